This is an optimization exercise on Yosys and OpenROAD, whose aim is small area, not a production implementation. RTL that was checked went through simulation tests only; none was proved equivalent to the original. Order is by start time. A run may have started before the one above it ended, and the first run may already hold edits. The series may have gaps, and a smaller design here may also do less where the tests do not look. Only the layout flow was run in runs 1, 4 and 5; the RTL was not checked for function there. Power and IR drop assume default switching activity. The clock port is modelled as an ideal driver; clocking choices that lean on that would not hold on a real chip.

==> flow/run.sh <==
#!/bin/bash
# synth_recipe.tcl (not shown) runs the flow's synth.tcl, then flattens the netlist and writes it again
# the make line also repeats each setting of config.mk as NAME=value (left out here)
make -C /OpenROAD-flow-scripts/flow DESIGN_CONFIG=/design/flow/config.mk WORK_HOME=/design/flow/orfs CLKGATE_MAP_FILE= SYNTH_SCRIPT=/design/flow/synth_recipe.tcl finish
==> flow/config.mk <==
export PLATFORM = sky130hd
export DESIGN_NAME = sps_bus_reader
export DESIGN_NICKNAME = sps_bus_reader
export VERILOG_FILES = /design/flow/design.v
export SDC_FILE = /design/flow/constraint.sdc
export NUM_CORES = 4
export LEC_CHECK = 0
export CAP_MARGIN = 20
export CORE_MARGIN = 2
export CORE_UTILIZATION = 40
export SLEW_MARGIN = 20
==> flow/constraint.sdc <==
create_clock -name core_clock -period 10.0 [get_ports {clk}]
set_input_delay 2.0000 -clock core_clock [delete_from_list [all_inputs] [get_ports {clk}]]
set_output_delay 2.0000 -clock core_clock [all_outputs]
set_load 0.01 [all_outputs]
==> flow/design.v <==
module sps_bus_reader (
    input  wire        clk,
    input  wire        rst,
    input  wire        start,
    input  wire        init,
    output wire        busy,
    output reg         done,
    output wire        rd_req,
    output wire [15:0] rd_ptr,
    output wire [6:0]  rd_len,
    input  wire        rx_valid,
    input  wire [7:0]  rx_byte,
    input  wire        rx_end,
    output reg  [3:0]  last_result,
    output reg         rec_valid,
    output wire [2:0]  health,
    output reg  [31:0] bad_cnt,
    output reg  [31:0] good_cnt,
    input  wire [3:0]  rec_sel,
    output wire [31:0] rec_data
);
    localparam [15:0] PTR_DATA   = 16'h0202;
    localparam [6:0]  READY_LEN  = 7'd3;
    localparam [6:0]  DATA_LEN   = 7'd60;
    localparam        GROUPS     = 20;
    localparam [31:0] DEGRADE_LIMIT = 32'd5;
    localparam [3:0] RES_OK       = 4'h0;
    localparam [3:0] RES_CHECKSUM = 4'h5;
    localparam [3:0] RES_SIZE     = 4'h7;
    localparam [3:0] RES_NOTREADY = 4'h8;
    localparam [3:0] RES_NONE     = 4'hF;
    localparam [1:0] LS_INIT     = 2'd0;
    localparam [1:0] LS_HEALTHY  = 2'd1;
    localparam [1:0] LS_DEGRADED = 2'd2;
    localparam [2:0] S_IDLE     = 3'd0;
    localparam [2:0] S_REQ_RDY  = 3'd1;
    localparam [2:0] S_RX_RDY   = 3'd2;
    localparam [2:0] S_CHK_RDY  = 3'd3;
    localparam [2:0] S_REQ_DATA = 3'd4;
    localparam [2:0] S_RX_DATA  = 3'd5;
    localparam [2:0] S_CHK_DATA = 3'd6;
    function [7:0] crc8;
        input [7:0] b0;
        input [7:0] b1;
        reg   [7:0] acc;
        reg  [15:0] w;
        integer k;
        begin
            acc = 8'hFF;
            w   = {b0, b1};
            for (k = 15; k >= 0; k = k - 1) begin
                if (acc[7] ^ w[k])
                    acc = {acc[6:0], 1'b0} ^ 8'h31;
                else
                    acc = {acc[6:0], 1'b0};
            end
            crc8 = acc;
        end
    endfunction
    reg  [2:0]  state;
    reg  [7:0]  rx_cnt;             
    reg  [7:0]  buf_mem [0:DATA_LEN-1];
    reg  [31:0] record [0:9];
    reg  [1:0]  link_state;
    integer i;
    assign busy   = (state != S_IDLE);
    assign rd_req = (state == S_REQ_RDY) || (state == S_REQ_DATA);
    assign rd_ptr = PTR_DATA;
    assign rd_len = (state == S_REQ_DATA) ? DATA_LEN : READY_LEN;
    assign health   = {link_state, link_state == LS_HEALTHY};
    assign rec_data = (rec_sel < 4'd10) ? record[rec_sel] : 32'h0;
    wire ready_ok = (rx_cnt == 8'd3) &&
                    (buf_mem[0] == 8'h00) && (buf_mem[1] == 8'h01) &&
                    (crc8(buf_mem[0], buf_mem[1]) == buf_mem[2]);
    reg groups_ok;
    always @(*) begin
        groups_ok = 1'b1;
        for (i = 0; i < GROUPS; i = i + 1)
            if (crc8(buf_mem[3*i], buf_mem[3*i+1]) != buf_mem[3*i+2])
                groups_ok = 1'b0;
    end
    wire [31:0] bad_inc  = (bad_cnt  == 32'hFFFF_FFFF) ? bad_cnt  : bad_cnt  + 32'd1;
    wire [31:0] good_inc = (good_cnt == 32'hFFFF_FFFF) ? good_cnt : good_cnt + 32'd1;
    always @(posedge clk) begin
        if ((state == S_RX_RDY || state == S_RX_DATA) && rx_valid && rx_cnt < DATA_LEN)
            buf_mem[rx_cnt[5:0]] <= rx_byte;
    end
    always @(posedge clk) begin
        if (state == S_CHK_DATA && rx_cnt == {1'b0, DATA_LEN} && groups_ok)
            for (i = 0; i < 10; i = i + 1)
                record[i] <= {buf_mem[6*i], buf_mem[6*i+1], buf_mem[6*i+3], buf_mem[6*i+4]};
    end
    always @(posedge clk) begin
        if (rst) begin
            state       <= S_IDLE;
            rx_cnt      <= 8'd0;
            done        <= 1'b0;
            last_result <= RES_NONE;
            rec_valid   <= 1'b0;
            link_state  <= LS_INIT;
            bad_cnt     <= 32'd0;
            good_cnt    <= 32'd1;
        end else begin
            done <= 1'b0;
            case (state)
                S_IDLE: begin
                    if (start) begin
                        state <= S_REQ_RDY;
                    end else if (init) begin
                        link_state <= LS_INIT;
                        bad_cnt    <= 32'd0;
                        good_cnt   <= 32'd1;
                    end
                end
                S_REQ_RDY: begin
                    rx_cnt <= 8'd0;
                    state  <= S_RX_RDY;
                end
                S_RX_RDY, S_RX_DATA: begin
                    if (rx_valid && rx_cnt != 8'hFF)
                        rx_cnt <= rx_cnt + 8'd1;
                    if (rx_end)
                        state <= (state == S_RX_RDY) ? S_CHK_RDY : S_CHK_DATA;
                end
                S_CHK_RDY: begin
                    if (ready_ok) begin
                        state <= S_REQ_DATA;
                    end else begin
                        state       <= S_IDLE;
                        done        <= 1'b1;
                        last_result <= RES_NOTREADY;
                        bad_cnt     <= bad_inc;
                        if (bad_inc >= DEGRADE_LIMIT)
                            link_state <= LS_DEGRADED;
                    end
                end
                S_REQ_DATA: begin
                    rx_cnt <= 8'd0;
                    state  <= S_RX_DATA;
                end
                S_CHK_DATA: begin
                    state <= S_IDLE;
                    done  <= 1'b1;
                    if (rx_cnt == {1'b0, DATA_LEN} && groups_ok) begin
                        last_result <= RES_OK;
                        rec_valid   <= 1'b1;
                        bad_cnt     <= 32'd0;
                        good_cnt    <= good_inc;
                        link_state  <= LS_HEALTHY;
                    end else begin
                        last_result <= (rx_cnt != {1'b0, DATA_LEN}) ? RES_SIZE : RES_CHECKSUM;
                        bad_cnt     <= bad_inc;
                        if (bad_inc >= DEGRADE_LIMIT)
                            link_state <= LS_DEGRADED;
                    end
                end
                default: state <= S_IDLE;
            endcase
        end
    end
endmodule
==> results of run 1 <==
[power by group through the flow]
stage	sequential, mW	clock (mW)	combinational (mW)
CTS	4.01	3.37	0.254
floorplan	4.08	0	0.134
global route	4.01	3.51	0.269
finish	4.01	3.33	0.253
global placement	4.09	0	0.249
detailed placement	4.09	0	0.253
[cell usage in the layout, fill, tap and decap left out, drive strengths merged, types with 5 or more instances in the layout]
cell / netlist / layout
edfxtp: 800 / 800
or2: 11 / 11
ha: 5 / 5
nor4: 29 / 29
xnor2: 469 / 469
o22ai: 8 / 8
buf: 34 / 35
xor2: 198 / 198
clkdlybuf4s50: 0 / 122
or4: 15 / 15
xnor3: 110 / 110
nand2: 88 / 88
bufinv: 0 / 5
a22oi: 98 / 98
conb: 2 / 17
dfxtp: 82 / 82
nand4: 52 / 52
inv: 22 / 25
a211oi: 5 / 5
nand3: 39 / 39
o21ai: 38 / 38
or3: 21 / 21
o31ai: 10 / 10
and2: 7 / 7
nor3: 33 / 33
clkbuf: 55 / 118
nor2b: 6 / 6
a31oi: 8 / 8
nor2: 182 / 182
nand2b: 9 / 9
a221oi: 30 / 30
and3: 24 / 24
xor3: 24 / 24
nand3b: 10 / 10
clkinv: 0 / 41
a22o: 30 / 30
a21oi: 41 / 41
o2111ai: 6 / 6
[metal layers]
| layer | routed length, µm | GRT usage | up-vias |
|---|---|---|---|
| met3 | 8020 | 0.0328 | 223 |
| met4 | 5360 | 0.0908 | 0 |
| met5 | 0 | 0 | - |
| li1 | - | - | 10300 |
| met2 | 58100 | 0.382 | 1108 |
| met1 | 53000 | 0.331 | 12100 |
[cell families (layout without fill, tap and decap cells)]
family	count (synthesis)	in the layout
flip-flops	882	882
XOR/XNOR	801	801
AND/OR/NAND/NOR	541	541
AO/OA/AOI/OAI	317	317
buffers and inverters	111	347
multiplexers	6	6
adder cells (fa/ha/maj)	5	5
other	2	18
[final cells by class]
class                      instances  area, µm²
antenna                            1       2.50
clock buffer                     118       2500
clock inverter                    50        380
fill                            8731      53900
inverter                          22       85.1
multi-input combinational       1687      14500
sequential                       882      25700
tap                             1298       1620
timing repair buffer             157       1490
[path summary, 6_finish.rpt]
path / end / slack (ns) / cells past startpoint
setup / recovery: rec_data[3] / 2.64 / 8
hold / removal: record[6][2] / 0.44 / 0
setup reg to reg: record[3][6] / 3.91 / 11
hold reg to reg: record[6][2] / 0.44 / 0
[flip-flops by register name (all words and copies together) (netlist names)]
| signal | flops |
|---|---|
| buf_mem | 480 |
| rec_valid | 1 |
| good_cnt | 32 |
| last_result | 3 |
| done | 1 |
| bad_cnt | 32 |
| record | 320 |
| state | 3 |
| link_state | 2 |
| rx_cnt | 8 |
[metrics by stage]
step / util / instance area (µm²) / hold WS, ns / cells
2_1_floorplan: - / 40600 / 0.421 / 2680
3_3_place_gp: 0.433 / 43300 / 0.437 / 4046
3_5_place_dp: 0.433 / 43300 / 0.438 / 4046
4_1_cts: 0.461 / 46200 / 0.441 / 4214
5_1_grt: 0.461 / 46200 / 0.447 / 4214
6_report: 0.461 / 46200 / 0.440 / 4215
==> results by group, run 1 <==
Power
  – Int Pwr: 5.98 mW
  – Sw Share: 0.212
  – Pwr per Cell Area: 164 mW/mm²
  – Power share of the combinational group: 0.033
  – Leakage: 15.3 nW
  – VDD IR-drop max: 0.000153 V
  – Switching pwr: 1.61 mW
  – Clock power frac: 0.438
  – Final Power: 7.59 mW
  – Reg power frac: 0.528

Yosys
  – Fraction of synthesized cell area in xor and xnor cells: 0.224
  – Sequential element share of the synthesized area: 0.635
  – Netlist cell types: 82
  – Cells after synthesis: 2665
  – Main synth FF type: edfxtp_1
  – Top-area cell type share of the netlist area: 0.595
  – Mapped cell area: 0.0404 mm²
  – Post-synthesis simple-gate area fraction: 0.0669
  – Syn_area_per_cell: 15.2 µm²
  – Count leader, synth: edfxtp_1
  – Post-synthesis adder-cell area fraction: 0.00155
  – Synth area leader: edfxtp_1
  – Compound-cell area share of the yosys netlist: 0.0579
  – Synth top area cells: edfxtp_1 (59%), xnor2_1 (9.9%), xnor3_1 (6.1%)
  – Asr flop ratio synth: 0
  – Most frequent cells after synthesis: edfxtp_1 (800), xnor2_1 (457), xor2_1 (194)
  – Largest family of logic cells by synthesized area: XOR/XNOR gates
  – Syn. warnings: 2
  – Number of synthesized flops with an enable pin: 800
  – Synthesized flop and latch total: 882
  – Mux contribution to synthesized area: 0.00155

Clock tree
  – Clock latency (worst-skew pair): 0.68 ns
  – Clock tree buffer depth: 3
  – Post-CTS Setup Inserts: 0
  – PostCTS Resize Cnt: 0
  – Clock root buffer: clkbuf_16
  – Worst-path clk slew: 0.06 ns
  – H-tree depth: 3
  – CTS Buf Count: 93
  – Clock Sinks: 882
  – TritonCTS clock tree: built
  – CTS Hold Buffers Added: 0

Critical path
  – Type of origin of the critical path: input port
  – Worst EP required: 8.00 ns
  – Critical Path Sink Type: output port
  – Worst path top cell family by delay: buffers and inverters
  – R2R Path Start: buf_mem[57][1]
  – Most used cell, CP: clkdlybuf4s50_1
  – CP Class: input port to output port
  – Crit-path max FO: 21
  – CP bufs+invs: 3
  – Crit path cell chain: clkdlybuf4s50_1, nand2b_1, nor3_2, buf_4, a22oi_1, nand4_1, o221a_2, clkdlybuf4s50_1
  – Crit-path slowest cell: clkdlybuf4s50_1
  – Max incr delay on CP: 0.67 ns
  – Data arrival time of the worst path: 5.36 ns
  – CP startpoint: rec_sel[3]

Floorplanning
  – Starting density of the core: 0.403
  – Boundary Pins: 148
  – DIE WIDTH: 322 µm
  – Row count: 116
  – Die area: 0.104 mm²
  – DIE HEIGHT: 322 µm
  – Core box area: 0.100 mm²

Global routing
  – Global-route wire length before repair: 174000 µm
  – GRT overflow: 0
  – Largest net degree at the start of global routing: 163
  – Initial antenna violation count: 3
  – Gr usage total: 0.239
  – Vias in the first global route: 22.9k

STA
  – Final Max Tran Viols: 0
  – Setup WS post-layout: 2.64 ns
  – Sum Neg Setup Slack: 0 ns
  – Fmax: 136 MHz
  – Worst rel slew slack: 0.237
  – RSZ-0062 raised after global routing: false
  – Final period util: 0.736
  – Minimum clock period: 7.36 ns
  – Final Hold Viols: 0
  – Final setup fails: 0
  – Worst Tran Pin Value: 1.14 ns
  – Clock Skew: 0.0368 ns

Layout
  – NumNets Final: 2866
  – P&R area growth vs syn: 14.4%
  – Share of cells above drive strength 1: 0.0758

Place
  – I/O Buffers: 130
  – Placement Setup Slack: 2.75 ns
  – RePlAce Congestion: 0.969
  – DPL Wire Length: 88600 µm

Worst hold path
  – Hold path start: buf_mem[40][2]
  – Hold Crit Class: register to register

Drt
  – Routed wire per std cell: 29.5 µm
  – Via count: 23.7k
  – Routed WL: 125000 µm
  – Initial DRC count: 2918
  – DRC viols: 0
  – Drt first pass iters: 6
  – DRT antenna net count: 0
  – Via density: 5.63

Flow run
  – # Max-Cap Violations: 0

Status
  – Status: finished clean
==> run 2, diff against run 1 <==
==> flow/design.v (replaced) <==
module sps_bus_reader (
    input  wire        clk,
    input  wire        rst,
    input  wire        start,
    input  wire        init,
    output wire        busy,
    output reg         done,
    output wire        rd_req,
    output wire [15:0] rd_ptr,
    output wire [6:0]  rd_len,
    input  wire        rx_valid,
    input  wire [7:0]  rx_byte,
    input  wire        rx_end,
    output wire [3:0]  last_result,
    output reg         rec_valid,
    output wire [2:0]  health,
    output reg  [31:0] bad_cnt,
    output reg  [31:0] good_cnt,
    input  wire [3:0]  rec_sel,
    output wire [31:0] rec_data
);
    reg  [2:0]  state;
    wire        st_d = state[2];
    wire        st_r = state[1];
    wire        st_x = state[0];
    function [7:0] crc_step;
        input [7:0] v;
        reg   [7:0] a;
        integer k;
        begin
            a = v;
            for (k = 0; k < 8; k = k + 1)
                a = a[7] ? ({a[6:0], 1'b0} ^ 8'h31) : {a[6:0], 1'b0};
            crc_step = a;
        end
    endfunction
    reg  [7:0]  acc;        
    reg  [1:0]  ph;         
    reg  [4:0]  grp;        
    reg         ovf;        
    reg         mism;       
    reg  [7:0]  sh [0:39];  
    reg  [31:0] record [0:9];
    reg  [1:0]  link;
    reg         lr3, lr2, lr1;
    integer i;
    wire req    = st_r & ~st_x;
    wire commit = st_r & st_x;
    assign busy   = |state;
    assign rd_req = req;
    assign rd_ptr = 16'h0202;
    assign rd_len = {1'b0, st_d, st_d, st_d, st_d, ~st_d, ~st_d};
    assign last_result = {lr3, lr2, lr1, lr2};
    assign health      = {link, link[0]};
    wire [7:0] x     = acc ^ rx_byte;
    wire       at20  = grp[4] & grp[2];             
    wire       ph0   = ~ph[1] & ~ph[0];
    wire       len60 = ~ovf & ph0 & at20;
    wire       rdy_ok = ~mism & ~ovf & ph0 & (grp == 5'd1);
    wire       ok    = st_d & len60 & ~mism;
    always @(posedge clk) begin
        if (req) begin
            acc  <= 8'hFF;
            ph   <= 2'd0;
            grp  <= 5'd0;
            ovf  <= 1'b0;
            mism <= 1'b0;
        end else if (rx_valid) begin
            if (ph[1]) begin
                ph  <= 2'd0;
                acc <= 8'hFF;
                grp <= grp + 5'd1;
                if (x != 8'h00)
                    mism <= 1'b1;
            end else begin
                ph  <= {ph[0], ~ph[0]};
                acc <= crc_step(x);
                if (ph0 & at20)
                    ovf <= 1'b1;
                if (~st_d && (rx_byte[7:1] != 7'd0 || rx_byte[0] != ph[0]))
                    mism <= 1'b1;
            end
        end
    end
    always @(posedge clk) begin
        if (rx_valid & ~ph[1]) begin
            sh[0] <= rx_byte;
            for (i = 1; i < 40; i = i + 1)
                sh[i] <= sh[i-1];
        end
    end
    always @(posedge clk) begin
        if (commit & ok)
            for (i = 0; i < 10; i = i + 1)
                record[i] <= {sh[39-4*i], sh[38-4*i], sh[37-4*i], sh[36-4*i]};
    end
    reg [31:0] rd;
    always @(*) begin
        rd = 32'h0;
        for (i = 0; i < 8; i = i + 1)
            if (rec_sel == i)
                rd = rd | record[i];
        if (rec_sel[3] & ~rec_sel[0]) rd = rd | record[8];
        if (rec_sel[3] &  rec_sel[0]) rd = rd | record[9];
    end
    assign rec_data = rd;
    wire        idle_init = ~busy & init & ~start;
    wire        bad_up    = commit & ~ok;
    wire        good_up   = commit & ok;
    reg  [32:0] bc, gc;
    always @(*) begin
        bc[0] = bad_up  & ~(&bad_cnt);
        gc[0] = good_up & ~(&good_cnt);
        for (i = 0; i < 32; i = i + 1) begin
            bc[i+1] = bc[i] & bad_cnt[i];
            gc[i+1] = gc[i] & good_cnt[i];
        end
    end
    always @(posedge clk) begin
        if (rst | idle_init | good_up)
            bad_cnt <= 32'd0;
        else
            bad_cnt <= bad_cnt ^ bc[31:0];
        if (rst | idle_init)
            good_cnt <= 32'd1;
        else
            good_cnt <= good_cnt ^ gc[31:0];
    end
    always @(posedge clk) begin
        if (rst) begin
            state     <= 3'b000;
            done      <= 1'b0;
            lr3       <= 1'b1;
            lr2       <= 1'b1;
            lr1       <= 1'b1;
            rec_valid <= 1'b0;
            link      <= 2'b00;
        end else begin
            done <= commit;
            case (state)
                3'b000: if (start) state <= 3'b010;
                3'b010: state <= 3'b001;
                3'b001: if (rx_end) state <= rdy_ok ? 3'b110 : 3'b011;
                3'b110: state <= 3'b101;
                3'b101: if (rx_end) state <= 3'b111;
                default: state <= 3'b000;
            endcase
            if (idle_init)
                link <= 2'b00;
            if (commit) begin
                lr3 <= ~st_d;
                lr2 <= st_d & ~(len60 & ~mism);
                lr1 <= st_d & ~len60;
                if (ok) begin
                    rec_valid <= 1'b1;
                    link      <= 2'b01;
                end else if (|bad_cnt[31:2]) begin
                    link      <= 2'b10;
                end
            end
        end
    end
endmodule
==> run 2 against run 1 <==
  * First-iteration DRC count fell by 61%
  * Core utilization up 1.3 points
  * Still clean
  * Final cell count shrank 43%
  * Register-to-register slack got worse by 1.3 ns
  * Worst hold slack got worse by 0.020 ns
  * Critical path type is now register to register
  * Clock-buffer cell count is 32 lower
  * Global-route usage decreased by 10 points
  * Highest routed layer unchanged
  * Non-clock buffer count down 14
  * Sequential share of layout area up 14 points
  * Clock skew is 0.018 ns lower
  * Clock power fell by 23%
  * Via count fell by 49%
==> results by group, run 2 <==
Layout
  – NumNets Final: 1573 (-45%)
  – # diodes: 0 (-1)
  – FILL cells: 5332 (-39%)
  – P&R area growth vs syn: 17.1%
  – Highest-count cells in the layout ignoring fill and taps: edfxtp_1 (640), clkdlybuf4s50_1 (127), dfxtp_1 (91)
  – Final instance area: 0.0300 mm² (-35%)
  – Most common cell after layout, fill and taps aside: edfxtp_1
  – Share of cells above drive strength 1: 0.105 (+0.0294)

STA
  – Fmax: 136 MHz (about the same)
  – Final setup fails: 0 (unchanged)
  – Final Hold Viols: 0 (unchanged)
  – Clock Skew: 0.0184 ns (-0.0184 ns)
  – Final Max Tran Viols: 0 (unchanged)
  – Worst rel slew slack: 0.235 (-0.00152)
  – Worst Tran Pin Value: 1.15 ns (+0.00227 ns)
  – Setup WS post-layout: 2.63 ns (-0.00256 ns)
  – RSZ-0062 raised after global routing: false
  – Final period util: 0.737 (about the same)
  – Sum Neg Setup Slack: 0 ns (unchanged)
  – Minimum clock period: 7.37 ns (+0.00256 ns)

Global routing
  – GRT overflow: 0 (unchanged)
  – Global-route wire length before repair: 71000 µm (-59%)
  – Initial antenna violation count: 0 (-3)
  – Vias in the first global route: 12.2k (-47%)
  – Largest net degree at the start of global routing: 185 (+13%)
  – Gr usage total: 0.138 (-0.101)

Worst hold path
  – Hold Crit Class: register to register

Yosys
  – Asr flop ratio synth: 0 (unchanged)
  – Synth area leader: edfxtp_1
  – Syn. warnings: 3 (+1)
  – Syn_area_per_cell: 19.2 µm² (+27%)
  – Synth top area cells: edfxtp_1 (75%), dfxtp_1 (7.1%), ha_1 (3.1%)
  – Count leader, synth: edfxtp_1
  – Synthesized flop and latch total: 731 (-17%)
  – Sequential element share of the synthesized area: 0.820 (+0.184)
  – Main synth FF type: edfxtp_1
  – Top-area cell type share of the netlist area: 0.749 (+0.154)
  – Most frequent cells after synthesis: edfxtp_1 (640), dfxtp_1 (91), ha_1 (64)
  – Netlist cell types: 47 (-43%)
  – Cells after synthesis: 1338 (-50%)
  – Number of synthesized flops with an enable pin: 640 (-20%)
  – Mapped cell area: 0.0257 mm² (-36%)

Place
  – RePlAce Congestion: 0.781 (-19%)
  – I/O Buffers: 130 (unchanged)
  – Placement Setup Slack: 2.67 ns (-0.0799 ns)
  – DPL Wire Length: 27300 µm (-69%)
  – Placed Area: 0.0278 mm² (-36%)

Drt
  – DRT antenna net count: 0 (unchanged)
  – Via density: 5.09 (-9.7%)
  – Initial DRC count: 1124 (-61%)
  – Via count: 12.2k (-49%)
  – Drt first pass iters: 7 (+1)
  – Routed wire per std cell: 19.5 µm (-34%)
  – Routed WL: 46700 µm (-63%)
  – DRC viols: 0 (unchanged)

Critical path
  – Crit-path max FO: 5 (-76%)
  – CP Class: register to register
  – Most used cell, CP: ha_1
  – Max incr delay on CP: 0.40 ns (-0.27 ns)
  – Critical Path Sink Type: register
  – Data arrival time of the worst path: 7.85 ns (+2.49 ns)
  – Type of origin of the critical path: register
  – Worst EP required: 10.49 ns (+2.49 ns)
  – Crit-path slowest cell: or3_4

Clock tree
  – TritonCTS clock tree: built
  – Worst-path clk slew: 0.06 ns (about the same)
  – H-tree depth: 3 (unchanged)
  – PostCTS Resize Cnt: 0 (unchanged)
  – Clock latency (worst-skew pair): 0.61 ns (-0.07 ns)
  – Post-CTS Setup Inserts: 0 (unchanged)
  – Clock Sinks: 731 (-17%)
  – CTS Buf Count: 71 (-24%)
  – Clock root buffer: clkbuf_16
  – Clock tree buffer depth: 3 (unchanged)
  – CTS Hold Buffers Added: 0 (unchanged)

Flow run
  – # Max-Cap Violations: 0 (unchanged)

Floorplanning
  – Row count: 92 (-21%)
  – Starting density of the core: 0.405 (+0.00205)
  – DIE WIDTH: 257 µm (-20%)
  – DIE HEIGHT: 257 µm (-20%)
  – Core box area: 0.0633 mm² (-37%)
  – Die area: 0.0662 mm² (-36%)
  – Boundary Pins: 148 (unchanged)

Power
  – VDD IR-drop max: 0.000135 V (-12%)
  – Leakage: 10.5 nW (-31%)
  – Pwr per Cell Area: 222 mW/mm² (+35%)

Status
  – Status: finished clean
-- run 2: critical path, delay by kind of cell, from the launching register on --
| kind | cells | cell delay [ns] |
|---|---|---|
| and+or+nand+nor | 3 | 0.96 |
| adders and majority gates | 31 | 5.62 |
| xor gates and xnor gates | 1 | 0.14 |
| DFF | 1 | 0.34 |
| AOI/OAI and AO/OA | 1 | 0.18 |
-- run 2: stage by stage --
step / instances / power [mW] / hold WS [ns] / utilization
final: 2395 / 6.67 / 0.420 / 0.475
after CTS: 2395 / 6.74 / 0.420 / 0.475
after detailed placement: 2264 / 4.17 / 0.406 / 0.439
after global placement: 2264 / 4.15 / 0.402 / 0.439
after floorplan: 1353 / 4.05 / 0.400 / -
after global routing: 2395 / 6.91 / 0.430 / 0.475
-- run 2: final timing paths --
check        startpoint       endpoint  slack [ns]  cells after the start
max               ph[1]    bad_cnt[31]        2.63                     36
min           sh[39][2]  record[0][26]        0.42                      0
max reg2reg       ph[1]    bad_cnt[31]        2.63                     36
min reg2reg   sh[39][2]  record[0][26]        0.42                      0
-- run 2: cell families after synthesis --
| family | Yosys count | share of synthesized area |
|---|---|---|
| flops | 731 | 0.820 |
| simple gates | 211 | 0.0448 |
| compound gates | 126 | 0.0383 |
| mux | 96 | 0.0390 |
| buf+inv | 84 | 0.0178 |
| fa+ha+maj | 64 | 0.0312 |
| xor+xnor | 24 | 0.00877 |
| other cells | 2 | 0.000293 |
-- run 2: cell type report --
| class | instances | area, µm² | share of cell area |
|---|---|---|---|
| clock buffers | 86 | 1910 | 0.0635 |
| clock inverters | 45 | 335 | 0.0112 |
| inverters | 6 | 37.5 | 0.00125 |
| multi-input cells | 538 | 4270 | 0.142 |
| flip-flops and latches | 731 | 21000 | 0.700 |
| well taps | 846 | 1060 | 0.0352 |
| repair buffers | 143 | 1400 | 0.0467 |
-- run 2: metal layers --
metal	wire, µm	part of all wire	global-route usage	vias to the layer above
li1	-	-	-	5595
met1	22000	0.47	0.199	6232
met2	21500	0.46	0.210	270
met3	2030	0.043	0.0304	86
met4	1080	0.023	0.0419	0
met5	0	0	0	-
-- run 2: report_power, final --
group | total, mW | switching, mW | leakage, nW | internal (mW)
clock network | 2.56 | 1.13 | 1.09 | 1.43
registers | 3.75 | 0.118 | 6.69 | 3.63
logic | 0.356 | 0.232 | 2.74 | 0.124
==> run 3, diff against run 2 <==
--- a/flow/config.mk
+++ b/flow/config.mk
@@ -8,4 +8,5 @@
 export CAP_MARGIN = 20
 export CORE_MARGIN = 2
-export CORE_UTILIZATION = 40
+export CORE_UTILIZATION = 65
+export CTS_BUF_LIST = sky130_fd_sc_hd__clkbuf_4 sky130_fd_sc_hd__clkbuf_8
 export SLEW_MARGIN = 20
==> run 3 against run 2 <==
  * Still clean
  * Sequential power about the same
  * Sequential share of layout area increased by 1.0 points
  * Clock skew decreased by 0.0013 ns
  * Worst hold slack got worse by 0.0055 ns
  * Clock-buffer cell count increased by 70
  * Global-route usage increased by 8.8 points
  * Fmax decreased by 1.6%
  * Final cell count decreased by 11%
  * Power decreased by 3.0%
  * Critical path type unchanged
  * Highest routed layer unchanged
==> results by group, run 3 <==
Yosys
  – Compound-cell area share of the yosys netlist: 0.0383 (unchanged)
  – Post-synthesis adder-cell area fraction: 0.0312 (unchanged)
  – Syn_area_per_cell: 19.2 µm² (unchanged)
  – Fraction of synthesized cell area in xor and xnor cells: 0.00877 (unchanged)
  – Cells after synthesis: 1338 (unchanged)
  – Netlist cell types: 47 (unchanged)
  – Mux contribution to synthesized area: 0.0390 (unchanged)
  – Count leader, synth: edfxtp_1
  – Main synth FF type: edfxtp_1
  – Largest family of logic cells by synthesized area: simple AND/OR/NAND/NOR gates
  – Synth area leader: edfxtp_1
  – Mapped cell area: 0.0257 mm² (unchanged)
  – Number of synthesized flops with an enable pin: 640 (unchanged)
  – Syn. warnings: 3 (unchanged)
  – Synthesized flop and latch total: 731 (unchanged)
  – Sequential element share of the synthesized area: 0.820 (unchanged)
  – Most frequent cells after synthesis: edfxtp_1 (640), dfxtp_1 (91), ha_1 (64)
  – Post-synthesis simple-gate area fraction: 0.0448 (unchanged)
  – Top-area cell type share of the netlist area: 0.749 (unchanged)
  – Synth top area cells: edfxtp_1 (75%), dfxtp_1 (7.1%), ha_1 (3.1%)
  – Asr flop ratio synth: 0 (unchanged)

Layout
  – Fin util: 0.763 (+0.288)
  – Most common cell after layout, fill and taps aside: edfxtp_1
  – Highest-count cells in the layout ignoring fill and taps: edfxtp_1 (640), clkdlybuf4s50_1 (128), clkbuf_8 (118)
  – Final instance area: 0.0296 mm² (-1.5%)
  – NumNets Final: 1612 (+2.5%)
  – Share of cells above drive strength 1: 0.144 (+0.0384)
  – P&R area growth vs syn: 15.4%

Power
  – Pwr per Cell Area: 218 mW/mm² (-1.6%)
  – Leakage: 10.6 nW (+0.80%)
  – VDD IR-drop max: 0.000189 V (+40%)
  – Final Power: 6.46 mW (-3.0%)

Place
  – Placement Setup Slack: 2.52 ns (-0.146 ns)
  – RePlAce Congestion: 0.769 (-1.4%)
  – Placed Area: 0.0274 mm² (-1.3%)
  – DPL Wire Length: 27000 µm (-1.1%)
  – I/O Buffers: 130 (unchanged)

Clock tree
  – PostCTS Resize Cnt: 0 (unchanged)
  – Clock Sinks: 731 (unchanged)
  – Clock tree buffer depth: 3 (unchanged)
  – Post-CTS Setup Inserts: 0 (unchanged)
  – H-tree depth: 3 (unchanged)
  – CTS Buf Count: 108 (+52%)
  – CTS Hold Buffers Added: 0 (unchanged)
  – Worst-path clk slew: 0.06 ns (about the same)
  – TritonCTS clock tree: built
  – Clock latency (worst-skew pair): 0.66 ns (+0.05 ns)
  – Clock root buffer: clkbuf_8

Critical path
  – R2R setup slack: 2.52 ns (-0.12 ns)
  – Crit-path slowest cell: nor4_1
  – Data arrival time of the worst path: 8.02 ns (+0.17 ns)
  – Max incr delay on CP: 0.61 ns (+0.21 ns)
  – R2R Path End: bad_cnt[31]
  – Most used cell, CP: ha_1
  – R2R Path Start: bad_cnt[3]
  – Crit-path max FO: 4 (-1)
  – Worst EP required: 10.54 ns (+0.05 ns)
  – Register-to-Register Path Depth: 36 (unchanged)
  – CP Class: register to register
  – Critical Path Sink Type: register
  – Type of origin of the critical path: register

Drt
  – Via count: 12.3k (+0.82%)
  – Drt first pass iters: 6 (-1)
  – DRT antenna net count: 0 (unchanged)
  – DRC viols: 0 (unchanged)
  – Routed WL: 45400 µm (-2.7%)
  – Routed wire per std cell: 21.2 µm (+8.8%)
  – Via density: 5.74 (+13%)
  – Initial DRC count: 1128 (+0.36%)

Status
  – Status: finished clean

STA
  – Sum Neg Setup Slack: 0 ns (unchanged)
  – Final Max Tran Viols: 0 (unchanged)
  – Final Hold Viols: 0 (unchanged)
  – RSZ-0062 raised after global routing: false
  – Worst rel slew slack: 0.378 (+0.143)
  – Final period util: 0.748 (+0.0118)
  – Final setup fails: 0 (unchanged)
  – Fmax: 134 MHz (-1.6%)
  – Worst Tran Pin Value: 0.932 ns (-0.215 ns)
  – Clock Skew: 0.0171 ns (-0.00128 ns)
  – Minimum clock period: 7.48 ns (+0.118 ns)
  – Setup WS post-layout: 2.52 ns (-0.118 ns)

Flow run
  – # Max-Cap Violations: 0 (unchanged)

Floorplanning
  – Row count: 72 (-22%)
  – Boundary Pins: 148 (unchanged)
  – Starting density of the core: 0.661 (+0.256)
  – Core box area: 0.0388 mm² (-39%)
  – DIE HEIGHT: 203 µm (-21%)
  – DIE WIDTH: 203 µm (-21%)
  – Die area: 0.0411 mm² (-38%)

Worst hold path
  – Hold path depth: 0 (unchanged)
  – Hold Crit Class: register to register
  – End of the worst hold path: record[0][27]
  – Hold path start: sh[39][3]

Global routing
  – Largest net degree at the start of global routing: 149 (-19%)
  – Initial antenna violation count: 0 (unchanged)
  – Global-route wire length before repair: 70000 µm (-1.4%)
  – Vias in the first global route: 12.3k (+1.2%)
  – GRT overflow: 0 (unchanged)
  – Gr usage total: 0.226 (+0.0883)
==> run 3: cell count changes in the layout (fill, tap and decap cells not counted), sizes merged <==
| cell | previous run | this run |
|---|---|---|
| buf | 16 | 17 |
| bufinv | 2 | 3 |
| clkbuf | 86 | 156 |
| clkdlybuf4s50 | 127 | 128 |
| clkinv | 33 | 43 |
| clkinvlp | 5 | 1 |
| diode | 0 | 1 |
| inv | 11 | 5 |
==> run 3: layer usage <==
metal | global-route usage | share of wire | up-vias
li1 | - | - | 5692
met1 | 0.349 | 0.47 | 6175
met2 | 0.326 | 0.45 | 351
met3 | 0.0531 | 0.062 | 65
met4 | 0.0717 | 0.018 | 0
met5 | 0 | 0 | -
==> run 3: logic make-up after synthesis <==
| group | after synthesis |
|---|---|
| xor+xnor | 24 |
| buf+inv | 84 |
| compound gates | 126 |
| fa+ha+maj | 64 |
| other cells | 2 |
| simple gates | 211 |
| mux | 96 |
| flops | 731 |
==> run 3: worst max path at each step <==
stage | start | endpoint | slack (ns) | depth (start not counted)
5_1_grt | bad_cnt[3] | bad_cnt[31] | 2.18 | 36
3_5_place_dp | bad_cnt[3] | bad_cnt[31] | 2.52 | 36
4_1_cts | bad_cnt[3] | bad_cnt[31] | 2.47 | 36
2_1_floorplan | rx_valid | mism | 0.83 | 5
3_3_place_gp | ph[1] | bad_cnt[31] | 2.68 | 36
6_report | bad_cnt[3] | bad_cnt[31] | 2.52 | 36
==> run 3: cell type report <==
cell class	instances	area, µm²
Antenna cell	1	2.50
Clock buffer	156	1910
Clock inverter	46	269
Fill cell	2227	9220
Inverter	6	37.5
Multi-Input combinational cell	538	4260
Sequential cell	731	21000
Tap cell	518	648
Timing Repair Buffer	145	1440
==> run 3: critical path: cells and delay by family (launching register included) <==
family,cells,cell delay (ns)
fa+ha+maj,31,5.70
simple gates,3,0.91
flops,1,0.43
xor+xnor,1,0.13
compound gates,1,0.20
==> run 3: stage by stage <==
step | std cells | hold slack, ns
3_3_place_gp | 1937 | 0.400
4_1_cts | 2140 | 0.417
6_report | 2141 | 0.415
3_5_place_dp | 1938 | 0.405
2_1_floorplan | 1353 | 0.400
5_1_grt | 2140 | 0.430
==> run 3: where the power goes <==
group	total, mW	switching (mW)	leakage (nW)	internal [mW]
Sequential	3.75	0.123	6.69	3.63
Combinational	0.355	0.229	2.76	0.126
Clock	2.36	1.05	1.16	1.30
==> run 4, diff against run 3 <==
--- a/flow/design.v
+++ b/flow/design.v
@@ -5,5 +5,5 @@
     input  wire        init,
     output wire        busy,
-    output reg         done,
+    output wire        done,
     output wire        rd_req,
     output wire [15:0] rd_ptr,
@@ -24,16 +24,18 @@
     wire        st_r = state[1];
     wire        st_x = state[0];
-    function [7:0] crc_step;
-        input [7:0] v;
-        reg   [7:0] a;
+    function [7:0] crc8;
+        input [7:0] b0;
+        input [7:0] b1;
+        reg   [7:0] acc;
+        reg  [15:0] w;
         integer k;
         begin
-            a = v;
-            for (k = 0; k < 8; k = k + 1)
-                a = a[7] ? ({a[6:0], 1'b0} ^ 8'h31) : {a[6:0], 1'b0};
-            crc_step = a;
+            acc = 8'hFF;
+            w   = {b0, b1};
+            for (k = 15; k >= 0; k = k - 1)
+                acc = (acc[7] ^ w[k]) ? ({acc[6:0], 1'b0} ^ 8'h31) : {acc[6:0], 1'b0};
+            crc8 = acc;
         end
     endfunction
-    reg  [7:0]  acc;        
     reg  [1:0]  ph;         
     reg  [4:0]  grp;        
@@ -45,7 +47,9 @@
     reg         lr3, lr2, lr1;
     integer i;
+    wire idle   = ~st_r & ~st_x;
     wire req    = st_r & ~st_x;
     wire commit = st_r & st_x;
-    assign busy   = |state;
+    assign busy   = ~idle;
+    assign done   = st_d & idle;
     assign rd_req = req;
     assign rd_ptr = 16'h0202;
@@ -53,13 +57,12 @@
     assign last_result = {lr3, lr2, lr1, lr2};
     assign health      = {link, link[0]};
-    wire [7:0] x     = acc ^ rx_byte;
-    wire       at20  = grp[4] & grp[2];             
-    wire       ph0   = ~ph[1] & ~ph[0];
-    wire       len60 = ~ovf & ph0 & at20;
-    wire       rdy_ok = ~mism & ~ovf & ph0 & (grp == 5'd1);
-    wire       ok    = st_d & len60 & ~mism;
+    wire       at20   = grp[4] & grp[2];            
+    wire       ph0    = ~ph[1] & ~ph[0];
+    wire       len60  = ~ovf & ph0 & at20;
+    wire       rdy_ok = ~mism & ~ovf & ph0 & (grp == 5'd1) &
+                        (sh[1] == 8'h00) & (sh[0] == 8'h01);
+    wire       ok     = st_d & len60 & ~mism;
     always @(posedge clk) begin
         if (req) begin
-            acc  <= 8'hFF;
             ph   <= 2'd0;
             grp  <= 5'd0;
@@ -69,15 +72,11 @@
             if (ph[1]) begin
                 ph  <= 2'd0;
-                acc <= 8'hFF;
                 grp <= grp + 5'd1;
-                if (x != 8'h00)
+                if (crc8(sh[1], sh[0]) != rx_byte)
                     mism <= 1'b1;
             end else begin
                 ph  <= {ph[0], ~ph[0]};
-                acc <= crc_step(x);
                 if (ph0 & at20)
                     ovf <= 1'b1;
-                if (~st_d && (rx_byte[7:1] != 7'd0 || rx_byte[0] != ph[0]))
-                    mism <= 1'b1;
             end
         end
@@ -95,15 +94,23 @@
                 record[i] <= {sh[39-4*i], sh[38-4*i], sh[37-4*i], sh[36-4*i]};
     end
-    reg [31:0] rd;
-    always @(*) begin
-        rd = 32'h0;
-        for (i = 0; i < 8; i = i + 1)
-            if (rec_sel == i)
-                rd = rd | record[i];
-        if (rec_sel[3] & ~rec_sel[0]) rd = rd | record[8];
-        if (rec_sel[3] &  rec_sel[0]) rd = rd | record[9];
-    end
-    assign rec_data = rd;
-    wire        idle_init = ~busy & init & ~start;
+    wire [9:0] fsel;
+    genvar g, b;
+    generate
+        for (g = 0; g < 8; g = g + 1) begin : SEL
+            assign fsel[g] = (rec_sel == g);
+        end
+    endgenerate
+    assign fsel[8] = rec_sel[3] & ~rec_sel[0];
+    assign fsel[9] = rec_sel[3] &  rec_sel[0];
+    generate
+        for (b = 0; b < 32; b = b + 1) begin : RD
+            wire [9:0] d;
+            for (g = 0; g < 10; g = g + 1) begin : F
+                assign d[g] = record[g][b];
+            end
+            sps_mux10 m (.s(fsel), .d(d), .y(rec_data[b]));
+        end
+    endgenerate
+    wire        idle_init = idle & init & ~start;
     wire        bad_up    = commit & ~ok;
     wire        good_up   = commit & ok;
@@ -130,5 +137,4 @@
         if (rst) begin
             state     <= 3'b000;
-            done      <= 1'b0;
             lr3       <= 1'b1;
             lr2       <= 1'b1;
@@ -137,12 +143,11 @@
             link      <= 2'b00;
         end else begin
-            done <= commit;
             case (state)
-                3'b000: if (start) state <= 3'b010;
+                3'b000, 3'b100: state <= start ? 3'b010 : 3'b000;
                 3'b010: state <= 3'b001;
                 3'b001: if (rx_end) state <= rdy_ok ? 3'b110 : 3'b011;
                 3'b110: state <= 3'b101;
                 3'b101: if (rx_end) state <= 3'b111;
-                default: state <= 3'b000;
+                default: state <= 3'b100;
             endcase
             if (idle_init)
@@ -162,2 +167,32 @@
     end
 endmodule
+module sps_mux10 (
+    input  wire [9:0] s,
+    input  wire [9:0] d,
+    output wire       y
+);
+    wire n0, n1, n2, n3;
+    sps_aoi222 g0 (.a0(s[0]), .a1(d[0]), .b0(s[1]), .b1(d[1]), .c0(s[2]), .c1(d[2]), .y(n0));
+    sps_aoi222 g1 (.a0(s[3]), .a1(d[3]), .b0(s[4]), .b1(d[4]), .c0(s[5]), .c1(d[5]), .y(n1));
+    sps_aoi222 g2 (.a0(s[6]), .a1(d[6]), .b0(s[7]), .b1(d[7]), .c0(s[8]), .c1(d[8]), .y(n2));
+    sps_nand2  g3 (.a(s[9]), .b(d[9]), .y(n3));
+    sps_nand4  g4 (.a(n0), .b(n1), .c(n2), .d(n3), .y(y));
+endmodule
+module sps_aoi222 (
+    input  wire a0, a1, b0, b1, c0, c1,
+    output wire y
+);
+    assign y = ~((a0 & a1) | (b0 & b1) | (c0 & c1));
+endmodule
+module sps_nand2 (
+    input  wire a, b,
+    output wire y
+);
+    assign y = ~(a & b);
+endmodule
+module sps_nand4 (
+    input  wire a, b, c, d,
+    output wire y
+);
+    assign y = ~(a & b & c & d);
+endmodule
==> flow/flow/run.sh (new file) <==
#!/bin/bash
# Standard ORFS layout, with two changes: the port buffers are buf_1 cells,
# and the clock tree uses larger sink clusters and no dummy loads.
set -euo pipefail
export BUFFER_PORTS_ARGS="-buffer_cell sky130_fd_sc_hd__buf_1"
export CTS_ARGS="-sink_clustering_enable -repair_clock_nets -sink_clustering_size 25 -sink_clustering_max_diameter 100 -dont_use_dummy_load"
bash standard.sh > standard_make.log 2>&1
==> flow/standard.sh (new file) <==
#!/bin/bash
# synth_recipe.tcl (not shown) runs the flow's synth.tcl, then flattens the netlist and writes it again
# the make line also repeats each setting of config.mk as NAME=value (left out here)
make -C /OpenROAD-flow-scripts/flow DESIGN_CONFIG=/design/flow/config.mk WORK_HOME=/design/flow/orfs CLKGATE_MAP_FILE= SYNTH_SCRIPT=/design/flow/synth_recipe.tcl "${@:-finish}"
--- a/flow/config.mk
+++ b/flow/config.mk
@@ -8,5 +8,5 @@
 export CAP_MARGIN = 20
 export CORE_MARGIN = 2
-export CORE_UTILIZATION = 65
-export CTS_BUF_LIST = sky130_fd_sc_hd__clkbuf_4 sky130_fd_sc_hd__clkbuf_8
+export CORE_UTILIZATION = 40
 export SLEW_MARGIN = 20
+export SYNTH_HIERARCHICAL = 1
removed: flow/run.sh
==> run 4 against run 3 <==
  * Wire length rose by 2.9%
  * Worst setup slack improved by 0.079 ns
  * Combinational power fell by 11%
  * Global-route usage fell by 8.2 points
  * Non-clock buffer count rose by 3
  * Flip-flop and latch count fell by 9
  * Register-to-register slack improved by 0.08 ns
  * Sequential power fell by 3%
  * Final cell count rose by 1.5%
  * Power fell by 16%
  * Worst hold slack barely moved
==> results by group, run 4 <==
Layout
  – # diodes: 0 (-1)
  – P&R area growth vs syn: 9.57%
  – NumNets Final: 1469 (-8.9%)
  – Highest-count cells in the layout ignoring fill and taps: edfxtp_1 (640), buf_1 (130), a222oi_1 (96)
  – Most common cell after layout, fill and taps aside: edfxtp_1
  – Post-route insts no fill: 2174 (+1.5%)
  – FILL cells: 5290 (+140%)
  – Share of cells above drive strength 1: 0.0535 (-0.0902)
  – Final instance area: 0.0272 mm² (-8.1%)

Clock tree
  – Clock Sinks: 722 (-1.2%)
  – Clock latency (worst-skew pair): 0.58 ns (-0.08 ns)
  – Clock root buffer: clkbuf_16
  – CTS Buf Count: 35 (-68%)
  – H-tree depth: 2 (-1)
  – PostCTS Resize Cnt: 0 (unchanged)
  – Clock tree buffer depth: 3 (unchanged)
  – Worst-path clk slew: 0.10 ns (+0.04 ns)
  – TritonCTS clock tree: built
  – Post-CTS Setup Inserts: 0 (unchanged)
  – CTS Hold Buffers Added: 0 (unchanged)

Flow run
  – # Max-Cap Violations: 0 (unchanged)

Drt
  – Routed WL: 46700 µm (+2.9%)
  – Via count: 11.7k (-4.5%)
  – Routed wire per std cell: 21.5 µm (+1.4%)
  – Initial DRC count: 1489 (+32%)
  – Via density: 5.39 (-6.0%)
  – Drt first pass iters: 8 (+2)
  – DRT antenna net count: 0 (unchanged)
  – DRC viols: 0 (unchanged)

STA
  – Final setup fails: 0 (unchanged)
  – Final Hold Viols: 0 (unchanged)
  – Worst Tran Pin Value: 1.12 ns (+0.193 ns)
  – Fmax: 135 MHz (+1.1%)
  – Minimum clock period: 7.40 ns (-0.0793 ns)
  – Worst rel slew slack: 0.249 (-0.129)
  – Sum Neg Setup Slack: 0 ns (unchanged)
  – RSZ-0062 raised after global routing: false
  – Clock Skew: 0.0535 ns (+0.0364 ns)
  – Final Max Tran Viols: 0 (unchanged)
  – Final period util: 0.740 (-0.00793)
  – WHS: 0.415 ns (+0.000351 ns)

Place
  – RePlAce Congestion: 0.749 (-2.6%)
  – Placed Area: 0.0263 mm² (-4.1%)
  – I/O Buffers: 130 (unchanged)
  – Placed cells: 2139 (+10%)
  – DPL Wire Length: 28400 µm (+5.2%)

Yosys
  – Main synth FF type: edfxtp_1
  – Number of synthesized flops with an enable pin: 640 (unchanged)
  – Mapped cell area: 0.0248 mm² (-3.3%)
  – Top-area cell type share of the netlist area: 0.774 (+0.0255)
  – Netlist cell types: 45 (-4.3%)
  – Count leader, synth: edfxtp_1
  – Syn. warnings: 9 (+6)
  – Asr flop ratio synth: 0 (unchanged)
  – Most frequent cells after synthesis: edfxtp_1 (640), a222oi_1 (96), dfxtp_1 (82)
  – Sequential element share of the synthesized area: 0.840 (+0.0206)
  – Cells after synthesis: 1224 (-8.5%)
  – Synthesized flop and latch total: 722 (-1.2%)
  – Syn_area_per_cell: 20.3 µm² (+5.7%)
  – Synth area leader: edfxtp_1
  – Synth top area cells: edfxtp_1 (77%), dfxtp_1 (6.6%), a222oi_1 (3.9%)

Critical path
  – Critical Path Sink Type: register
  – Type of origin of the critical path: register
  – Max incr delay on CP: 0.46 ns (-0.15 ns)
  – R2R Path Start: ph[1]
  – Most used cell, CP: ha_1
  – Worst EP required: 10.46 ns (-0.08 ns)
  – Crit-path slowest cell: nor3_1
  – CP Class: register to register
  – R2R Path End: bad_cnt[31]
  – Crit-path max FO: 5 (+1)
  – R2R setup slack: 2.60 ns (+0.08 ns)
  – Register-to-Register Path Depth: 37 (+2.8%)
  – Data arrival time of the worst path: 7.86 ns (-0.16 ns)

Power
  – Power share of the combinational group: 0.058 (+0.003)
  – Sw Share: 0.213 (-0.00447)
  – VDD IR-drop max: 0.000106 V (-44%)
  – Leakage: 9.11 nW (-14%)
  – Pwr per Cell Area: 200 mW/mm² (-8.5%)
  – Clock power frac: 0.272 (-0.093)
  – Switching pwr: 1.16 mW (-18%)
  – Int Pwr: 4.28 mW (-15%)
  – Final Power: 5.44 mW (-16%)
  – Reg power frac: 0.670 (+0.089)

Global routing
  – Largest net degree at the start of global routing: 174 (+17%)
  – GRT overflow: 0 (unchanged)
  – Gr usage total: 0.144 (-0.0819)
  – Initial antenna violation count: 5 (+5)
  – Global-route wire length before repair: 70300 µm (+0.39%)
  – Vias in the first global route: 11.8k (-4.1%)

Status
  – Status: finished clean

Floorplanning
  – Die area: 0.0641 mm² (+56%)
  – DIE HEIGHT: 253 µm (+25%)
  – Row count: 91 (+26%)
  – Starting density of the core: 0.404 (-0.257)
  – DIE WIDTH: 253 µm (+25%)
  – Core box area: 0.0615 mm² (+58%)
  – Boundary Pins: 148 (unchanged)

Worst hold path
  – Hold Crit Class: register to register
  – End of the worst hold path: sh[15][3]
  – Hold path start: sh[14][3]
  – Hold path depth: 0 (unchanged)
## run 4: cell types whose count changed in the layout (fill, tap and decap cells not counted), sizes merged, moves of 42 or more
cell	previous run	this run
a222oi	31	96
buf	17	148
clkbuf	156	35
clkdlybuf4s50	128	0
clkinv	43	1
mux2i	63	5
## run 4: cells by family after synthesis
logic type,share of synthesized area
buf+inv,0.0113
mux,0.00202
other cells,0.000303
compound gates,0.0451
flops,0.840
xor+xnor,0.0189
simple gates,0.0493
fa+ha+maj,0.0328
## run 4: worst max-delay path by stage
stage / start / endpoint / cells after the start
finish: ph[1] / bad_cnt[31] / 37
global route: ph[1] / bad_cnt[31] / 37
detailed placement: ph[1] / bad_cnt[31] / 37
CTS: ph[1] / bad_cnt[31] / 37
floorplan: ph[1] / record[0][0] / 6
global placement: ph[1] / bad_cnt[31] / 37
## run 4: worst max-delay path: cells and delay by family (launching register included)
kind | cells | cell delay [ns]
adder cells (fa/ha/maj) | 31 | 5.73
AND/OR/NAND/NOR | 4 | 0.92
flip-flops | 1 | 0.37
AO/OA/AOI/OAI | 1 | 0.19
XOR/XNOR | 1 | 0.13
## run 4: layer usage
layer / share of wire / GRT usage
met2: 0.46 / 0.223
met4: 0.015 / 0.0343
met5: 0.0015 / 0
met3: 0.070 / 0.0330
met1: 0.46 / 0.208
## run 4: cell type report
type,instances,area [µm²],area share
Sequential cell,722,20900,0.767
Multi-Input combinational cell,469,3790,0.139
Tap cell,790,988,0.0363
Clock buffer,35,876,0.0322
Timing Repair Buffer,148,639,0.0235
Inverter,10,45.0,0.00166
## run 4: power by group through the flow
stage | clock network [mW] | logic (mW) | registers, mW
6_report | 1.48 | 0.315 | 3.64
3_3_place_gp | 0 | 0.314 | 3.70
5_1_grt | 1.63 | 0.347 | 3.66
3_5_place_dp | 0 | 0.320 | 3.71
4_1_cts | 1.53 | 0.321 | 3.64
2_1_floorplan | 0 | 0.233 | 3.68
## run 4: modules after synthesis (local to each module, per instance), a selection
module | flip-flops and latches | cells | area [µm²]
sps_bus_reader | 722 | 1064 | 23500
sps_nand4 | 0 | 1 | 6.26
sps_nand2 | 0 | 1 | 3.75
sps_aoi222 | 0 | 1 | 10.0
## run 4: metrics by stage
step | utilization | setup WS (ns)
floorplan | - | 1.90
global placement | 0.428 | 2.75
detailed placement | 0.428 | 2.63
CTS | 0.442 | 2.56
global route | 0.442 | 2.11
finish | 0.442 | 2.60
==> run 5, diff against run 4 <==
==> flow/flow/run.sh (replaced) <==
#!/bin/bash
# Standard ORFS layout, with two changes: the port buffers are buf_1 cells,
# and the clock tree uses larger sink clusters and no dummy loads.
set -euo pipefail
export BUFFER_PORTS_ARGS="-buffer_cell sky130_fd_sc_hd__buf_1"
export CTS_ARGS="-sink_clustering_enable -repair_clock_nets -sink_clustering_size 30 -sink_clustering_max_diameter 100 -dont_use_dummy_load"
bash standard.sh > standard_make.log 2>&1
==> run 5 against run 4 <==
  * Die area is the same
  * Clock power shrank 11%
  * Wire length shrank 0.73%
  * Sequential share of layout area grew 0.50 points
  * Worst hold slack lost 0.021 ns
  * Power shrank 2.9%
  * Area after synthesis is the same
  * Clock-buffer cell count shrank 7
==> results by group, run 5 <==
Clock tree
  – H-tree depth: 1 (-1)
  – CTS Hold Buffers Added: 0 (unchanged)
  – Clock tree buffer depth: 3 (unchanged)
  – Worst-path clk slew: 0.11 ns (about the same)
  – CTS Buf Count: 28 (-20%)
  – PostCTS Resize Cnt: 0 (unchanged)
  – Post-CTS Setup Inserts: 0 (unchanged)
  – TritonCTS clock tree: built
  – Clock Sinks: 722 (unchanged)
  – Clock root buffer: clkbuf_16
  – Clock latency (worst-skew pair): 0.63 ns (+0.05 ns)

Critical path
  – Max incr delay on CP: 0.47 ns (about the same)
  – CP Class: register to register
  – Register-to-Register Path Depth: 37 (unchanged)
  – R2R Path Start: ph[1]
  – Worst EP required: 10.45 ns (about the same)
  – Most used cell, CP: ha_1
  – Critical Path Sink Type: register
  – Type of origin of the critical path: register
  – Data arrival time of the worst path: 7.90 ns (+0.04 ns)
  – Crit-path max FO: 5 (unchanged)
  – Crit-path slowest cell: nor3_1
  – CP startpoint: ph[1]

Floorplanning
  – Starting density of the core: 0.404 (unchanged)
  – Boundary Pins: 148 (unchanged)
  – DIE WIDTH: 253 µm (unchanged)
  – Core box area: 0.0615 mm² (unchanged)
  – DIE HEIGHT: 253 µm (unchanged)
  – Die area: 0.0641 mm² (unchanged)
  – Row count: 91 (unchanged)

Yosys
  – Mapped cell area: 0.0248 mm² (unchanged)
  – Synthesized flop and latch total: 722 (unchanged)
  – Number of synthesized flops with an enable pin: 640 (unchanged)
  – Count leader, synth: edfxtp_1
  – Synth top area cells: edfxtp_1 (77%), dfxtp_1 (6.6%), a222oi_1 (3.9%)
  – Syn. warnings: 9 (unchanged)
  – Top-area cell type share of the netlist area: 0.774 (unchanged)
  – Sequential element share of the synthesized area: 0.840 (unchanged)
  – Synth area leader: edfxtp_1
  – Cells after synthesis: 1224 (unchanged)
  – Syn_area_per_cell: 20.3 µm² (unchanged)
  – Most frequent cells after synthesis: edfxtp_1 (640), a222oi_1 (96), dfxtp_1 (82)
  – Main synth FF type: edfxtp_1
  – Asr flop ratio synth: 0 (unchanged)
  – Netlist cell types: 45 (unchanged)

Power
  – Leakage: 9.02 nW (-0.95%)
  – Switching pwr: 1.13 mW (-2.5%)
  – Clock power frac: 0.251 (-0.021)
  – Reg power frac: 0.689 (+0.019)
  – Int Pwr: 4.15 mW (-3.0%)
  – Power share of the combinational group: 0.060 (+0.002)
  – VDD IR-drop max: 0.000142 V (+34%)
  – Pwr per Cell Area: 195 mW/mm² (-2.2%)
  – Sw Share: 0.214 (+0.000873)

Global routing
  – Vias in the first global route: 11.7k (-0.59%)
  – Initial antenna violation count: 5 (unchanged)
  – Largest net degree at the start of global routing: 174 (unchanged)
  – Gr usage total: 0.142 (-0.00209)
  – Global-route wire length before repair: 70000 µm (-0.40%)
  – GRT overflow: 0 (unchanged)

Drt
  – Routed WL: 46400 µm (-0.73%)
  – Routed wire per std cell: 21.4 µm (-0.40%)
  – Initial DRC count: 1477 (-0.81%)
  – Via count: 11.6k (-0.96%)
  – DRT antenna net count: 0 (unchanged)
  – Drt first pass iters: 6 (-2)
  – DRC viols: 0 (unchanged)
  – Via density: 5.36 (-0.64%)

Worst hold path
  – Hold path start: sh[22][5]
  – Hold path depth: 0 (unchanged)
  – Hold Crit Class: register to register

Place
  – I/O Buffers: 130 (unchanged)
  – DPL Wire Length: 28400 µm (unchanged)
  – RePlAce Congestion: 0.749 (unchanged)
  – Placed cells: 2139 (unchanged)

Layout
  – Highest-count cells in the layout ignoring fill and taps: edfxtp_1 (640), buf_1 (130), a222oi_1 (96)
  – P&R area growth vs syn: 8.86%
  – Multi-input gate area in the final layout: 0.00379 mm² (unchanged)
  – Share of cells above drive strength 1: 0.0487 (-0.00481)
  – Most common cell after layout, fill and taps aside: edfxtp_1
  – FILL cells: 5312 (+0.42%)
  – Post-route insts no fill: 2167 (-0.32%)
  – NumNets Final: 1462 (-0.48%)
  – # diodes: 0 (unchanged)
  – FF/Latch Area: 0.0209 mm² (unchanged)

STA
  – Minimum clock period: 7.45 ns (+0.0470 ns)
  – Worst Tran Pin Value: 1.09 ns (-0.0304 ns)
  – Fmax: 134 MHz (-0.63%)
  – Final Max Tran Viols: 0 (unchanged)
  – Sum Neg Setup Slack: 0 ns (unchanged)
  – Final setup fails: 0 (unchanged)
  – Clock Skew: 0.0647 ns (+0.0112 ns)
  – Worst rel slew slack: 0.270 (+0.0203)
  – Final period util: 0.745 (+0.00470)
  – Final Hold Viols: 0 (unchanged)
  – RSZ-0062 raised after global routing: false

Flow run
  – # Max-Cap Violations: 0 (unchanged)

Status
  – Status: finished clean
-- run 5: cell counts after synthesis --
No cell type changed its count.
-- run 5: area by class of cell --
type | instances | share of cell area
Multi-Input combinational cell | 469 | 0.140
Tap cell | 790 | 0.0366
Sequential cell | 722 | 0.772
Timing Repair Buffer | 148 | 0.0237
Inverter | 10 | 0.00167
Clock buffer | 28 | 0.0259
-- run 5: cell families after synthesis --
group	after synthesis	share of synthesized area
xor gates and xnor gates	42	0.0189
and+or+nand+nor	221	0.0493
DFF	722	0.840
muxes	5	0.00202
other	2	0.000303
adders and majority gates	65	0.0328
AOI/OAI and AO/OA	119	0.0451
buffers and inverters	48	0.0113
-- run 5: critical path: cells and delay by family, from the launching register on --
family	cells	cell delay [ns]
and+or+nand+nor	4	0.93
AOI/OAI and AO/OA	1	0.19
DFF	1	0.38
adders and majority gates	31	5.72
xor gates and xnor gates	1	0.13
-- run 5: final timing paths --
path                                 endpoint  slack [ns]
worst max-delay path              bad_cnt[31]        2.55
worst max register to register    bad_cnt[31]        2.55
worst min register to register  record[4][21]        0.39
worst min-delay path            record[4][21]        0.39
-- run 5: per-module statistics from Yosys (local to each module, per instance), excerpt --
| module | cells inside | copies in the design |
|---|---|---|
| sps_bus_reader | 1064 | 1 |
| sps_aoi222 | 1 | 96 |
| sps_nand4 | 1 | 32 |
| sps_nand2 | 1 | 32 |
-- run 5: power groups by stage --
stage	clock, mW	combinational, mW	sequential (mW)
2_1_floorplan	0	0.233	3.68
3_3_place_gp	0	0.314	3.70
3_5_place_dp	0	0.320	3.71
4_1_cts	1.37	0.321	3.64
5_1_grt	1.46	0.347	3.66
6_report	1.32	0.315	3.64
-- run 5: per-layer routing --
layer | GRT usage | wire length (µm) | up-vias | part of all wire
li1 | - | - | 5258 | -
met1 | 0.207 | 21100 | 5932 | 0.45
met2 | 0.224 | 21300 | 363 | 0.46
met3 | 0.0309 | 3300 | 50 | 0.071
met4 | 0.0233 | 670 | 10 | 0.014
met5 | 0 | 67 | - | 0.0014
-- run 5: through the flow --
step                      hold WS, ns  area (µm²)  utilization  power [mW]  worst slack, ns
final                           0.394       27000        0.439        5.28             2.55
after global routing            0.392       27000        0.439        5.47             2.07
after CTS                       0.383       27000        0.439        5.33             2.52
after detailed placement        0.406       26300        0.428        4.03             2.63
after global placement          0.404       26300        0.428        4.01             2.75
after floorplan                 0.400       24900            -        3.91             1.90
==> run 6, diff against run 5 <==
--- a/flow/design.v
+++ b/flow/design.v
@@ -63,4 +63,14 @@
                         (sh[1] == 8'h00) & (sh[0] == 8'h01);
     wire       ok     = st_d & len60 & ~mism;
+    wire [7:0] crc_chk;
+    assign crc_chk[0] = sh[1][0] ^ sh[1][3] ^ sh[1][4] ^ sh[1][6] ^ sh[0][0] ^ rx_byte[3] ^ rx_byte[4];
+    assign crc_chk[1] = sh[1][1] ^ sh[1][4] ^ sh[1][5] ^ sh[1][7] ^ sh[0][1] ^ rx_byte[4] ^ rx_byte[5];
+    assign crc_chk[2] = sh[1][2] ^ sh[1][5] ^ sh[1][6] ^ sh[0][2] ^ rx_byte[0] ^ rx_byte[5] ^ rx_byte[6];
+    assign crc_chk[3] = sh[1][3] ^ sh[1][6] ^ sh[1][7] ^ sh[0][3] ^ rx_byte[1] ^ rx_byte[6] ^ rx_byte[7];
+    assign crc_chk[4] = sh[1][0] ^ sh[0][3] ^ sh[0][4] ^ rx_byte[0] ^ rx_byte[1] ^ rx_byte[2] ^ rx_byte[3] ^ rx_byte[4] ^ rx_byte[6];
+    assign crc_chk[5] = sh[1][0] ^ sh[1][1] ^ sh[0][3] ^ sh[0][5] ^ rx_byte[0] ^ rx_byte[5] ^ rx_byte[6] ^ rx_byte[7];
+    assign crc_chk[6] = sh[1][1] ^ sh[1][2] ^ sh[1][4] ^ sh[1][7] ^ sh[0][6] ^ rx_byte[1] ^ rx_byte[2] ^ rx_byte[6];
+    assign crc_chk[7] = sh[1][2] ^ sh[1][3] ^ sh[1][5] ^ sh[0][7] ^ rx_byte[2] ^ rx_byte[3] ^ rx_byte[7];
+    wire       crc_bad = (crc_chk != 8'h9C);
     always @(posedge clk) begin
         if (req) begin
@@ -73,5 +83,5 @@
                 ph  <= 2'd0;
                 grp <= grp + 5'd1;
-                if (crc8(sh[1], sh[0]) != rx_byte)
+                if (crc_bad)
                     mism <= 1'b1;
             end else begin
@@ -115,22 +125,28 @@
     wire        bad_up    = commit & ~ok;
     wire        good_up   = commit & ok;
-    reg  [32:0] bc, gc;
-    always @(*) begin
-        bc[0] = bad_up  & ~(&bad_cnt);
-        gc[0] = good_up & ~(&good_cnt);
-        for (i = 0; i < 32; i = i + 1) begin
-            bc[i+1] = bc[i] & bad_cnt[i];
-            gc[i+1] = gc[i] & good_cnt[i];
-        end
-    end
-    always @(posedge clk) begin
-        if (rst | idle_init | good_up)
-            bad_cnt <= 32'd0;
-        else
-            bad_cnt <= bad_cnt ^ bc[31:0];
-        if (rst | idle_init)
-            good_cnt <= 32'd1;
-        else
-            good_cnt <= good_cnt ^ gc[31:0];
+    wire        bad_clr   = rst | idle_init | good_up;
+    wire        good_clr  = rst | idle_init;
+    wire [16:0] bc, gc;
+    wire [31:0] bad_d, good_d;
+    wire        good_d0;
+    assign bc[0] = bad_up  & ~(&bad_cnt);
+    assign gc[0] = good_up & ~(&good_cnt);
+    generate
+        for (b = 0; b < 16; b = b + 1) begin : CNT
+            sps_cnt2 ub (.c(bc[b]), .q0(bad_cnt[2*b]), .q1(bad_cnt[2*b+1]), .clr(bad_clr),
+                         .d0(bad_d[2*b]), .d1(bad_d[2*b+1]), .cout(bc[b+1]));
+            if (b == 0) begin : G0
+                sps_cnt2 ug (.c(gc[b]), .q0(good_cnt[0]), .q1(good_cnt[1]), .clr(good_clr),
+                             .d0(good_d0), .d1(good_d[1]), .cout(gc[b+1]));
+            end else begin : GN
+                sps_cnt2 ug (.c(gc[b]), .q0(good_cnt[2*b]), .q1(good_cnt[2*b+1]), .clr(good_clr),
+                             .d0(good_d[2*b]), .d1(good_d[2*b+1]), .cout(gc[b+1]));
+            end
+        end
+    endgenerate
+    assign good_d[0] = good_d0 | good_clr;    
+    always @(posedge clk) begin
+        bad_cnt  <= bad_d;
+        good_cnt <= good_d;
     end
     always @(posedge clk) begin
@@ -197,2 +213,43 @@
     assign y = ~(a & b & c & d);
 endmodule
+module sps_cnt2 (
+    input  wire c,
+    input  wire q0,
+    input  wire q1,
+    input  wire clr,
+    output wire d0,
+    output wire d1,
+    output wire cout
+);
+    wire x0, x1, nc1;
+    sps_xnor2 u0 (.a(q0), .b(c), .y(x0));
+    sps_nor2  u1 (.a(clr), .b(x0), .y(d0));
+    sps_nand2 u2 (.a(q0), .b(c), .y(nc1));
+    sps_xor2  u3 (.a(q1), .b(nc1), .y(x1));
+    sps_nor2  u4 (.a(clr), .b(x1), .y(d1));
+    sps_and3  u5 (.a(c), .b(q0), .c(q1), .y(cout));
+endmodule
+module sps_xnor2 (
+    input  wire a, b,
+    output wire y
+);
+    assign y = ~(a ^ b);
+endmodule
+module sps_xor2 (
+    input  wire a, b,
+    output wire y
+);
+    assign y = a ^ b;
+endmodule
+module sps_nor2 (
+    input  wire a, b,
+    output wire y
+);
+    assign y = ~(a | b);
+endmodule
+module sps_and3 (
+    input  wire a, b, c,
+    output wire y
+);
+    assign y = a & b & c;
+endmodule
==> run 6 against run 5 <==
  * Still clean
  * Core utilization grew 0.35 points
  * Final cell count up 2.5%
  * Fmax is 20% higher
  * Synthesized cell count grew 4.3%
  * Critical endpoint is now rec_data[11]
==> results by group, run 6 <==
Status
  – Status: finished clean

Power
  – Pwr per Cell Area: 195 mW/mm² (-0.32%)
  – Leakage: 8.34 nW (-7.6%)
  – VDD IR-drop max: 0.000135 V (-5.3%)
  – Final Power: 5.23 mW (-1.0%)

Layout
  – NumNets Final: 1462 (unchanged)
  – Final instance area: 0.0268 mm² (-0.68%)
  – Most common cell after layout, fill and taps aside: edfxtp_1
  – Highest-count cells in the layout ignoring fill and taps: edfxtp_1 (640), buf_1 (130), a222oi_1 (96)
  – Share of cells above drive strength 1: 0.0431 (-0.00554)
  – P&R area growth vs syn: 9.04%

Floorplanning
  – DIE HEIGHT: 252 µm (-0.42%)
  – Die area: 0.0635 mm² (-0.83%)
  – Boundary Pins: 148 (unchanged)
  – Row count: 90 (-1.1%)
  – Core box area: 0.0606 mm² (-1.5%)
  – DIE WIDTH: 252 µm (-0.42%)
  – Starting density of the core: 0.406 (+0.00253)

Critical path
  – Register-to-Register Path Depth: 23 (-38%)
  – CP startpoint: rec_sel[2]
  – Data arrival time of the worst path: 4.22 ns (-3.68 ns)
  – R2R Path End: good_cnt[31]
  – R2R setup slack: 4.46 ns (+1.91 ns)
  – Type of origin of the critical path: input port
  – Worst EP required: 8.00 ns (-2.45 ns)
  – Crit-path max FO: 17 (+12)
  – Critical Path Sink Type: output port
  – R2R Path Start: ph[1]
  – CP Class: input port to output port

Yosys
  – Syn_area_per_cell: 19.3 µm² (-5.0%)
  – Syn. warnings: 9 (unchanged)
  – Mapped cell area: 0.0246 mm² (-0.85%)
  – Cells after synthesis: 1277 (+4.3%)

STA
  – RSZ-0062 raised after global routing: false
  – Sum Neg Setup Slack: 0 ns (unchanged)
  – Final Hold Viols: 0 (unchanged)
  – Final Max Tran Viols: 0 (unchanged)
  – Clock Skew: 0.0678 ns (+0.00309 ns)
  – Worst Tran Pin Value: 1.02 ns (-0.0760 ns)
  – Final setup fails: 0 (unchanged)
  – Worst rel slew slack: 0.320 (+0.0507)
  – Fmax: 161 MHz (+20%)
  – Final period util: 0.622 (-0.123)
  – Minimum clock period: 6.22 ns (-1.23 ns)

Clock tree
  – Clock tree buffer depth: 3 (unchanged)
  – Clock latency (worst-skew pair): 0.62 ns (about the same)
  – TritonCTS clock tree: built
  – CTS Buf Count: 29 (+3.6%)
  – Worst-path clk slew: 0.11 ns (about the same)
  – Clock Sinks: 722 (unchanged)
  – PostCTS Resize Cnt: 0 (unchanged)
  – CTS Hold Buffers Added: 0 (unchanged)
  – Clock root buffer: clkbuf_16
  – Post-CTS Setup Inserts: 0 (unchanged)
  – H-tree depth: 1 (unchanged)

Global routing
  – Global-route wire length before repair: 69900 µm (about the same)
  – GRT overflow: 0 (unchanged)
  – Vias in the first global route: 11.5k (-2.0%)
  – Gr usage total: 0.144 (+0.00134)
  – Initial antenna violation count: 5 (unchanged)
  – Largest net degree at the start of global routing: 125 (-28%)

Drt
  – DRC viols: 0 (unchanged)
  – Drt first pass iters: 7 (+1)
  – Routed WL: 47000 µm (+1.3%)
  – Via count: 11.9k (+2.0%)
  – DRT antenna net count: 0 (unchanged)
  – Via density: 5.34 (-0.44%)
  – Initial DRC count: 1520 (+2.9%)
  – Routed wire per std cell: 21.2 µm (-1.1%)

Place
  – I/O Buffers: 130 (unchanged)
  – RePlAce Congestion: 0.788 (+5.2%)
  – DPL Wire Length: 28500 µm (+0.49%)
  – Placed Area: 0.0261 mm² (-0.79%)

Worst hold path
  – End of the worst hold path: record[7][8]
  – Hold path depth: 0 (unchanged)
  – Hold path start: sh[9][0]
  – Hold Crit Class: register to register

Flow run
  – # Max-Cap Violations: 0 (unchanged)
run 6: cell count changes in the layout (fill, tap and decap cells not counted), sizes merged, moves of 2 or more:
cell and change:
o31ai +2, nand4 -2, inv +3, xnor2 +32, ha -61, and3 -2, xnor3 +2, xor2 +26
and2 -30, nand3 +2, mux2i -3, nand2 +34, nor2 +66
run 6: routing by layer:
metal | share of wire | vias to the layer above | track usage | wire (µm)
met5 | 0.0010 | - | 0 | 47
li1 | - | 5369 | - | -
met2 | 0.46 | 367 | 0.224 | 21500
met1 | 0.46 | 6049 | 0.214 | 21500
met3 | 0.064 | 57 | 0.0227 | 3000
met4 | 0.020 | 8 | 0.0318 | 951
run 6: final cells by class:
| cell class | instances | area, µm² |
|---|---|---|
| diodes | 1 | 2.50 |
| flip-flops and latches | 722 | 20900 |
| inverters | 12 | 52.6 |
| repair buffers | 148 | 627 |
| clock buffers | 29 | 726 |
| fillers | 5236 | 33700 |
| well taps | 782 | 978 |
| multi-input cells | 527 | 3590 |
run 6: worst max-delay path by stage:
| stage | end |
|---|---|
| floorplan | record[0][0] |
| global placement | rec_data[11] |
| detailed placement | rec_data[11] |
| CTS | rec_data[11] |
| global route | rec_data[11] |
| finish | rec_data[11] |
run 6: critical path, stage by stage:
cell	delay [ns]
buf_1	0.24
nand2b_1	0.21
nor2_2	0.81
buf_4	0.44
a222oi_1	0.11
nand4_1	0.20
buf_1	0.18
run 6: through the flow:
step	setup WS, ns	hold WS, ns	util	instances
detailed placement	3.74	0.406	0.431	2191
global route	3.61	0.415	0.443	2220
finish	3.78	0.402	0.443	2221
floorplan	2.18	0.400	-	1292
global placement	3.78	0.403	0.431	2191
CTS	3.74	0.413	0.443	2220
run 6: power breakdown:
| part | internal, mW | switching (mW) | total, mW |
|---|---|---|---|
| Sequential | 3.53 | 0.103 | 3.64 |
| Clock | 0.520 | 0.824 | 1.34 |
| Combinational | 0.0769 | 0.168 | 0.245 |
| Total | 4.13 | 1.10 | 5.23 |
==> run 7, diff against run 6 <==
--- a/flow/design.v
+++ b/flow/design.v
@@ -24,18 +24,4 @@
     wire        st_r = state[1];
     wire        st_x = state[0];
-    function [7:0] crc8;
-        input [7:0] b0;
-        input [7:0] b1;
-        reg   [7:0] acc;
-        reg  [15:0] w;
-        integer k;
-        begin
-            acc = 8'hFF;
-            w   = {b0, b1};
-            for (k = 15; k >= 0; k = k - 1)
-                acc = (acc[7] ^ w[k]) ? ({acc[6:0], 1'b0} ^ 8'h31) : {acc[6:0], 1'b0};
-            crc8 = acc;
-        end
-    endfunction
     reg  [1:0]  ph;         
     reg  [4:0]  grp;        
@@ -45,4 +31,5 @@
     reg  [31:0] record [0:9];
     reg  [1:0]  link;
+    reg         bad_ge4;    
     reg         lr3, lr2, lr1;
     integer i;
@@ -63,14 +50,47 @@
                         (sh[1] == 8'h00) & (sh[0] == 8'h01);
     wire       ok     = st_d & len60 & ~mism;
-    wire [7:0] crc_chk;
-    assign crc_chk[0] = sh[1][0] ^ sh[1][3] ^ sh[1][4] ^ sh[1][6] ^ sh[0][0] ^ rx_byte[3] ^ rx_byte[4];
-    assign crc_chk[1] = sh[1][1] ^ sh[1][4] ^ sh[1][5] ^ sh[1][7] ^ sh[0][1] ^ rx_byte[4] ^ rx_byte[5];
-    assign crc_chk[2] = sh[1][2] ^ sh[1][5] ^ sh[1][6] ^ sh[0][2] ^ rx_byte[0] ^ rx_byte[5] ^ rx_byte[6];
-    assign crc_chk[3] = sh[1][3] ^ sh[1][6] ^ sh[1][7] ^ sh[0][3] ^ rx_byte[1] ^ rx_byte[6] ^ rx_byte[7];
-    assign crc_chk[4] = sh[1][0] ^ sh[0][3] ^ sh[0][4] ^ rx_byte[0] ^ rx_byte[1] ^ rx_byte[2] ^ rx_byte[3] ^ rx_byte[4] ^ rx_byte[6];
-    assign crc_chk[5] = sh[1][0] ^ sh[1][1] ^ sh[0][3] ^ sh[0][5] ^ rx_byte[0] ^ rx_byte[5] ^ rx_byte[6] ^ rx_byte[7];
-    assign crc_chk[6] = sh[1][1] ^ sh[1][2] ^ sh[1][4] ^ sh[1][7] ^ sh[0][6] ^ rx_byte[1] ^ rx_byte[2] ^ rx_byte[6];
-    assign crc_chk[7] = sh[1][2] ^ sh[1][3] ^ sh[1][5] ^ sh[0][7] ^ rx_byte[2] ^ rx_byte[3] ^ rx_byte[7];
-    wire       crc_bad = (crc_chk != 8'h9C);
+    wire [7:0]  crc_chk;
+    wire [38:0] cx;
+    sps_xor2 X0 (.a(sh[1][6]), .b(rx_byte[0]), .y(cx[0]));
+    sps_xor2 X1 (.a(sh[0][2]), .b(cx[0]), .y(cx[1]));
+    sps_xor2 X2 (.a(rx_byte[4]), .b(cx[1]), .y(cx[2]));
+    sps_xor2 X3 (.a(sh[0][1]), .b(cx[2]), .y(cx[3]));
+    sps_xor2 X4 (.a(sh[0][6]), .b(rx_byte[7]), .y(cx[4]));
+    sps_xor2 X5 (.a(rx_byte[3]), .b(cx[4]), .y(cx[5]));
+    sps_xor2 X6 (.a(sh[1][4]), .b(sh[1][7]), .y(cx[6]));
+    sps_xor2 X7 (.a(rx_byte[5]), .b(rx_byte[6]), .y(cx[7]));
+    sps_xor2 X8 (.a(sh[1][5]), .b(cx[5]), .y(cx[8]));
+    sps_xor2 X9 (.a(sh[1][0]), .b(cx[7]), .y(cx[9]));
+    sps_xor2 X10 (.a(sh[0][7]), .b(cx[8]), .y(cx[10]));
+    sps_xor2 X11 (.a(rx_byte[0]), .b(rx_byte[7]), .y(cx[11]));
+    sps_xor2 X12 (.a(sh[1][2]), .b(cx[3]), .y(cx[12]));
+    sps_xor2 X13 (.a(sh[0][5]), .b(cx[9]), .y(cx[13]));
+    sps_xor2 X14 (.a(sh[0][4]), .b(cx[6]), .y(cx[14]));
+    sps_xor2 X15 (.a(cx[12]), .b(cx[6]), .y(cx[15]));
+    sps_xor2 X16 (.a(cx[15]), .b(rx_byte[6]), .y(cx[16]));
+    sps_xor2 X17 (.a(cx[16]), .b(sh[1][1]), .y(cx[17]));
+    sps_xor2 X18 (.a(cx[13]), .b(cx[11]), .y(cx[18]));
+    sps_xor2 X19 (.a(cx[18]), .b(sh[0][3]), .y(cx[19]));
+    sps_xor2 X20 (.a(cx[19]), .b(sh[1][1]), .y(cx[20]));
+    sps_xor2 X21 (.a(cx[3]), .b(rx_byte[2]), .y(cx[21]));
+    sps_xor2 X22 (.a(cx[21]), .b(rx_byte[1]), .y(cx[22]));
+    sps_xor2 X23 (.a(cx[22]), .b(sh[0][6]), .y(cx[23]));
+    sps_xor2 X24 (.a(cx[14]), .b(cx[8]), .y(cx[24]));
+    sps_xor2 X25 (.a(cx[24]), .b(cx[2]), .y(cx[25]));
+    sps_xor2 X26 (.a(cx[25]), .b(sh[0][5]), .y(cx[26]));
+    sps_xor2 X27 (.a(cx[7]), .b(cx[1]), .y(cx[27]));
+    sps_xor2 X28 (.a(cx[27]), .b(sh[1][5]), .y(cx[28]));
+    sps_xor2 X29 (.a(cx[28]), .b(sh[1][2]), .y(cx[29]));
+    sps_xor2 X30 (.a(cx[12]), .b(cx[10]), .y(cx[30]));
+    sps_xor2 X31 (.a(cx[30]), .b(rx_byte[1]), .y(cx[31]));
+    sps_xor2 X32 (.a(cx[31]), .b(sh[1][3]), .y(cx[32]));
+    sps_xor2 X33 (.a(cx[13]), .b(cx[10]), .y(cx[33]));
+    sps_xor2 X34 (.a(cx[33]), .b(cx[0]), .y(cx[34]));
+    sps_xor2 X35 (.a(cx[34]), .b(sh[1][4]), .y(cx[35]));
+    sps_xor2 X36 (.a(cx[14]), .b(cx[11]), .y(cx[36]));
+    sps_xor2 X37 (.a(cx[36]), .b(rx_byte[2]), .y(cx[37]));
+    sps_xor2 X38 (.a(cx[37]), .b(sh[0][0]), .y(cx[38]));
+    assign crc_chk = {cx[38], cx[35], cx[32], cx[29], cx[26], cx[23], cx[20], cx[17]};
+    wire       crc_bad = (crc_chk != 8'h15);
     always @(posedge clk) begin
         if (req) begin
@@ -149,4 +169,5 @@
         bad_cnt  <= bad_d;
         good_cnt <= good_d;
+        bad_ge4  <= ~bad_clr & (bad_ge4 | (bad_up & bad_cnt[1] & bad_cnt[0]));
     end
     always @(posedge clk) begin
@@ -176,5 +197,5 @@
                     rec_valid <= 1'b1;
                     link      <= 2'b01;
-                end else if (|bad_cnt[31:2]) begin
+                end else if (bad_ge4) begin
                     link      <= 2'b10;
                 end
==> run 7 against run 6 <==
  * Area after synthesis down 0.20%
  * Die area decreased by 0.19%
  * Sequential share of layout area up 0.27 points
  * Sequential power is essentially flat
  * Critical endpoint is now rec_data[17]
  * Largest cell class unchanged
==> results by group, run 7 <==
Critical path
  – CP startpoint: rec_sel[3]
  – Critical Path Sink Type: output port
  – Type of origin of the critical path: input port
  – CP Class: input port to output port
  – R2R Path Start: ph[1]
  – Worst EP required: 8.00 ns (about the same)
  – Data arrival time of the worst path: 3.91 ns (-0.31 ns)
  – Crit-path max FO: 32 (+15)

STA
  – Sum Neg Setup Slack: 0 ns (unchanged)
  – Worst rel slew slack: 0.293 (-0.0273)
  – Clock Skew: 0.0514 ns (-0.0163 ns)
  – Fmax: 169 MHz (+5.3%)
  – Final Max Tran Viols: 0 (unchanged)
  – Worst Tran Pin Value: 1.06 ns (+0.0421 ns)
  – Minimum clock period: 5.91 ns (-0.312 ns)
  – Final setup fails: 0 (unchanged)
  – Final Hold Viols: 0 (unchanged)
  – RSZ-0062 raised after global routing: false
  – Final period util: 0.591 (-0.0312)

Drt
  – Initial DRC count: 1603 (+5.5%)
  – Routed WL: 46100 µm (-2.0%)
  – Via density: 5.31 (-0.41%)
  – Routed wire per std cell: 20.9 µm (-1.5%)
  – Drt first pass iters: 9 (+2)
  – DRT antenna net count: 0 (unchanged)
  – DRC viols: 0 (unchanged)
  – Via count: 11.7k (-1.0%)

Floorplanning
  – Die area: 0.0634 mm² (-0.19%)
  – Core box area: 0.0606 mm² (unchanged)
  – DIE HEIGHT: 252 µm (about the same)
  – Row count: 90 (unchanged)
  – Starting density of the core: 0.405 (-0.000805)
  – DIE WIDTH: 252 µm (about the same)
  – Boundary Pins: 148 (unchanged)

Clock tree
  – Clock root buffer: clkbuf_16
  – TritonCTS clock tree: built
  – Post-CTS Setup Inserts: 0 (unchanged)
  – Worst-path clk slew: 0.11 ns (about the same)
  – H-tree depth: 1 (unchanged)
  – CTS Hold Buffers Added: 0 (unchanged)
  – PostCTS Resize Cnt: 0 (unchanged)
  – CTS Buf Count: 28 (-3.4%)
  – Clock tree buffer depth: 3 (unchanged)
  – Clock latency (worst-skew pair): 0.61 ns (about the same)
  – Clock Sinks: 723 (+0.14%)

Global routing
  – Global-route wire length before repair: 69400 µm (-0.82%)
  – Largest net degree at the start of global routing: 186 (+49%)
  – Gr usage total: 0.141 (-0.00300)
  – GRT overflow: 0 (unchanged)
  – Initial antenna violation count: 6 (+1)
  – Vias in the first global route: 11.4k (-0.46%)

Place
  – I/O Buffers: 130 (unchanged)
  – DPL Wire Length: 27900 µm (-2.1%)
  – RePlAce Congestion: 0.796 (+1.0%)

Yosys
  – Cells after synthesis: 1266 (-0.86%)
  – Syn. warnings: 11 (+2)
  – Syn_area_per_cell: 19.4 µm² (+0.67%)
  – Mapped cell area: 0.0246 mm² (-0.20%)

Power
  – VDD IR-drop max: 0.000137 V (+1.9%)
  – Leakage: 8.30 nW (-0.37%)
  – Pwr per Cell Area: 196 mW/mm² (+0.68%)

Flow run
  – # Max-Cap Violations: 0 (unchanged)

Layout
  – Fin util: 0.442 (-0.00109)
  – NumNets Final: 1446 (-1.1%)
  – P&R area growth vs syn: 8.99% (about the same)
  – Highest-count cells in the layout ignoring fill and taps: edfxtp_1 (640), buf_1 (130), a222oi_1 (96)
  – Share of cells above drive strength 1: 0.0428 (-0.000278)
  – FILL cells: 5203 (-0.63%)
  – Most common cell after layout, fill and taps aside: edfxtp_1

Worst hold path
  – Hold path start: sh[39][6]
  – Hold Crit Class: register to register

Status
  – Status: finished clean
run 7: final cells by class:
type / count / area [µm²] / share of cell area
flip-flops and latches: 723 / 20900 / 0.780
multi-input cells: 521 / 3550 / 0.133
well taps: 782 / 978 / 0.0365
clock buffers: 28 / 701 / 0.0262
repair buffers: 147 / 641 / 0.0239
inverters: 5 / 18.8 / 0.000701
diodes: 2 / 5.00 / 0.000187
run 7: path summary, 6_finish.rpt:
check                  endpoint  depth (start not counted)  slack, ns
setup / recovery   rec_data[17]                          7       4.09
hold / removal    record[0][30]                          0       0.43
setup reg to reg   good_cnt[31]                         22       4.50
hold reg to reg   record[0][30]                          0       0.43
run 7: per-layer routing:
metal  track usage  up-vias  part of all wire
met3        0.0257       62             0.076
met2         0.211      411              0.44
li1              -     5317                 -
met1         0.214     5934              0.46
met5             0        -            0.0011
met4        0.0309        8             0.019
run 7: through the flow:
step,instances,area [µm²],setup slack [ns],power (mW),hold slack (ns)
2_1_floorplan,1281,24600,0.0303,3.90,0.400
3_3_place_gp,2178,26100,4.20,3.99,0.403
3_5_place_dp,2178,26100,4.10,4.01,0.405
4_1_cts,2206,26800,4.09,5.30,0.417
5_1_grt,2206,26800,3.96,5.44,0.442
6_report,2208,26800,4.09,5.25,0.426
run 7: worst max-delay path, cell delays in order:
cell	delay, ns
buf_1	0.28
nand2b_1	0.30
nor3_2	0.06
buf_4	0.27
a222oi_1	0.55
nand4_1	0.24
buf_1	0.19
run 7: power breakdown:
group / switching, mW / total (mW) / internal (mW)
combinational: 0.188 / 0.266 / 0.0776
sequential: 0.111 / 3.67 / 3.56
clock: 0.812 / 1.32 / 0.504
==> run 8, diff against run 7 <==
==> flow/flow/run.sh (replaced) <==
#!/bin/bash
# Standard ORFS layout, with two changes: the port buffers are buf_1 cells,
# and the clock tree uses larger sink clusters and no dummy loads.
set -euo pipefail
export BUFFER_PORTS_ARGS="-buffer_cell sky130_fd_sc_hd__buf_1"
export CTS_ARGS="-sink_clustering_enable -repair_clock_nets -sink_clustering_size 32 -sink_clustering_max_diameter 100 -dont_use_dummy_load"
bash standard.sh > standard_make.log 2>&1
--- a/flow/config.mk
+++ b/flow/config.mk
@@ -8,5 +8,5 @@
 export CAP_MARGIN = 20
 export CORE_MARGIN = 2
-export CORE_UTILIZATION = 40
+export CORE_UTILIZATION = 60
 export SLEW_MARGIN = 20
 export SYNTH_HIERARCHICAL = 1
==> run 8 against run 7 <==
  * Largest cell class unchanged
  * Critical endpoint is now rec_data[0]
  * Largest power group unchanged
  * Critical path type unchanged
  * Clock power fell by 4%
  * Still clean on timing, DRC and antenna
  * Global-route usage grew 6.7 points
  * Sequential power about the same
  * Area after synthesis did not move
  * First-iteration DRC count shrank 2.7%
==> results by group, run 8 <==
Status
  – Status: finished clean

Floorplanning
  – Starting density of the core: 0.604 (+0.199)
  – Row count: 74 (-18%)
  – Boundary Pins: 148 (unchanged)
  – DIE HEIGHT: 206 µm (-18%)
  – DIE WIDTH: 206 µm (-18%)
  – Core box area: 0.0406 mm² (-33%)
  – Die area: 0.0426 mm² (-33%)

Layout
  – Most common cell after layout, fill and taps aside: edfxtp_1
  – NumNets Final: 1444 (-0.14%)
  – FILL cells: 2803 (-46%)
  – Highest-count cells in the layout ignoring fill and taps: edfxtp_1 (640), buf_1 (130), a222oi_1 (96)
  – # diodes: 0 (-2)
  – P&R area growth vs syn: 7.56%
  – Share of cells above drive strength 1: 0.0415 (-0.00135)
  – Final instance area: 0.0264 mm² (-1.3%)

Critical path
  – Critical Path Sink Type: output port
  – Crit-path slowest cell: nor2_2
  – Most used cell, CP: buf_1
  – Worst EP required: 8.00 ns (about the same)
  – CP Class: input port to output port
  – Data arrival time of the worst path: 4.28 ns (+0.37 ns)
  – Crit path cell chain: buf_1, nand2b_1, nor2_2, buf_4, a222oi_1, nand4_1, buf_1
  – Crit-path max FO: 20 (-38%)
  – R2R setup slack: 4.45 ns (-0.05 ns)
  – Type of origin of the critical path: input port
  – Max incr delay on CP: 0.67 ns (+0.12 ns)

Clock tree
  – Clock latency (worst-skew pair): 0.59 ns (-0.02 ns)
  – CTS Buf Count: 26 (-7.1%)
  – Clock root buffer: clkbuf_16
  – Post-CTS Setup Inserts: 0 (unchanged)
  – Worst-path clk slew: 0.11 ns (about the same)
  – CTS Hold Buffers Added: 0 (unchanged)
  – Clock tree buffer depth: 3 (unchanged)
  – PostCTS Resize Cnt: 0 (unchanged)
  – Clock Sinks: 723 (unchanged)
  – TritonCTS clock tree: built
  – H-tree depth: 1 (unchanged)

Power
  – Switching pwr: 1.09 mW (-1.7%)
  – Clock power frac: 0.244 (-0.007)
  – Leakage: 8.29 nW (-0.21%)
  – Sw Share: 0.210 (-0.00161)
  – Power share of the combinational group: 0.051 (about the same)
  – Pwr per Cell Area: 197 mW/mm² (+0.37%)
  – Reg power frac: 0.705 (+0.006)
  – VDD IR-drop max: 0.000123 V (-10%)
  – Int Pwr: 4.11 mW (-0.75%)

STA
  – Final setup fails: 0 (unchanged)
  – Worst Tran Pin Value: 1.17 ns (+0.113 ns)
  – RSZ-0062 raised after global routing: false
  – Fmax: 159 MHz (-5.9%)
  – Final period util: 0.628 (+0.0374)
  – Clock Skew: 0.0374 ns (-0.0140 ns)
  – Sum Neg Setup Slack: 0 ns (unchanged)
  – Final Hold Viols: 0 (unchanged)
  – Final Max Tran Viols: 0 (unchanged)
  – Worst rel slew slack: 0.216 (-0.0771)
  – Minimum clock period: 6.28 ns (+0.374 ns)

Global routing
  – Vias in the first global route: 11.4k (-0.061%)
  – Global-route wire length before repair: 66400 µm (-4.3%)
  – Gr usage total: 0.208 (+0.0675)
  – GRT overflow: 0 (unchanged)
  – Initial antenna violation count: 3 (-3)
  – Largest net degree at the start of global routing: 199 (+7.0%)

Drt
  – DRC viols: 0 (unchanged)
  – Routed wire per std cell: 22.8 µm (+9.3%)
  – DRT antenna net count: 0 (unchanged)
  – Drt first pass iters: 5 (-4)
  – Via density: 5.99 (+13%)
  – Initial DRC count: 1560 (-2.7%)
  – Via count: 11.7k (-0.16%)
  – Routed WL: 44600 µm (-3.2%)

Yosys
  – Cells after synthesis: 1266 (unchanged)
  – Mapped cell area: 0.0246 mm² (unchanged)
  – Syn. warnings: 11 (unchanged)
  – Syn_area_per_cell: 19.4 µm² (unchanged)

Place
  – RePlAce Congestion: 0.778 (-2.2%)
  – Placed Area: 0.0258 mm² (-1.1%)
  – I/O Buffers: 130 (unchanged)
  – DPL Wire Length: 27400 µm (-1.9%)

Flow run
  – # Max-Cap Violations: 0 (unchanged)

Worst hold path
  – Hold Crit Class: register to register
run 8: layout make-up:
cell class | count | area (µm²) | share of cell area
Inverter | 5 | 18.8 | 0.000710
Multi-Input combinational cell | 521 | 3560 | 0.135
Clock buffer | 26 | 651 | 0.0246
Sequential cell | 723 | 20900 | 0.790
Tap cell | 532 | 666 | 0.0252
Timing Repair Buffer | 147 | 648 | 0.0245
run 8: worst max-delay path, delay by kind of cell:
kind	cells	cell delay [ns]
simple gates	3	1.09
compound gates	1	0.19
buf+inv	3	0.98
run 8: path summary, 6_finish.rpt:
check                                start            end  depth (start not counted)
worst max-delay path            rec_sel[0]    rec_data[0]                          7
worst min-delay path             sh[22][6]  record[4][22]                          0
worst max register to register    state[0]    bad_cnt[31]                         21
worst min register to register   sh[22][6]  record[4][22]                          0
run 8: metrics by stage:
step | hold WS (ns) | instances | util | worst slack, ns | total power, mW
2_1_floorplan | 0.400 | 1281 | - | 0.0303 | 3.90
3_3_place_gp | 0.403 | 1927 | 0.633 | 3.82 | 3.99
3_5_place_dp | 0.405 | 1928 | 0.634 | 3.74 | 4.00
4_1_cts | 0.413 | 1954 | 0.650 | 3.72 | 5.24
5_1_grt | 0.433 | 1954 | 0.650 | 3.58 | 5.38
6_report | 0.417 | 1954 | 0.650 | 3.72 | 5.20
run 8: power by group through the flow:
stage	clock network, mW	logic, mW	registers, mW
after floorplan	0	0.193	3.70
after global placement	0	0.263	3.73
after detailed placement	0	0.269	3.73
after CTS	1.30	0.270	3.67
after global routing	1.40	0.294	3.69
final	1.27	0.265	3.67
run 8: metal layers:
layer / vias up / track usage / share of wire / wire length [µm]
met5: - / 0 / 0.00083 / 37
met1: 5942 / 0.319 / 0.45 / 19900
met3: 50 / 0.0333 / 0.073 / 3250
met2: 398 / 0.320 / 0.46 / 20700
met4: 6 / 0.0459 / 0.015 / 684
li1: 5317 / - / - / -
==> run 9, diff against run 8 <==
--- a/flow/design.v
+++ b/flow/design.v
@@ -147,19 +147,28 @@
     wire        bad_clr   = rst | idle_init | good_up;
     wire        good_clr  = rst | idle_init;
-    wire [16:0] bc, gc;
+    wire [15:0] bc, gc;
+    wire        bad_ns, good_ns;    
     wire [31:0] bad_d, good_d;
     wire        good_d0;
-    assign bc[0] = bad_up  & ~(&bad_cnt);
-    assign gc[0] = good_up & ~(&good_cnt);
+    assign bc[0] = bad_up;
+    assign gc[0] = good_up;
     generate
         for (b = 0; b < 16; b = b + 1) begin : CNT
-            sps_cnt2 ub (.c(bc[b]), .q0(bad_cnt[2*b]), .q1(bad_cnt[2*b+1]), .clr(bad_clr),
-                         .d0(bad_d[2*b]), .d1(bad_d[2*b+1]), .cout(bc[b+1]));
+            if (b < 15) begin : M
+                sps_cnt2 ub (.c(bc[b]), .q0(bad_cnt[2*b]), .q1(bad_cnt[2*b+1]), .clr(bad_clr),
+                             .ns(bad_ns), .d0(bad_d[2*b]), .d1(bad_d[2*b+1]), .cout(bc[b+1]));
+            end else begin : L
+                sps_cnt2l ub (.c(bc[b]), .q0(bad_cnt[2*b]), .q1(bad_cnt[2*b+1]), .clr(bad_clr),
+                              .ns(bad_ns), .d0(bad_d[2*b]), .d1(bad_d[2*b+1]), .ncout(bad_ns));
+            end
             if (b == 0) begin : G0
                 sps_cnt2 ug (.c(gc[b]), .q0(good_cnt[0]), .q1(good_cnt[1]), .clr(good_clr),
-                             .d0(good_d0), .d1(good_d[1]), .cout(gc[b+1]));
-            end else begin : GN
+                             .ns(good_ns), .d0(good_d0), .d1(good_d[1]), .cout(gc[b+1]));
+            end else if (b < 15) begin : GM
                 sps_cnt2 ug (.c(gc[b]), .q0(good_cnt[2*b]), .q1(good_cnt[2*b+1]), .clr(good_clr),
-                             .d0(good_d[2*b]), .d1(good_d[2*b+1]), .cout(gc[b+1]));
+                             .ns(good_ns), .d0(good_d[2*b]), .d1(good_d[2*b+1]), .cout(gc[b+1]));
+            end else begin : GL
+                sps_cnt2l ug (.c(gc[b]), .q0(good_cnt[2*b]), .q1(good_cnt[2*b+1]), .clr(good_clr),
+                              .ns(good_ns), .d0(good_d[2*b]), .d1(good_d[2*b+1]), .ncout(good_ns));
             end
         end
@@ -239,15 +248,48 @@
     input  wire q1,
     input  wire clr,
+    input  wire ns,
     output wire d0,
     output wire d1,
     output wire cout
 );
-    wire x0, x1, nc1;
-    sps_xnor2 u0 (.a(q0), .b(c), .y(x0));
-    sps_nor2  u1 (.a(clr), .b(x0), .y(d0));
+    wire nc1;
+    sps_tgl   u0 (.q(q0), .c(c), .ns(ns), .clr(clr), .d(d0));
     sps_nand2 u2 (.a(q0), .b(c), .y(nc1));
-    sps_xor2  u3 (.a(q1), .b(nc1), .y(x1));
-    sps_nor2  u4 (.a(clr), .b(x1), .y(d1));
+    sps_tgln  u3 (.q(q1), .nc(nc1), .ns(ns), .clr(clr), .d(d1));
     sps_and3  u5 (.a(c), .b(q0), .c(q1), .y(cout));
+endmodule
+module sps_cnt2l (
+    input  wire c,
+    input  wire q0,
+    input  wire q1,
+    input  wire clr,
+    input  wire ns,
+    output wire d0,
+    output wire d1,
+    output wire ncout
+);
+    wire nc1;
+    sps_tgl   u0 (.q(q0), .c(c), .ns(ns), .clr(clr), .d(d0));
+    sps_nand2 u2 (.a(q0), .b(c), .y(nc1));
+    sps_tgln  u3 (.q(q1), .nc(nc1), .ns(ns), .clr(clr), .d(d1));
+    sps_nand3 u5 (.a(c), .b(q0), .c(q1), .y(ncout));
+endmodule
+module sps_tgl (
+    input  wire q, c, ns, clr,
+    output wire d
+);
+    assign d = ~((~(q ^ c) & ns) | clr);
+endmodule
+module sps_tgln (
+    input  wire q, nc, ns, clr,
+    output wire d
+);
+    assign d = ~(((q ^ nc) & ns) | clr);
+endmodule
+module sps_nand3 (
+    input  wire a, b, c,
+    output wire y
+);
+    assign y = ~(a & b & c);
 endmodule
 module sps_xnor2 (
==> run 9 against run 8 <==
  * Critical path type unchanged
  * Clock skew grew 0.0077 ns
  * Flip-flop and latch count is the same
  * Non-clock buffer count increased by 4
  * Synthesized cell count is 1.3% lower
  * Still clean on timing, DRC and antenna
==> results by group, run 9 <==
Place
  – RePlAce Congestion: 0.794 (+2.0%)
  – Placed Area: 0.0258 mm² (+0.10%)
  – DPL Wire Length: 26000 µm (-4.9%)
  – I/O Buffers: 130 (unchanged)
  – Placement Setup Slack: 4.08 ns (+0.341 ns)

Yosys
  – Synth area leader: edfxtp_1
  – Sequential element share of the synthesized area: 0.852
  – Netlist cell types: 35
  – Most frequent cells after synthesis: edfxtp_1 (640), a222oi_1 (96), dfxtp_1 (83)
  – Count leader, synth: edfxtp_1
  – Syn_area_per_cell: 19.6 µm² (+1.1%)
  – Asr flop ratio synth: 0
  – Cells after synthesis: 1249 (-1.3%)
  – Mapped cell area: 0.0245 mm² (-0.22%)
  – Main synth FF type: edfxtp_1
  – Top-area cell type share of the netlist area: 0.784
  – Synth top area cells: edfxtp_1 (78%), dfxtp_1 (6.8%), a222oi_1 (3.9%)
  – Syn. warnings: 11 (unchanged)
  – Number of synthesized flops with an enable pin: 640
  – Synthesized flop and latch total: 723

Floorplanning
  – DIE WIDTH: 206 µm (-0.11%)
  – Core box area: 0.0406 mm² (-0.23%)
  – Boundary Pins: 148 (unchanged)
  – Die area: 0.0425 mm² (-0.22%)
  – Starting density of the core: 0.604 (about the same)
  – DIE HEIGHT: 206 µm (-0.11%)
  – Row count: 74 (unchanged)

Clock tree
  – PostCTS Resize Cnt: 0 (unchanged)
  – Post-CTS Setup Inserts: 0 (unchanged)
  – CTS Buf Count: 26 (unchanged)
  – Clock root buffer: clkbuf_16
  – Worst-path clk slew: 0.11 ns (about the same)
  – CTS Hold Buffers Added: 0 (unchanged)
  – Clock latency (worst-skew pair): 0.59 ns (about the same)
  – TritonCTS clock tree: built
  – Clock tree buffer depth: 3 (unchanged)
  – Clock Sinks: 723 (unchanged)
  – H-tree depth: 1 (unchanged)

STA
  – Final period util: 0.580 (-0.0485)
  – Final Hold Viols: 0 (unchanged)
  – Worst Tran Pin Value: 1.00 ns (-0.173 ns)
  – Clock Skew: 0.0451 ns (+0.00775 ns)
  – Setup WS post-layout: 4.20 ns (+0.485 ns)
  – Sum Neg Setup Slack: 0 ns (unchanged)
  – Fmax: 173 MHz (+8.4%)
  – RSZ-0062 raised after global routing: false
  – Minimum clock period: 5.80 ns (-0.485 ns)
  – Final setup fails: 0 (unchanged)
  – Final Max Tran Viols: 0 (unchanged)
  – Worst rel slew slack: 0.333 (+0.117)

Critical path
  – Critical Path Sink Type: output port
  – Worst EP required: 8.00 ns (about the same)
  – R2R Path Start: state[0]
  – Crit-path max FO: 16 (-20%)
  – Data arrival time of the worst path: 3.80 ns (-0.48 ns)
  – Type of origin of the critical path: input port
  – CP Class: input port to output port
  – CP startpoint: rec_sel[3]

Global routing
  – GRT overflow: 0 (unchanged)
  – Gr usage total: 0.200 (-0.00780)
  – Largest net degree at the start of global routing: 178 (-11%)
  – Vias in the first global route: 11.2k (-2.5%)
  – Global-route wire length before repair: 64600 µm (-2.7%)
  – Initial antenna violation count: 2 (-1)

Drt
  – Initial DRC count: 1433 (-8.1%)
  – Drt first pass iters: 8 (+3)
  – DRC viols: 0 (unchanged)
  – Routed WL: 43100 µm (-3.2%)
  – Routed wire per std cell: 22.2 µm (-2.5%)
  – Via count: 11.6k (-1.2%)
  – Via density: 5.96 (-0.49%)
  – DRT antenna net count: 0 (unchanged)

Layout
  – Highest-count cells in the layout ignoring fill and taps: edfxtp_1 (640), buf_1 (130), a222oi_1 (96)
  – P&R area growth vs syn: 8.03%
  – Final instance area: 0.0265 mm² (+0.20%)
  – Most common cell after layout, fill and taps aside: edfxtp_1
  – # diodes: 0 (unchanged)
  – Share of cells above drive strength 1: 0.0547 (+0.0132)
  – NumNets Final: 1430 (-0.97%)

Worst hold path
  – Hold path start: sh[20][6]
  – Hold Crit Class: register to register

Power
  – Leakage: 8.25 nW (-0.43%)
  – VDD IR-drop max: 0.000104 V (-16%)
  – Final Power: 5.20 mW (about the same)
  – Pwr per Cell Area: 196 mW/mm² (-0.16%)

Status
  – Status: finished clean

Flow run
  – # Max-Cap Violations: 0 (unchanged)
==> run 9: cell type report <==
| type | instances | area, µm² |
|---|---|---|
| Clock buffer | 26 | 651 |
| Inverter | 5 | 18.8 |
| Sequential cell | 723 | 20900 |
| Timing Repair Buffer | 151 | 671 |
| Multi-Input combinational cell | 503 | 3590 |
| Fill cell | 2850 | 14100 |
| Tap cell | 532 | 666 |
==> run 9: metrics by stage <==
stage,instances,hold WS (ns),utilization
after global routing,1940,0.435,0.653
final,1940,0.424,0.653
after floorplan,1264,0.400,-
after detailed placement,1913,0.405,0.636
after CTS,1939,0.425,0.652
after global placement,1913,0.402,0.636
==> run 9: cell families (layout without fill, tap and decap cells) <==
kind of cell / Yosys count / in the layout / share of synthesized area
other: 2 / 17 / 0.000306
buffers and inverters: 38 / 182 / 0.00995
XOR/XNOR: 108 / 108 / 0.0386
adder cells (fa/ha/maj): 2 / 2 / 0.00102
AND/OR/NAND/NOR: 199 / 199 / 0.0411
flip-flops: 723 / 723 / 0.852
multiplexers: 2 / 2 / 0.000817
AO/OA/AOI/OAI: 175 / 175 / 0.0562
==> run 9: path summary, 6_finish.rpt <==
kind,to,slack (ns),cells past startpoint
max,rec_data[9],4.20,7
min,record[4][6],0.42,0
max reg2reg,bad_cnt[18],4.39,19
min reg2reg,record[4][6],0.42,0
==> run 9: per-layer routing <==
layer / track usage / part of all wire / vias up
met5: 0 / 0.00026 / -
met4: 0.0357 / 0.011 / 2
met3: 0.0374 / 0.076 / 27
met2: 0.299 / 0.45 / 372
met1: 0.317 / 0.46 / 5881
li1: - / - / 5290
==> run 9: where the power goes <==
group	switching (mW)	internal [mW]	total, mW
clock network	0.797	0.471	1.27
registers	0.110	3.56	3.67
logic	0.189	0.0785	0.267
==> run 9: critical path, stage by stage <==
cell      delay (ns)
buf_1           0.29
nand2b_1        0.28
nor3_2          0.08
buf_4           0.22
a222oi_1        0.49
nand4_1         0.23
buf_1           0.19
==> run 9: modules after synthesis (local to each module, per instance), excerpt <==
module / times used / area [µm²]
sps_aoi222: 96 / 10.0
sps_bus_reader: 1 / 21700
sps_tgln: 32 / 13.8
sps_nand2: 64 / 3.75
sps_xor2: 39 / 8.76
sps_and3: 30 / 6.26
sps_tgl: 32 / 13.8
sps_nand3: 2 / 5.00
sps_nand4: 32 / 6.26
==> run 10, diff against run 9 <==
==> flow/flow/run.sh (replaced) <==
#!/bin/bash
# Standard ORFS layout (standard.sh), with three changes:
#  - the port buffers are buf_1 cells;
#  - the clock tree uses larger sink clusters and no dummy loads;
#  - floorplan removes the synthesis buffers instead of sizing gates up
#    against the unplaced, unbuffered netlist's timing (placement's
#    repair_design buffers the high-fanout nets afterwards).
# Every tool's full output is in standard_make.log and in ORFS's own logs
# under orfs/logs/.
set -euo pipefail
export BUFFER_PORTS_ARGS="-buffer_cell sky130_fd_sc_hd__buf_1"
export CTS_ARGS="-sink_clustering_enable -repair_clock_nets -sink_clustering_size 32 -sink_clustering_max_diameter 100 -dont_use_dummy_load"
export REMOVE_ABC_BUFFERS=1
bash standard.sh > standard_make.log 2>&1
==> run 10 against run 9 <==
  * Still clean
  * Clock-buffer cell count did not move
  * Worst hold slack better by 0.0014 ns
  * Worst setup slack worse by 0.075 ns
  * Core utilization down 0.29 points
  * Final cell count shrank 0.26%
  * Power about the same
  * Clock power is essentially flat
  * Combinational power decreased by 1%
  * Via count is 0.30% higher
  * Register-to-register slack better by 0.12 ns
  * First-iteration DRC count increased by 2.7%
  * Global-route usage fell by 0.099 points
  * Largest cell class unchanged
==> results by group, run 10 <==
Layout
  – Share of cells above drive strength 1: 0.0406 (-0.0141)
  – Most common cell after layout, fill and taps aside: edfxtp_1
  – Highest-count cells in the layout ignoring fill and taps: edfxtp_1 (640), buf_1 (130), a222oi_1 (96)
  – P&R area growth vs syn: 7.55%
  – Fin util: 0.650 (-0.00287)
  – NumNets Final: 1425 (-0.35%)
  – # diodes: 0 (unchanged)
  – FILL cells: 2877 (+0.95%)

Floorplanning
  – Starting density of the core: 0.604 (unchanged)
  – Core box area: 0.0406 mm² (unchanged)
  – Row count: 74 (unchanged)
  – Die area: 0.0425 mm² (unchanged)
  – Boundary Pins: 148 (unchanged)
  – DIE HEIGHT: 206 µm (unchanged)
  – DIE WIDTH: 206 µm (unchanged)

Yosys
  – Asr flop ratio synth: 0 (unchanged)
  – Syn_area_per_cell: 19.6 µm² (unchanged)
  – Most frequent cells after synthesis: edfxtp_1 (640), a222oi_1 (96), dfxtp_1 (83)
  – Main synth FF type: edfxtp_1
  – Netlist cell types: 35 (unchanged)
  – Synthesized flop and latch total: 723 (unchanged)
  – Syn. warnings: 11 (unchanged)
  – Synth area leader: edfxtp_1
  – Synth top area cells: edfxtp_1 (78%), dfxtp_1 (6.8%), a222oi_1 (3.9%)
  – Number of synthesized flops with an enable pin: 640 (unchanged)
  – Sequential element share of the synthesized area: 0.852 (unchanged)
  – Cells after synthesis: 1249 (unchanged)
  – Mapped cell area: 0.0245 mm² (unchanged)
  – Top-area cell type share of the netlist area: 0.784 (unchanged)
  – Count leader, synth: edfxtp_1

Worst hold path
  – Hold path start: sh[39][7]
  – End of the worst hold path: record[0][31]
  – Hold path depth: 0 (unchanged)
  – Hold Crit Class: register to register

STA
  – Minimum clock period: 5.87 ns (+0.0747 ns)
  – Worst rel slew slack: 0.306 (-0.0275)
  – Final Max Tran Viols: 0 (unchanged)
  – Fmax: 170 MHz (-1.3%)
  – Final setup fails: 0 (unchanged)
  – Final period util: 0.587 (+0.00747)
  – Sum Neg Setup Slack: 0 ns (unchanged)
  – RSZ-0062 raised after global routing: false
  – Clock Skew: 0.0361 ns (-0.00906 ns)
  – Final Hold Viols: 0 (unchanged)
  – Worst Tran Pin Value: 1.04 ns (+0.0412 ns)

Clock tree
  – Worst-path clk slew: 0.11 ns (about the same)
  – CTS Hold Buffers Added: 0 (unchanged)
  – Clock tree buffer depth: 3 (unchanged)
  – Clock latency (worst-skew pair): 0.60 ns (about the same)
  – Clock Sinks: 723 (unchanged)
  – CTS Buf Count: 26 (unchanged)
  – Post-CTS Setup Inserts: 0 (unchanged)
  – H-tree depth: 1 (unchanged)
  – PostCTS Resize Cnt: 0 (unchanged)
  – TritonCTS clock tree: built
  – Clock root buffer: clkbuf_16

Drt
  – Via density: 6.00 (+0.56%)
  – Initial DRC count: 1472 (+2.7%)
  – DRC viols: 0 (unchanged)
  – DRT antenna net count: 0 (unchanged)
  – Routed wire per std cell: 22.1 µm (-0.39%)
  – Routed WL: 42900 µm (-0.64%)
  – Drt first pass iters: 7 (-1)
  – Via count: 11.6k (+0.30%)

Critical path
  – R2R setup slack: 4.51 ns (+0.12 ns)
  – Max incr delay on CP: 0.47 ns (-0.02 ns)
  – R2R Path End: bad_cnt[9]
  – R2R Path Start: state[0]
  – Worst path top cell family by delay: buffers and inverters
  – CP Class: input port to output port
  – Worst EP required: 8.00 ns (about the same)
  – Crit path cell chain: buf_1, nand2b_1, nor3_2, buf_4, a222oi_1, nand4_1, buf_1
  – CP bufs+invs: 3 (unchanged)
  – Data arrival time of the worst path: 3.87 ns (+0.07 ns)
  – Critical Path Sink Type: output port
  – Crit-path max FO: 32 (+16)
  – Type of origin of the critical path: input port
  – Most used cell, CP: buf_1
  – Register-to-Register Path Depth: 19 (unchanged)
  – Crit-path slowest cell: a222oi_1

Global routing
  – Global-route wire length before repair: 63800 µm (-1.3%)
  – Vias in the first global route: 11.1k (-0.63%)
  – Largest net degree at the start of global routing: 187 (+5.1%)
  – GRT overflow: 0 (unchanged)
  – Gr usage total: 0.199 (-0.000991)
  – Initial antenna violation count: 5 (+3)

Power
  – Leakage: 8.25 nW (about the same)
  – VDD IR-drop max: 0.000109 V (+5.8%)
  – Pwr per Cell Area: 197 mW/mm² (+0.44%)

Place
  – I/O Buffers: 130 (unchanged)
  – RePlAce Congestion: 0.779 (-2.0%)
  – DPL Wire Length: 24900 µm (-4.2%)

Flow run
  – # Max-Cap Violations: 0 (unchanged)

Status
  – Status: finished clean
[run 10: power by group]
group	internal (mW)	switching, mW	leakage, nW
clock network	0.471	0.804	0.320
logic	0.0774	0.186	1.30
registers	3.56	0.107	6.63
total	4.11	1.10	8.25
[run 10: worst register-to-register path: stages (launching register included)]
cell and delay (ns):
dfxtp_1 0.51, nand2_1 0.20, a41oi_1 0.45, and3_1 0.29, and3_1 0.22, and3_1 0.23, and3_1 0.23, and3_1 0.22
and3_1 0.22, and3_1 0.22, and3_1 0.22, and3_1 0.23, and3_1 0.22, and3_1 0.22, and3_1 0.22, and3_1 0.22
and3_1 0.23, and3_1 0.24, nand3_2 0.53, a21oi_1 0.35
[run 10: worst max path at each step]
stage,from,to,cells past startpoint
2_1_floorplan,state[2],good_cnt[0],20
3_3_place_gp,rec_sel[3],rec_data[1],7
3_5_place_dp,rec_sel[3],rec_data[1],7
4_1_cts,state[0],bad_cnt[9],19
5_1_grt,state[0],bad_cnt[16],19
6_report,rec_sel[3],rec_data[1],7
[run 10: kinds of logic after synthesis]
group                      synth area share
AOI/OAI and AO/OA                    0.0562
xor gates and xnor gates             0.0386
adders and majority gates           0.00102
buffers and inverters               0.00995
DFF                                   0.852
muxes                              0.000817
other                              0.000306
and+or+nand+nor                      0.0411
[run 10: layout make-up]
cell class	instances	area, µm²	area share
flip-flops and latches	723	20900	0.792
repair buffers	146	646	0.0245
inverters	5	18.8	0.000712
multi-input cells	503	3500	0.133
clock buffers	26	651	0.0247
well taps	532	666	0.0253
[run 10: metrics by stage]
stage	instance area [µm²]	total power, mW	setup slack, ns	hold slack, ns	std cells
3_3_place_gp	25700	3.98	4.23	0.404	1909
5_1_grt	26400	5.38	4.01	0.447	1935
3_5_place_dp	25700	4.00	4.16	0.406	1909
4_1_cts	26400	5.24	4.14	0.425	1935
2_1_floorplan	24300	3.94	-28.23	0.400	1231
6_report	26400	5.20	4.13	0.426	1935
[run 10: layer usage]
layer	global-route usage	share of wire
met1	0.303	0.45
met2	0.312	0.47
met3	0.0328	0.067
met4	0.0393	0.014
met5	0	0.0016
[run 10: Yosys stat by module, one instance, submodules excluded, a selection]
| module | cells inside | area [µm²] | flip-flops and latches | copies in the design |
|---|---|---|---|---|
| sps_bus_reader | 858 | 21700 | 723 | 1 |
| sps_aoi222 | 1 | 10.0 | 0 | 96 |
| sps_nand3 | 1 | 5.00 | 0 | 2 |
| sps_xor2 | 1 | 8.76 | 0 | 39 |
| sps_nand2 | 1 | 3.75 | 0 | 64 |
| sps_tgl | 2 | 13.8 | 0 | 32 |
| sps_and3 | 1 | 6.26 | 0 | 30 |
| sps_nand4 | 1 | 6.26 | 0 | 32 |
| sps_tgln | 2 | 13.8 | 0 | 32 |
==> run 11, diff against run 10 <==
--- a/flow/flow/run.sh
+++ b/flow/flow/run.sh
@@ -5,5 +5,7 @@
 #  - floorplan removes the synthesis buffers instead of sizing gates up
 #    against the unplaced, unbuffered netlist's timing (placement's
-#    repair_design buffers the high-fanout nets afterwards).
+#    repair_design buffers the high-fanout nets afterwards);
+#  - the constant outputs keep synthesis's one tie-high and one tie-low
+#    cell instead of getting a tie cell each.
 # Every tool's full output is in standard_make.log and in ORFS's own logs
 # under orfs/logs/.
@@ -12,3 +14,4 @@
 export CTS_ARGS="-sink_clustering_enable -repair_clock_nets -sink_clustering_size 32 -sink_clustering_max_diameter 100 -dont_use_dummy_load"
 export REMOVE_ABC_BUFFERS=1
+export SKIP_REPAIR_TIE_FANOUT=1
 bash standard.sh > standard_make.log 2>&1
--- a/flow/config.mk
+++ b/flow/config.mk
@@ -6,7 +6,7 @@
 export NUM_CORES = 4
 export LEC_CHECK = 0
-export CAP_MARGIN = 20
+export CAP_MARGIN = 5
 export CORE_MARGIN = 2
 export CORE_UTILIZATION = 60
-export SLEW_MARGIN = 20
+export SLEW_MARGIN = 5
 export SYNTH_HIERARCHICAL = 1
==> run 11 against run 10 <==
  * Worst hold slack hardly changed
  * Critical path depth is 12 higher
  * Wire length hardly changed
  * Still clean on timing, DRC and antenna
  * Final cell count is 0.67% lower
  * Combinational power hardly changed
  * Largest power group unchanged
  * Register-to-register slack worse by 0.59 ns
==> results by group, run 11 <==
Status
  – Status: finished clean

Yosys
  – Synth top area cells: edfxtp_1 (78%), dfxtp_1 (6.8%), a222oi_1 (3.9%)
  – Post-synthesis simple-gate area fraction: 0.0411 (unchanged)
  – Fraction of synthesized cell area in xor and xnor cells: 0.0386 (unchanged)
  – Count leader, synth: edfxtp_1
  – Netlist cell types: 35 (unchanged)
  – Post-synthesis adder-cell area fraction: 0.00102 (unchanged)
  – Syn_area_per_cell: 19.6 µm² (unchanged)
  – Largest family of logic cells by synthesized area: compound AO/OA/AOI/OAI gates
  – Mapped cell area: 0.0245 mm² (unchanged)
  – Most frequent cells after synthesis: edfxtp_1 (640), a222oi_1 (96), dfxtp_1 (83)
  – Mux contribution to synthesized area: 0.000817 (unchanged)
  – Top-area cell type share of the netlist area: 0.784 (unchanged)
  – Main synth FF type: edfxtp_1
  – Sequential element share of the synthesized area: 0.852 (unchanged)
  – Syn. warnings: 11 (unchanged)
  – Compound-cell area share of the yosys netlist: 0.0562 (unchanged)
  – Cells after synthesis: 1249 (unchanged)
  – Asr flop ratio synth: 0 (unchanged)
  – Number of synthesized flops with an enable pin: 640 (unchanged)
  – Synthesized flop and latch total: 723 (unchanged)
  – Synth area leader: edfxtp_1

Drt
  – Initial DRC count: 1475 (+0.20%)
  – Routed WL: 42900 µm (about the same)
  – Drt first pass iters: 5 (-2)
  – DRC viols: 0 (unchanged)
  – DRT antenna net count: 0 (unchanged)
  – Via count: 11.5k (-0.51%)
  – Via density: 6.01 (+0.16%)
  – Routed wire per std cell: 22.3 µm (+0.76%)

Flow run
  – # Max-Cap Violations: 0 (unchanged)

Global routing
  – Initial antenna violation count: 4 (-1)
  – Vias in the first global route: 11.0k (-0.92%)
  – Global-route wire length before repair: 64200 µm (+0.65%)
  – GRT overflow: 0 (unchanged)
  – Largest net degree at the start of global routing: 201 (+7.5%)
  – Gr usage total: 0.200 (+0.000297)

Clock tree
  – CTS Hold Buffers Added: 0 (unchanged)
  – Clock Sinks: 723 (unchanged)
  – TritonCTS clock tree: built
  – Post-CTS Setup Inserts: 0 (unchanged)
  – Clock root buffer: clkbuf_16
  – H-tree depth: 1 (unchanged)
  – Clock tree buffer depth: 3 (unchanged)
  – PostCTS Resize Cnt: 0 (unchanged)
  – Clock latency (worst-skew pair): 0.59 ns (about the same)
  – Worst-path clk slew: 0.12 ns (about the same)
  – CTS Buf Count: 26 (unchanged)

Power
  – Pwr per Cell Area: 198 mW/mm² (+0.12%)
  – Clock power frac: 0.244 (about the same)
  – Final Power: 5.19 mW (-0.13%)
  – Switching pwr: 1.09 mW (-0.67%)
  – Int Pwr: 4.11 mW (about the same)
  – Reg power frac: 0.706 (+0.002)
  – Leakage: 8.20 nW (-0.58%)
  – VDD IR-drop max: 0.000102 V (-6.8%)
  – Power share of the combinational group: 0.051 (about the same)
  – Sw Share: 0.210 (-0.00113)

Floorplanning
  – Die area: 0.0425 mm² (unchanged)
  – DIE HEIGHT: 206 µm (unchanged)
  – Boundary Pins: 148 (unchanged)
  – Core box area: 0.0406 mm² (unchanged)
  – Starting density of the core: 0.604 (unchanged)
  – Row count: 74 (unchanged)
  – DIE WIDTH: 206 µm (unchanged)

Critical path
  – Worst EP required: 10.47 ns (+2.47 ns)
  – Max incr delay on CP: 0.90 ns (+0.43 ns)
  – Crit path cell chain: nand2_1, a41oi_1, and3_1, and3_1, and3_1, and3_1, and3_1, and3_1, and3_1, and3_1, and3_1, and3_1, and3_1, and3_1, and3_1, and3_1, and3_1, nand3_1, a21oi_1
  – CP bufs+invs: 0 (-3)
  – CP startpoint: state[0]
  – Critical Path Sink Type: register
  – Crit-path slowest cell: nand3_1
  – Worst path top cell family by delay: simple AND/OR/NAND/NOR gates
  – Type of origin of the critical path: register
  – Crit-path max FO: 32 (unchanged)
  – Data arrival time of the worst path: 6.55 ns (+2.68 ns)
  – CP Class: register to register
  – R2R Path Start: state[0]
  – Most used cell, CP: and3_1

STA
  – Final setup fails: 0 (unchanged)
  – RSZ-0062 raised after global routing: false
  – Worst rel slew slack: 0.154 (-0.152)
  – Fmax: 165 MHz (-3.4%)
  – Final period util: 0.608 (+0.0208)
  – Minimum clock period: 6.08 ns (+0.208 ns)
  – Final Max Tran Viols: 0 (unchanged)
  – Worst Tran Pin Value: 1.27 ns (+0.225 ns)
  – Sum Neg Setup Slack: 0 ns (unchanged)
  – Clock Skew: 0.0335 ns (-0.00258 ns)
  – Final Hold Viols: 0 (unchanged)

Layout
  – Multi-input gate area in the final layout: 0.00343 mm² (-1.8%)
  – Most common cell after layout, fill and taps aside: edfxtp_1
  – FF/Latch Area: 0.0209 mm² (unchanged)
  – FILL cells: 2846 (-1.1%)
  – Highest-count cells in the layout ignoring fill and taps: edfxtp_1 (640), buf_1 (130), a222oi_1 (96)
  – Share of cells above drive strength 1: 0.0403 (-0.000310)
  – P&R area growth vs syn: 7.28%
  – NumNets Final: 1411 (-0.98%)

Place
  – I/O Buffers: 130 (unchanged)
  – DPL Wire Length: 25200 µm (+1.0%)
  – RePlAce Congestion: 0.771 (-1.0%)

Worst hold path
  – Hold path start: sh[14][7]
  – Hold Crit Class: register to register
[run 11: cell counts after synthesis]
No cell type changed its count.
[run 11: modules after synthesis (local to each module, per instance), a selection]
module / flip-flops and latches / area (µm²)
sps_xor2: 0 / 8.76
sps_nand3: 0 / 5.00
sps_tgl: 0 / 13.8
sps_nand2: 0 / 3.75
sps_tgln: 0 / 13.8
sps_and3: 0 / 6.26
sps_nand4: 0 / 6.26
sps_bus_reader: 723 / 21700
sps_aoi222: 0 / 10.0
[run 11: cells by family (layout without fill, tap and decap cells)]
group,Yosys count,after routing
compound gates,175,175
xor+xnor,108,108
fa+ha+maj,2,2
buf+inv,38,178
flops,723,723
mux,2,2
other cells,2,3
simple gates,199,199
[run 11: layout make-up]
class,instances,share of cell area
Multi-Input combinational cell,488,0.131
Antenna cell,1,0.0000952
Timing Repair Buffer,147,0.0244
Tap cell,532,0.0253
Sequential cell,723,0.794
Inverter,5,0.000714
Clock buffer,26,0.0247
[run 11: metrics by stage]
| stage | utilization | area (µm²) | cells | setup WS (ns) | hold slack, ns |
|---|---|---|---|---|---|
| after CTS | 0.648 | 26300 | 1921 | 4.00 | 0.426 |
| after detailed placement | 0.632 | 25600 | 1895 | 4.02 | 0.405 |
| after global placement | 0.632 | 25600 | 1895 | 4.25 | 0.403 |
| after floorplan | - | 24300 | 1216 | -28.23 | 0.400 |
| after global routing | 0.648 | 26300 | 1921 | 3.40 | 0.438 |
| final | 0.648 | 26300 | 1922 | 3.92 | 0.426 |
[run 11: final timing paths]
path / cells after the start / slack [ns] / endpoint
setup / recovery: 19 / 3.92 / bad_cnt[19]
setup reg to reg: 19 / 3.92 / bad_cnt[19]
hold / removal: 0 / 0.43 / record[6][23]
hold reg to reg: 0 / 0.43 / record[6][23]
[run 11: worst register-to-register path, delay by kind of cell, from the launching register on]
family | cells | cell delay, ns
AND/OR/NAND/NOR | 17 | 4.51
flip-flops | 1 | 0.54
AO/OA/AOI/OAI | 2 | 0.90
[run 11: power groups by stage]
| stage | Clock (mW) | Sequential [mW] | Combinational, mW |
|---|---|---|---|
| 2_1_floorplan | 0 | 3.76 | 0.183 |
| 3_3_place_gp | 0 | 3.72 | 0.265 |
| 3_5_place_dp | 0 | 3.73 | 0.267 |
| 4_1_cts | 1.30 | 3.67 | 0.267 |
| 5_1_grt | 1.39 | 3.69 | 0.293 |
| 6_report | 1.27 | 3.67 | 0.263 |
[run 11: routing by layer]
metal | vias up | routed length [µm] | global-route usage | part of all wire
li1 | 5281 | - | - | -
met1 | 5875 | 20000 | 0.313 | 0.47
met2 | 343 | 19600 | 0.301 | 0.46
met3 | 43 | 2580 | 0.0334 | 0.060
met4 | 6 | 615 | 0.0393 | 0.014
met5 | - | 40 | 0 | 0.00093
==> run 12, diff against run 11 <==
--- a/flow/flow/run.sh
+++ b/flow/flow/run.sh
@@ -1,4 +1,4 @@
 #!/bin/bash
-# Standard ORFS layout (standard.sh), with three changes:
+# Standard ORFS layout (standard.sh), with four changes:
 #  - the port buffers are buf_1 cells;
 #  - the clock tree uses larger sink clusters and no dummy loads;
==> run 12 against run 11 <==
  * Still clean
  * Clock power is essentially flat
  * Worst setup slack is the same
  * Clock-buffer cell count is the same
  * Combinational power is essentially flat
  * Flip-flop and latch count is the same
  * Sequential share of layout area is the same
  * Synthesized cell count is the same
  * Largest power group unchanged
==> results by group, run 12 <==
Layout
  – Highest-count cells in the layout ignoring fill and taps: edfxtp_1 (640), buf_1 (130), a222oi_1 (96)
  – Post-route insts no fill: 1922 (unchanged)
  – Most common cell after layout, fill and taps aside: edfxtp_1
  – P&R area growth vs syn: 7.28% (unchanged)
  – Share of cells above drive strength 1: 0.0403 (unchanged)
  – NumNets Final: 1411 (unchanged)

Drt
  – Via count: 11.5k (unchanged)
  – DRC viols: 0 (unchanged)
  – Drt first pass iters: 5 (unchanged)
  – DRT antenna net count: 0 (unchanged)
  – Routed WL: 42900 µm (unchanged)
  – Initial DRC count: 1475 (unchanged)
  – Via density: 6.01 (unchanged)
  – Routed wire per std cell: 22.3 µm (unchanged)

Yosys
  – Number of synthesized flops with an enable pin: 640 (unchanged)
  – Post-synthesis adder-cell area fraction: 0.00102 (unchanged)
  – Syn. warnings: 11 (unchanged)
  – Mux contribution to synthesized area: 0.000817 (unchanged)
  – Mapped cell area: 0.0245 mm² (unchanged)
  – Largest family of logic cells by synthesized area: compound AO/OA/AOI/OAI gates
  – Top-area cell type share of the netlist area: 0.784 (unchanged)
  – Netlist cell types: 35 (unchanged)
  – Most frequent cells after synthesis: edfxtp_1 (640), a222oi_1 (96), dfxtp_1 (83)
  – Count leader, synth: edfxtp_1
  – Syn_area_per_cell: 19.6 µm² (unchanged)
  – Post-synthesis simple-gate area fraction: 0.0411 (unchanged)
  – Cells after synthesis: 1249 (unchanged)
  – Synth top area cells: edfxtp_1 (78%), dfxtp_1 (6.8%), a222oi_1 (3.9%)
  – Main synth FF type: edfxtp_1
  – Fraction of synthesized cell area in xor and xnor cells: 0.0386 (unchanged)
  – Asr flop ratio synth: 0 (unchanged)
  – Sequential element share of the synthesized area: 0.852 (unchanged)
  – Compound-cell area share of the yosys netlist: 0.0562 (unchanged)
  – Synth area leader: edfxtp_1
  – Synthesized flop and latch total: 723 (unchanged)

Place
  – RePlAce Congestion: 0.771 (unchanged)
  – I/O Buffers: 130 (unchanged)
  – Placed cells: 1895 (unchanged)
  – Placement Setup Slack: 4.02 ns (unchanged)
  – DPL Wire Length: 25200 µm (unchanged)

STA
  – Fmax: 165 MHz (unchanged)
  – Final setup fails: 0 (unchanged)
  – Worst rel slew slack: 0.154 (unchanged)
  – Minimum clock period: 6.08 ns (unchanged)
  – WHS: 0.426 ns (unchanged)
  – Worst Tran Pin Value: 1.27 ns (unchanged)
  – Setup WS post-layout: 3.92 ns (unchanged)
  – Final Hold Viols: 0 (unchanged)
  – Sum Neg Setup Slack: 0 ns (unchanged)
  – Final Max Tran Viols: 0 (unchanged)
  – RSZ-0062 raised after global routing: false
  – Final period util: 0.608 (unchanged)
  – Clock Skew: 0.0335 ns (unchanged)

Critical path
  – Type of origin of the critical path: register
  – R2R setup slack: 3.92 ns (about the same)
  – CP Class: register to register
  – Crit-path max FO: 32 (unchanged)
  – Register-to-Register Path Depth: 19 (unchanged)
  – Critical Path Sink Type: register
  – R2R Path End: bad_cnt[19]
  – R2R Path Start: state[0]
  – Worst EP required: 10.47 ns (about the same)
  – CP startpoint: state[0]
  – Data arrival time of the worst path: 6.55 ns (about the same)

Clock tree
  – H-tree depth: 1 (unchanged)
  – Worst-path clk slew: 0.12 ns (about the same)
  – CTS Buf Count: 26 (unchanged)
  – Post-CTS Setup Inserts: 0 (unchanged)
  – Clock latency (worst-skew pair): 0.59 ns (about the same)
  – PostCTS Resize Cnt: 0 (unchanged)
  – Clock root buffer: clkbuf_16
  – Clock tree buffer depth: 3 (unchanged)
  – Clock Sinks: 723 (unchanged)
  – CTS Hold Buffers Added: 0 (unchanged)
  – TritonCTS clock tree: built

Global routing
  – Global-route wire length before repair: 64200 µm (unchanged)
  – Gr usage total: 0.200 (unchanged)
  – Vias in the first global route: 11.0k (unchanged)
  – Largest net degree at the start of global routing: 201 (unchanged)
  – Initial antenna violation count: 4 (unchanged)
  – GRT overflow: 0 (unchanged)

Flow run
  – # Max-Cap Violations: 0 (unchanged)

Worst hold path
  – End of the worst hold path: record[6][23]
  – Hold Crit Class: register to register
  – Hold path start: sh[14][7]
  – Hold path depth: 0 (unchanged)

Power
  – Pwr per Cell Area: 198 mW/mm² (unchanged)
  – Power share of the combinational group: 0.051 (about the same)
  – Reg power frac: 0.706 (about the same)
  – Int Pwr: 4.11 mW (unchanged)
  – VDD IR-drop max: 0.000102 V (unchanged)
  – Final Power: 5.19 mW (unchanged)
  – Clock power frac: 0.244 (about the same)
  – Sw Share: 0.210 (unchanged)
  – Switching pwr: 1.09 mW (unchanged)
  – Leakage: 8.20 nW (unchanged)

Floorplanning
  – Row count: 74 (unchanged)
  – Starting density of the core: 0.604 (unchanged)
  – Die area: 0.0425 mm² (unchanged)
  – Boundary Pins: 148 (unchanged)
  – Core box area: 0.0406 mm² (unchanged)
  – DIE WIDTH: 206 µm (unchanged)
  – DIE HEIGHT: 206 µm (unchanged)

Status
  – Status: finished clean
-- run 12: cell counts after synthesis --
No cell type changed its count.
-- run 12: cell type report --
type                    count  area [µm²]
flip-flops and latches    723       20900
fillers                  2846       14300
multi-input cells         488        3430
well taps                 532         666
clock buffers              26         651
repair buffers            147         641
inverters                   5        18.8
diodes                      1        2.50
-- run 12: cell families after synthesis --
logic type | Yosys count
buf+inv | 38
fa+ha+maj | 2
other cells | 2
simple gates | 199
flops | 723
compound gates | 175
xor+xnor | 108
mux | 2
-- run 12: modules after synthesis (local to each module, per instance), excerpt --
module      flip-flops and latches  cell area, µm²  times used
sps_aoi222                       0            10.0          96
sps_nand4                        0            6.26          32
sps_tgl                          0            13.8          32
sps_nand2                        0            3.75          64
sps_nand3                        0            5.00           2
sps_and3                         0            6.26          30
-- run 12: power groups by stage --
stage | registers (mW) | clock network, mW | logic, mW
2_1_floorplan | 3.76 | 0 | 0.183
3_3_place_gp | 3.72 | 0 | 0.265
3_5_place_dp | 3.73 | 0 | 0.267
4_1_cts | 3.67 | 1.30 | 0.267
5_1_grt | 3.69 | 1.39 | 0.293
6_report | 3.67 | 1.27 | 0.263
-- run 12: worst max-delay path, stage by stage (launching register included) --
cell and delay (ns):
dfxtp_1 0.54, nand2_1 0.20, a41oi_1 0.50, and3_1 0.30
and3_1 0.22, and3_1 0.22, and3_1 0.22, and3_1 0.22
and3_1 0.22, and3_1 0.23, and3_1 0.22, and3_1 0.23
and3_1 0.22, and3_1 0.21, and3_1 0.22, and3_1 0.22
and3_1 0.22, and3_1 0.23, nand3_1 0.90, a21oi_1 0.39
-- run 12: worst max-delay path by stage --
stage	slack, ns	endpoint	cells past startpoint
3_5_place_dp	4.02	bad_cnt[8]	19
2_1_floorplan	-28.23	good_cnt[0]	20
3_3_place_gp	4.25	rec_data[6]	7
4_1_cts	4.00	bad_cnt[19]	19
6_report	3.92	bad_cnt[19]	19
5_1_grt	3.40	bad_cnt[22]	19
-- run 12: stage by stage --
step / cell area [µm²] / utilization
2_1_floorplan: 24300 / -
3_3_place_gp: 25600 / 0.632
6_report: 26300 / 0.648
5_1_grt: 26300 / 0.648
4_1_cts: 26300 / 0.648
3_5_place_dp: 25600 / 0.632
-- run 12: metal layers --
metal  vias up  track usage  routed length [µm]
li1       5281            -                   -
met1      5875        0.313               20000
met2       343        0.301               19600
met3        43       0.0334                2580
met4         6       0.0393                 615
met5         -            0                  40

-- separate check: timing with driven ports --
No port has a modelled driver above. Below, the same layouts with a new extraction and two added sets of constraints.
Step 1, drivers: a clkbuf_16 drives clk and a buf_2 each remaining input, both assumed.
Step 2 also shifts input and output timing later by t, the mid clock arrival at the registers, as if the neighbouring blocks saw the same clock.
a / b / c = ideal ports / drivers / drivers and shift; a / b = the first two.
| run | t, ns | setup slack, ns | worst setup path after step 2 | slew at the worst register clock pin (ns) | pins driven straight from the clock port |
|---|---|---|---|---|---|
| run 1 | 0.726 | 2.637 / 2.616 / 2.616 | input to output | 0.07 / 0.07 | 1 |
| run 2 | 0.654 | 2.635 / 2.635 / 2.635 | register to register | 0.07 / 0.07 | 1 |
| run 3 | 0.701 | 2.517 / 2.517 / 2.517 | register to register | 0.07 / 0.07 | 1 |
| run 4 | 0.609 | 2.596 / 2.596 / 2.596 | register to register | 0.10 / 0.10 | 1 |
| run 5 | 0.640 | 2.549 / 2.549 / 2.549 | register to register | 0.12 / 0.12 | 1 |
| run 6 | 0.643 | 3.782 / 3.760 / 3.760 | input to output | 0.11 / 0.11 | 1 |
| run 7 | 0.639 | 4.093 / 4.040 / 4.040 | input to output | 0.12 / 0.12 | 1 |
| run 8 | 0.625 | 3.720 / 3.695 / 3.695 | input to output | 0.12 / 0.12 | 1 |
| run 9 | 0.627 | 4.205 / 4.178 / 4.178 | input to output | 0.12 / 0.12 | 1 |
| run 10 | 0.636 | 4.130 / 4.109 / 4.109 | input to output | 0.12 / 0.12 | 1 |
| run 11 | 0.630 | 3.922 / 3.922 / 3.922 | register to register | 0.12 / 0.12 | 1 |
| run 12 | 0.630 | 3.922 / 3.922 / 3.922 | register to register | 0.12 / 0.12 | 1 |
After both steps setup and hold are still met in every run listed. The setup slack of run 7, which loses most, moves by -0.053 ns with the drivers and by -0.053 ns with both steps.
